Background: an optimization exercise with open tools, aiming at small area. Do not read the settings as production practice.
Only simulation tests tie the RTL to the original design; equivalence was not proved.
Order is by start time. A run may have started before the one above it ended, and the first run may already hold edits.
The series may have gaps, and a smaller design here may also do less where the tests do not look.

==> design/flow/design.v <==
module gyp_cis_lut (
    input  wire [5:0]        idx,
    output reg  signed [7:0] cos_o,
    output reg  signed [7:0] sin_o
);
    always @(*) begin
        case (idx)
            6'd0 : begin cos_o = 8'sd127; sin_o = 8'sd0; end
            6'd1 : begin cos_o = 8'sd126; sin_o = 8'sd12; end
            6'd2 : begin cos_o = 8'sd125; sin_o = 8'sd25; end
            6'd3 : begin cos_o = 8'sd122; sin_o = 8'sd37; end
            6'd4 : begin cos_o = 8'sd117; sin_o = 8'sd49; end
            6'd5 : begin cos_o = 8'sd112; sin_o = 8'sd60; end
            6'd6 : begin cos_o = 8'sd106; sin_o = 8'sd71; end
            6'd7 : begin cos_o = 8'sd98; sin_o = 8'sd81; end
            6'd8 : begin cos_o = 8'sd90; sin_o = 8'sd90; end
            6'd9 : begin cos_o = 8'sd81; sin_o = 8'sd98; end
            6'd10: begin cos_o = 8'sd71; sin_o = 8'sd106; end
            6'd11: begin cos_o = 8'sd60; sin_o = 8'sd112; end
            6'd12: begin cos_o = 8'sd49; sin_o = 8'sd117; end
            6'd13: begin cos_o = 8'sd37; sin_o = 8'sd122; end
            6'd14: begin cos_o = 8'sd25; sin_o = 8'sd125; end
            6'd15: begin cos_o = 8'sd12; sin_o = 8'sd126; end
            6'd16: begin cos_o = 8'sd0; sin_o = 8'sd127; end
            6'd17: begin cos_o = -8'sd12; sin_o = 8'sd126; end
            6'd18: begin cos_o = -8'sd25; sin_o = 8'sd125; end
            6'd19: begin cos_o = -8'sd37; sin_o = 8'sd122; end
            6'd20: begin cos_o = -8'sd49; sin_o = 8'sd117; end
            6'd21: begin cos_o = -8'sd60; sin_o = 8'sd112; end
            6'd22: begin cos_o = -8'sd71; sin_o = 8'sd106; end
            6'd23: begin cos_o = -8'sd81; sin_o = 8'sd98; end
            6'd24: begin cos_o = -8'sd90; sin_o = 8'sd90; end
            6'd25: begin cos_o = -8'sd98; sin_o = 8'sd81; end
            6'd26: begin cos_o = -8'sd106; sin_o = 8'sd71; end
            6'd27: begin cos_o = -8'sd112; sin_o = 8'sd60; end
            6'd28: begin cos_o = -8'sd117; sin_o = 8'sd49; end
            6'd29: begin cos_o = -8'sd122; sin_o = 8'sd37; end
            6'd30: begin cos_o = -8'sd125; sin_o = 8'sd25; end
            6'd31: begin cos_o = -8'sd126; sin_o = 8'sd12; end
            6'd32: begin cos_o = -8'sd127; sin_o = 8'sd0; end
            6'd33: begin cos_o = -8'sd126; sin_o = -8'sd12; end
            6'd34: begin cos_o = -8'sd125; sin_o = -8'sd25; end
            6'd35: begin cos_o = -8'sd122; sin_o = -8'sd37; end
            6'd36: begin cos_o = -8'sd117; sin_o = -8'sd49; end
            6'd37: begin cos_o = -8'sd112; sin_o = -8'sd60; end
            6'd38: begin cos_o = -8'sd106; sin_o = -8'sd71; end
            6'd39: begin cos_o = -8'sd98; sin_o = -8'sd81; end
            6'd40: begin cos_o = -8'sd90; sin_o = -8'sd90; end
            6'd41: begin cos_o = -8'sd81; sin_o = -8'sd98; end
            6'd42: begin cos_o = -8'sd71; sin_o = -8'sd106; end
            6'd43: begin cos_o = -8'sd60; sin_o = -8'sd112; end
            6'd44: begin cos_o = -8'sd49; sin_o = -8'sd117; end
            6'd45: begin cos_o = -8'sd37; sin_o = -8'sd122; end
            6'd46: begin cos_o = -8'sd25; sin_o = -8'sd125; end
            6'd47: begin cos_o = -8'sd12; sin_o = -8'sd126; end
            6'd48: begin cos_o = 8'sd0; sin_o = -8'sd127; end
            6'd49: begin cos_o = 8'sd12; sin_o = -8'sd126; end
            6'd50: begin cos_o = 8'sd25; sin_o = -8'sd125; end
            6'd51: begin cos_o = 8'sd37; sin_o = -8'sd122; end
            6'd52: begin cos_o = 8'sd49; sin_o = -8'sd117; end
            6'd53: begin cos_o = 8'sd60; sin_o = -8'sd112; end
            6'd54: begin cos_o = 8'sd71; sin_o = -8'sd106; end
            6'd55: begin cos_o = 8'sd81; sin_o = -8'sd98; end
            6'd56: begin cos_o = 8'sd90; sin_o = -8'sd90; end
            6'd57: begin cos_o = 8'sd98; sin_o = -8'sd81; end
            6'd58: begin cos_o = 8'sd106; sin_o = -8'sd71; end
            6'd59: begin cos_o = 8'sd112; sin_o = -8'sd60; end
            6'd60: begin cos_o = 8'sd117; sin_o = -8'sd49; end
            6'd61: begin cos_o = 8'sd122; sin_o = -8'sd37; end
            6'd62: begin cos_o = 8'sd125; sin_o = -8'sd25; end
            6'd63: begin cos_o = 8'sd126; sin_o = -8'sd12; end
            default: begin cos_o = 8'sd0; sin_o = 8'sd0; end
        endcase
    end
endmodule
module gyp_prn_taps (
    input  wire [4:0] sv_idx,
    output reg  [3:0] tap_a,
    output reg  [3:0] tap_b
);
    always @(*) begin
        case (sv_idx)
            5'd0 : begin tap_a = 4'd2; tap_b = 4'd6 ; end   
            5'd1 : begin tap_a = 4'd3; tap_b = 4'd7 ; end   
            5'd2 : begin tap_a = 4'd4; tap_b = 4'd8 ; end   
            5'd3 : begin tap_a = 4'd5; tap_b = 4'd9 ; end   
            5'd4 : begin tap_a = 4'd1; tap_b = 4'd9 ; end   
            5'd5 : begin tap_a = 4'd2; tap_b = 4'd10; end   
            5'd6 : begin tap_a = 4'd1; tap_b = 4'd8 ; end   
            5'd7 : begin tap_a = 4'd2; tap_b = 4'd9 ; end   
            5'd8 : begin tap_a = 4'd3; tap_b = 4'd10; end   
            5'd9 : begin tap_a = 4'd2; tap_b = 4'd3 ; end   
            5'd10: begin tap_a = 4'd3; tap_b = 4'd4 ; end   
            5'd11: begin tap_a = 4'd5; tap_b = 4'd6 ; end   
            5'd12: begin tap_a = 4'd6; tap_b = 4'd7 ; end   
            5'd13: begin tap_a = 4'd7; tap_b = 4'd8 ; end   
            5'd14: begin tap_a = 4'd8; tap_b = 4'd9 ; end   
            5'd15: begin tap_a = 4'd9; tap_b = 4'd10; end   
            5'd16: begin tap_a = 4'd1; tap_b = 4'd4 ; end   
            5'd17: begin tap_a = 4'd2; tap_b = 4'd5 ; end   
            5'd18: begin tap_a = 4'd3; tap_b = 4'd6 ; end   
            5'd19: begin tap_a = 4'd4; tap_b = 4'd7 ; end   
            5'd20: begin tap_a = 4'd5; tap_b = 4'd8 ; end   
            5'd21: begin tap_a = 4'd6; tap_b = 4'd9 ; end   
            5'd22: begin tap_a = 4'd1; tap_b = 4'd3 ; end   
            5'd23: begin tap_a = 4'd4; tap_b = 4'd6 ; end   
            5'd24: begin tap_a = 4'd5; tap_b = 4'd7 ; end   
            5'd25: begin tap_a = 4'd6; tap_b = 4'd8 ; end   
            5'd26: begin tap_a = 4'd7; tap_b = 4'd9 ; end   
            5'd27: begin tap_a = 4'd8; tap_b = 4'd10; end   
            5'd28: begin tap_a = 4'd1; tap_b = 4'd6 ; end   
            5'd29: begin tap_a = 4'd2; tap_b = 4'd7 ; end   
            5'd30: begin tap_a = 4'd3; tap_b = 4'd8 ; end   
            5'd31: begin tap_a = 4'd4; tap_b = 4'd9 ; end   
            default: begin tap_a = 4'd2; tap_b = 4'd6; end
        endcase
    end
endmodule
module gyp_corr_ch (
    input  wire               clk,
    input  wire               rst,
    input  wire               s_valid,
    input  wire signed [7:0]  s_i,
    input  wire signed [7:0]  s_q,
    input  wire               cmd_valid,
    input  wire [1:0]         cmd_op,
    input  wire [31:0]        cmd_data,
    output reg                d_valid,
    output reg  [23:0]        d_ie,
    output reg  [23:0]        d_qe,
    output reg  [23:0]        d_ip,
    output reg  [23:0]        d_qp,
    output reg  [23:0]        d_il,
    output reg  [23:0]        d_ql
);
    localparam OP_CARR  = 2'd0;
    localparam OP_CODE  = 2'd1;
    localparam OP_START = 2'd2;
    localparam OP_STOP  = 2'd3;
    reg         active;
    reg  [4:0]  sv_idx;
    reg  [31:0] carr_fcw;      
    reg  [31:0] code_fcw;      
    reg  [31:0] theta;         
    reg  [31:0] cfrac;         
    reg  [9:0]  chip_cnt;      
    reg  [10:1] g1;            
    reg  [10:1] g2;            
    reg         prev_chip;     
    reg  [23:0] acc_ie, acc_qe, acc_ip, acc_qp, acc_il, acc_ql;
    wire cmd_carr  = cmd_valid && cmd_op == OP_CARR;
    wire cmd_code  = cmd_valid && cmd_op == OP_CODE;
    wire cmd_start = cmd_valid && cmd_op == OP_START;
    wire cmd_stop  = cmd_valid && cmd_op == OP_STOP;
    wire [4:0]  sv_e       = cmd_start ? cmd_data[4:0] : sv_idx;
    wire [31:0] carr_fcw_e = cmd_carr  ? cmd_data : carr_fcw;
    wire [31:0] code_fcw_e = cmd_code  ? cmd_data : code_fcw;
    wire        active_e   = cmd_start ? 1'b1 : (cmd_stop ? 1'b0 : active);
    wire [31:0] theta_e    = cmd_start ? 32'd0 : theta;
    wire [31:0] cfrac_e    = cmd_start ? 32'd0 : cfrac;
    wire [9:0]  chip_cnt_e = cmd_start ? 10'd0 : chip_cnt;
    wire [10:1] g1_e       = cmd_start ? 10'h3ff : g1;
    wire [10:1] g2_e       = cmd_start ? 10'h3ff : g2;
    wire [23:0] acc_ie_e   = cmd_start ? 24'd0 : acc_ie;
    wire [23:0] acc_qe_e   = cmd_start ? 24'd0 : acc_qe;
    wire [23:0] acc_ip_e   = cmd_start ? 24'd0 : acc_ip;
    wire [23:0] acc_qp_e   = cmd_start ? 24'd0 : acc_qp;
    wire [23:0] acc_il_e   = cmd_start ? 24'd0 : acc_il;
    wire [23:0] acc_ql_e   = cmd_start ? 24'd0 : acc_ql;
    wire [3:0] tap_a, tap_b;
    gyp_prn_taps u_taps (.sv_idx(sv_e), .tap_a(tap_a), .tap_b(tap_b));
    wire        chip_last  = (tap_a == 4'd10) ^ (tap_b == 4'd10);
    wire        prev_e     = cmd_start ? chip_last : prev_chip;
    wire        f1 = g1_e[3] ^ g1_e[10];
    wire        f2 = g2_e[2] ^ g2_e[3] ^ g2_e[6] ^ g2_e[8] ^ g2_e[9] ^ g2_e[10];
    wire [10:1] g1_n = {g1_e[9:1], f1};
    wire [10:1] g2_n = {g2_e[9:1], f2};
    wire chip_p = g1_e[10] ^ g2_e[tap_a] ^ g2_e[tap_b];
    wire chip_n = g1_n[10] ^ g2_n[tap_a] ^ g2_n[tap_b];
    wire chip_e = cfrac_e[31] ? chip_n : chip_p;
    wire chip_l = cfrac_e[31] ? chip_p : prev_e;
    wire signed [7:0] cosv, sinv;
    gyp_cis_lut u_lut (.idx(theta_e[31:26]), .cos_o(cosv), .sin_o(sinv));
    wire signed [17:0] prod_re = s_i * cosv + s_q * sinv;
    wire signed [17:0] prod_im = s_q * cosv - s_i * sinv;
    wire signed [17:0] sh_re   = prod_re >>> 7;
    wire signed [17:0] sh_im   = prod_im >>> 7;
    wire signed [23:0] y_re    = {{6{sh_re[17]}}, sh_re};
    wire signed [23:0] y_im    = {{6{sh_im[17]}}, sh_im};
    wire [32:0] cfrac_sum = {1'b0, cfrac_e} + {1'b0, code_fcw_e};
    wire        chip_adv  = cfrac_sum[32];
    wire        epoch_end = chip_adv && chip_cnt_e == 10'd1022;
    wire run = s_valid && active_e;
    wire [23:0] nx_ie = chip_e ? acc_ie_e - y_re : acc_ie_e + y_re;
    wire [23:0] nx_qe = chip_e ? acc_qe_e - y_im : acc_qe_e + y_im;
    wire [23:0] nx_ip = chip_p ? acc_ip_e - y_re : acc_ip_e + y_re;
    wire [23:0] nx_qp = chip_p ? acc_qp_e - y_im : acc_qp_e + y_im;
    wire [23:0] nx_il = chip_l ? acc_il_e - y_re : acc_il_e + y_re;
    wire [23:0] nx_ql = chip_l ? acc_ql_e - y_im : acc_ql_e + y_im;
    always @(posedge clk) begin
        if (rst) begin
            active    <= 1'b0;
            sv_idx    <= 5'd0;
            carr_fcw  <= 32'd0;
            code_fcw  <= 32'd0;
            theta     <= 32'd0;
            cfrac     <= 32'd0;
            chip_cnt  <= 10'd0;
            g1        <= 10'h3ff;
            g2        <= 10'h3ff;
            prev_chip <= 1'b0;
            acc_ie    <= 24'd0;
            acc_qe    <= 24'd0;
            acc_ip    <= 24'd0;
            acc_qp    <= 24'd0;
            acc_il    <= 24'd0;
            acc_ql    <= 24'd0;
            d_valid   <= 1'b0;
            d_ie      <= 24'd0;
            d_qe      <= 24'd0;
            d_ip      <= 24'd0;
            d_qp      <= 24'd0;
            d_il      <= 24'd0;
            d_ql      <= 24'd0;
        end else begin
            active   <= active_e;
            sv_idx   <= sv_e;
            carr_fcw <= carr_fcw_e;
            code_fcw <= code_fcw_e;
            d_valid  <= 1'b0;
            if (run) begin
                theta <= theta_e + carr_fcw_e;
                cfrac <= cfrac_sum[31:0];
                if (chip_adv) begin
                    chip_cnt  <= (chip_cnt_e == 10'd1022) ? 10'd0 : chip_cnt_e + 10'd1;
                    g1        <= g1_n;
                    g2        <= g2_n;
                    prev_chip <= chip_p;
                end else begin
                    chip_cnt  <= chip_cnt_e;
                    g1        <= g1_e;
                    g2        <= g2_e;
                    prev_chip <= prev_e;
                end
                if (epoch_end) begin
                    d_valid <= 1'b1;
                    d_ie    <= nx_ie;
                    d_qe    <= nx_qe;
                    d_ip    <= nx_ip;
                    d_qp    <= nx_qp;
                    d_il    <= nx_il;
                    d_ql    <= nx_ql;
                    acc_ie  <= 24'd0;
                    acc_qe  <= 24'd0;
                    acc_ip  <= 24'd0;
                    acc_qp  <= 24'd0;
                    acc_il  <= 24'd0;
                    acc_ql  <= 24'd0;
                end else begin
                    acc_ie  <= nx_ie;
                    acc_qe  <= nx_qe;
                    acc_ip  <= nx_ip;
                    acc_qp  <= nx_qp;
                    acc_il  <= nx_il;
                    acc_ql  <= nx_ql;
                end
            end else begin
                theta     <= theta_e;
                cfrac     <= cfrac_e;
                chip_cnt  <= chip_cnt_e;
                g1        <= g1_e;
                g2        <= g2_e;
                prev_chip <= prev_e;
                acc_ie    <= acc_ie_e;
                acc_qe    <= acc_qe_e;
                acc_ip    <= acc_ip_e;
                acc_qp    <= acc_qp_e;
                acc_il    <= acc_il_e;
                acc_ql    <= acc_ql_e;
            end
        end
    end
endmodule
module gyp_corr #(
    parameter NCH = 8
) (
    input  wire                 clk,
    input  wire                 rst,
    input  wire                 s_valid,
    input  wire [7:0]           s_i,
    input  wire [7:0]           s_q,
    input  wire                 cmd_valid,
    input  wire [2:0]           cmd_ch,
    input  wire [1:0]           cmd_op,
    input  wire [31:0]          cmd_data,
    output wire [NCH-1:0]       d_valid,
    output wire [NCH*24-1:0]    d_ie,
    output wire [NCH*24-1:0]    d_qe,
    output wire [NCH*24-1:0]    d_ip,
    output wire [NCH*24-1:0]    d_qp,
    output wire [NCH*24-1:0]    d_il,
    output wire [NCH*24-1:0]    d_ql
);
    genvar c;
    generate
        for (c = 0; c < NCH; c = c + 1) begin : g_ch
            gyp_corr_ch u_ch (
                .clk      (clk),
                .rst      (rst),
                .s_valid  (s_valid),
                .s_i      (s_i),
                .s_q      (s_q),
                .cmd_valid(cmd_valid && cmd_ch == c),
                .cmd_op   (cmd_op),
                .cmd_data (cmd_data),
                .d_valid  (d_valid[c]),
                .d_ie     (d_ie[c*24 +: 24]),
                .d_qe     (d_qe[c*24 +: 24]),
                .d_ip     (d_ip[c*24 +: 24]),
                .d_qp     (d_qp[c*24 +: 24]),
                .d_il     (d_il[c*24 +: 24]),
                .d_ql     (d_ql[c*24 +: 24])
            );
        end
    endgenerate
endmodule
==> design/flow/run.sh <==
#!/bin/bash
# synth_recipe.tcl (not shown) runs the flow's synth.tcl, then flattens the netlist and writes it again
# the make line also repeats each setting of config.mk as NAME=value (left out here)
make -C /OpenROAD-flow-scripts/flow DESIGN_CONFIG=/design/flow/config.mk WORK_HOME=/design/flow/orfs CLKGATE_MAP_FILE= SYNTH_SCRIPT=/design/flow/synth_recipe.tcl finish
==> design/flow/config.mk <==
export PLATFORM = sky130hd
export DESIGN_NAME = gyp_corr
export DESIGN_NICKNAME = gyp_corr
export VERILOG_FILES = /design/flow/design.v
export SDC_FILE = /design/flow/constraint.sdc
export NUM_CORES = 8
export LEC_CHECK = 0
export CAP_MARGIN = 20
export CORE_MARGIN = 2
export CORE_UTILIZATION = 30
export SLEW_MARGIN = 20
==> design/flow/constraint.sdc <==
create_clock -name core_clock -period 16.0 [get_ports {clk}]
set_input_delay 3.2000 -clock core_clock [delete_from_list [all_inputs] [get_ports {clk}]]
set_output_delay 3.2000 -clock core_clock [all_outputs]
set_load 0.01 [all_outputs]
==> results of run 1 <==
==> sequential cells by signal (all words and copies together) (netlist names), 40 cells and up <==
name,count
g_ch.u_ch.d_ie,192
g_ch.u_ch.chip_cnt,80
g_ch.u_ch.d_ql,192
g_ch.u_ch.d_ip,192
g_ch.u_ch.d_il,192
g_ch.u_ch.sv_idx,40
g_ch.u_ch.code_fcw,256
g_ch.u_ch.g1,80
g_ch.u_ch.d_qp,192
g_ch.u_ch.d_qe,192
g_ch.u_ch.cfrac,256
g_ch.u_ch.acc_qe,192
g_ch.u_ch.acc_ie,192
g_ch.u_ch.acc_il,192
g_ch.u_ch.theta,256
g_ch.u_ch.acc_ql,192
g_ch.u_ch.g2,80
g_ch.u_ch.acc_ip,192
g_ch.u_ch.acc_qp,192
g_ch.u_ch.carr_fcw,256
==> through the flow <==
stage / std cells / hold slack [ns] / util (%) / setup slack [ns] / area, µm²
global placement: 55900 / 0.432 / 33.2 / -0.0715 / 362000
floorplan: 41000 / 0.435 / - / 0.0921 / 329000
finish: 56800 / 0.439 / 34.6 / 1.08 / 379000
CTS: 56700 / 0.445 / 34.6 / 1.14 / 378000
detailed placement: 55900 / 0.436 / 33.2 / 0.0111 / 362000
global route: 56800 / 0.470 / 34.6 / 0.208 / 378000
==> cells in the final DEF (no fill, tap or decap), types with 360 or more instances in the layout <==
| master | netlist | routed |
|---|---|---|
| nand2_1 | 3874 | 3858 |
| inv_1 | 3813 | 3801 |
| dfxtp_1 | 3632 | 3631 |
| nor2_1 | 3399 | 3361 |
| a21oi_1 | 3357 | 3350 |
| and2_1 | 2933 | 2925 |
| ha_1 | 2920 | 2920 |
| fa_1 | 1824 | 1824 |
| xnor2_1 | 1789 | 1786 |
| buf_4 | 33 | 1359 |
| nand3_1 | 1355 | 1349 |
| o21ai_0 | 1178 | 1171 |
| clkdlybuf4s50_1 | 0 | 1166 |
| nor3_1 | 917 | 906 |
| xor2_1 | 744 | 743 |
| a22o_1 | 716 | 716 |
| mux2_2 | 537 | 537 |
| mux2i_1 | 477 | 474 |
| clkbuf_16 | 0 | 453 |
| a21o_1 | 428 | 427 |
| o21bai_1 | 421 | 420 |
| nor2b_1 | 369 | 360 |
==> final cells by class <==
class	count	area share [%]
inverters	3841	3.82
well taps	14500	4.78
diodes	97	0.0641
repair buffers	2636	6.20
flip-flops and latches	3632	19.2
clock inverters	220	0.821
clock buffers	601	3.35
multi-input cells	31300	61.7
==> worst max-delay path by stage <==
stage / start / end / slack (ns) / cells after the start
CTS: cmd_op[0] / g_ch[2].u_ch.d_qp[23] / 1.14 / 55
detailed placement: cmd_op[0] / g_ch[2].u_ch.d_qp[23] / 0.01 / 55
finish: cmd_ch[2] / g_ch[6].u_ch.d_ie[23] / 1.08 / 54
global placement: cmd_op[0] / g_ch[2].u_ch.d_qp[23] / -0.07 / 55
floorplan: cmd_valid / g_ch[0].u_ch.d_ql[23] / 0.09 / 62
global route: cmd_op[0] / g_ch[2].u_ch.d_qp[23] / 0.21 / 53
==> repair_timing <==
item                                    4_1_cts  5_1_grt
setup buffers                                 0        0
endpoints found under the setup margin        0        1
resized for setup                             0        1
==> Yosys cell counts (all sizes together), types with 146 or more instances <==
| library cell | instances |
|---|---|
| a21oi | 3361 |
| nor2 | 3402 |
| dfxtp | 3632 |
| xor2 | 745 |
| o31ai | 146 |
| mux2i | 483 |
| a22oi | 297 |
| ha | 2920 |
| a211oi | 255 |
| a31oi | 249 |
| xnor2 | 1789 |
| o211ai | 194 |
| o21bai | 421 |
| inv | 3819 |
| and3 | 256 |
| mux2 | 539 |
| o21a | 232 |
| a21o | 429 |
| a22o | 716 |
| clkbuf | 1913 |
| o21ai | 1207 |
| and2 | 2939 |
| nor3 | 920 |
| nand3 | 1355 |
| nor2b | 369 |
| or3 | 269 |
| nand2b | 318 |
| buf | 318 |
| nand2 | 3877 |
| fa | 1824 |
==> worst max-delay path, delay by kind of cell <==
kind | cells | cell delay [ns]
xor gates and xnor gates | 2 | 0.36
buffers and inverters | 12 | 1.89
muxes | 1 | 0.23
adders and majority gates | 8 | 3.20
AOI/OAI and AO/OA | 16 | 3.52
and+or+nand+nor | 15 | 3.39
==> kinds of logic (layout without fill, tap and decap cells) <==
logic type,Yosys count,after routing,synth area share (%)
adders and majority gates,4747,4747,22.2
other,0,97,0
AOI/OAI and AO/OA,8628,8628,16.9
DFF,3632,3632,22.1
muxes,1071,1071,3.66
buffers and inverters,6073,7298,7.02
and+or+nand+nor,14300,14300,21.1
xor gates and xnor gates,2561,2561,6.95
==> routing by layer <==
layer / track usage, % / vias to the layer above / part of all wire [%]
li1: - / 141000 / -
met1: 27.0 / 138000 / 45
met2: 32.6 / 7895 / 45
met3: 2.87 / 1346 / 6.1
met4: 6.50 / 20 / 3.4
met5: 0 / - / 0.010
==> metrics.csv, run 1 <==
stage,metric,value,unit
drt,drt_iter0_markers,22200,
floorplanning,row_count,384,
worst_setup_path,start_kind,primary input,
synthesis,yosysSeqAreaShare,22.1,%
synthesis,syn_nets,45800,
worst_setup_path,reg2reg_from,g_ch[5].u_ch.theta[27],
worst_setup_path,endpoint_kind,register,
timing,finalCritPeriodShare,93.3,%
synthesis,synth_warnings,3,
run_status,outcome,finished clean,
place,hpwlAfterDp,844000,µm
timing,setup_violations,0,
timing,hold_viol,0,
clock_network,cts_tree,built,
clock_network,clock_latency,1.19,ns
worst_setup_path,r2r-end,g_ch[5].u_ch.acc_il[23],
synthesis,synth_edf_count,0,
synthesis,synth.top_cell.area_share,22.1,%
floorplanning,floorplan.initialDensity,30.1,%
place,gp_congestion,0.921,
grt,grt_pass1_vias,273000,
worst_setup_path,r2r_cells,50,
floorplanning,coreArea,1090000,µm²
layout,area_delta_synth_final,15.2,%
timing,skew,0.152,ns
layout,register_area,72700,µm²
grt,overflow,0,
synthesis,syn_avg_cell_area,8.00,µm²
min_path,min_path_cells,2,
timing,worstMarginPinSlew,1.14,ns
floorplanning,fp.dieH,1050,µm
min_path,hp-start,g_ch[0].u_ch.g1[1],
synthesis,yosys.cell_types.count,121,
floorplanning,die_area,1100000,µm²
clock_network,cts_sinks,3632,
min_path,min_to,g_ch[0].u_ch.g1[2],
worst_setup_path,required,17.00,ns
worst_setup_path,critPathSlowestCell,o311a_1,
layout,num-fill-cells,114000,
timing,finalSetupTns,0,ns
worst_setup_path,arrival,15.92,ns
timing,maxSlewHeadroom,23.8,%
synthesis,ys_seq_elements,3632,
clock_network,cts.clk_slew.worst_paths,0.06,ns
min_path,min_path_type,register to register,
grt,grt_pass1_wl,1720000,µm
worst_setup_path,crit_type,primary input to register,
worst_setup_path,r2r_slack,3.96,ns
drt,avgRoutedWirePerCell,20.1,µm
drt,ant_nets,0,
run,drv_cap,0,
layout,multiInputGateArea,234000,µm²
synthesis,synth_area_leaders,"dfxtp_1 22%, ha_1 11%, fa_1 11%",
synthesis,synth_area,329000,µm²
layout,drive_gt1_share,7.75,%
drt,dr.pass1.iters,6,
timing,rsz0062_at_grt,false,
synthesis,synth_top_area_cell,dfxtp_1,
grt,grt_start_max_net_pins,178,
clock_network,root_buffer,clkbuf_16,
drt,vias,288000,
floorplanning,ios,1217,
layout,num-nets-final,46700,
grt,antenna_found_initial,129,
grt,grt_use_total,19.9,%
timing,fmax,67.0,MHz
timing,maxSlewViolCount,0,
floorplanning,die_x,1050,µm
clock_network,ctsHoldBuffers,0,
timing,period_minus_slack,14.92,ns
synthesis,syn_inst,41000,
clock_network,cts_max_level,5,
clock_network,cts_buffers,451,
worst_setup_path,max_stage_delay,0.57,ns
place,portBuffers,1216,
drt,drcViolationCount,0,
worst_setup_path,worst_path_most_repeated_cell,inv_1,
synthesis,async_flop_share,0,%
drt,viasPerCell,5.07,
synthesis,synth_flop_cell,dfxtp_1,
drt,drt-total-wl,1140000,µm
clock_network,cts_buffer_depth,5,
worst_setup_path,crit_fanout,9,
Power of run 1 is not shown: default switching activity piles up to over one toggle a cycle in this logic, so the estimate is an artifact.
==> run 2, diff against run 1 <==
==> design/flow/design.v (replaced) <==
module gyp_cis_lut (
    input  wire [3:0]        j,
    input  wire signed [7:0] xi,       
    input  wire signed [7:0] xq,       
    input  wire signed [8:0] xiq,      
    input  wire signed [8:0] xqmi,     
    input  wire signed [8:0] xni,      
    output wire signed [8:0] hp,
    output wire signed [8:0] hq,
    output wire              nzp,
    output wire              nzq
);
    reg [6:0] c, s;
    always @(*) begin
        case (j)
            4'd0: begin c = 7'd127; s = 7'd0; end
            4'd1: begin c = 7'd126; s = 7'd12; end
            4'd2: begin c = 7'd125; s = 7'd25; end
            4'd3: begin c = 7'd122; s = 7'd37; end
            4'd4: begin c = 7'd117; s = 7'd49; end
            4'd5: begin c = 7'd112; s = 7'd60; end
            4'd6: begin c = 7'd106; s = 7'd71; end
            4'd7: begin c = 7'd98; s = 7'd81; end
            4'd8: begin c = 7'd90; s = 7'd90; end
            4'd9: begin c = 7'd81; s = 7'd98; end
            4'd10: begin c = 7'd71; s = 7'd106; end
            4'd11: begin c = 7'd60; s = 7'd112; end
            4'd12: begin c = 7'd49; s = 7'd117; end
            4'd13: begin c = 7'd37; s = 7'd122; end
            4'd14: begin c = 7'd25; s = 7'd125; end
            4'd15: begin c = 7'd12; s = 7'd126; end
        endcase
    end
    wire [8:0] ai = {xi[7], xi};
    wire [8:0] aq = {xq[7], xq};
    wire [8:0] rp [0:6];
    wire [8:0] rq [0:6];
    genvar k;
    generate
        for (k = 0; k < 7; k = k + 1) begin : g_row
            assign rp[k] = c[k] ? (s[k] ? xiq : ai) : (s[k] ? aq : 9'd0);
            assign rq[k] = c[k] ? (s[k] ? xqmi : aq) : (s[k] ? xni : 9'd0);
        end
    endgenerate
    wire tp_1;
    wire tp_2;
    assign tp_1 = rp[0][6] ^ rp[1][5];
    assign tp_2 = rp[0][6] & rp[1][5];
    wire tp_3;
    wire tp_4;
    assign tp_3 = rp[0][7] ^ rp[1][6] ^ rp[2][5];
    assign tp_4 = (rp[0][7] & rp[1][6]) | (rp[0][7] & rp[2][5]) | (rp[1][6] & rp[2][5]);
    wire tp_5;
    wire tp_6;
    assign tp_5 = ~rp[0][8] ^ rp[1][7] ^ rp[2][6];
    assign tp_6 = (~rp[0][8] & rp[1][7]) | (~rp[0][8] & rp[2][6]) | (rp[1][7] & rp[2][6]);
    wire tp_7;
    wire tp_8;
    assign tp_7 = rp[3][5] ^ rp[4][4];
    assign tp_8 = rp[3][5] & rp[4][4];
    wire tp_9;
    wire tp_10;
    assign tp_9 = ~rp[1][8] ^ rp[2][7] ^ rp[3][6];
    assign tp_10 = (~rp[1][8] & rp[2][7]) | (~rp[1][8] & rp[3][6]) | (rp[2][7] & rp[3][6]);
    wire tp_11;
    wire tp_12;
    assign tp_11 = rp[0][4] ^ rp[1][3];
    assign tp_12 = rp[0][4] & rp[1][3];
    wire tp_13;
    wire tp_14;
    assign tp_13 = rp[0][5] ^ rp[1][4] ^ rp[2][3];
    assign tp_14 = (rp[0][5] & rp[1][4]) | (rp[0][5] & rp[2][3]) | (rp[1][4] & rp[2][3]);
    wire tp_15;
    wire tp_16;
    assign tp_15 = rp[3][2] ^ rp[4][1];
    assign tp_16 = rp[3][2] & rp[4][1];
    wire tp_17;
    wire tp_18;
    assign tp_17 = rp[2][4] ^ rp[3][3] ^ rp[4][2];
    assign tp_18 = (rp[2][4] & rp[3][3]) | (rp[2][4] & rp[4][2]) | (rp[3][3] & rp[4][2]);
    wire tp_19;
    wire tp_20;
    assign tp_19 = rp[5][1] ^ rp[6][0] ^ tp_1;
    assign tp_20 = (rp[5][1] & rp[6][0]) | (rp[5][1] & tp_1) | (rp[6][0] & tp_1);
    wire tp_21;
    wire tp_22;
    assign tp_21 = rp[3][4] ^ rp[4][3] ^ rp[5][2];
    assign tp_22 = (rp[3][4] & rp[4][3]) | (rp[3][4] & rp[5][2]) | (rp[4][3] & rp[5][2]);
    wire tp_23;
    wire tp_24;
    assign tp_23 = rp[6][1] ^ tp_2 ^ tp_3;
    assign tp_24 = (rp[6][1] & tp_2) | (rp[6][1] & tp_3) | (tp_2 & tp_3);
    wire tp_25;
    wire tp_26;
    assign tp_25 = rp[5][3] ^ rp[6][2] ^ 1'b1;
    assign tp_26 = (rp[5][3] & rp[6][2]) | (rp[5][3] & 1'b1) | (rp[6][2] & 1'b1);
    wire tp_27;
    wire tp_28;
    assign tp_27 = tp_4 ^ tp_5 ^ tp_7;
    assign tp_28 = (tp_4 & tp_5) | (tp_4 & tp_7) | (tp_5 & tp_7);
    wire tp_29;
    wire tp_30;
    assign tp_29 = rp[4][5] ^ rp[5][4] ^ rp[6][3];
    assign tp_30 = (rp[4][5] & rp[5][4]) | (rp[4][5] & rp[6][3]) | (rp[5][4] & rp[6][3]);
    wire tp_31;
    wire tp_32;
    assign tp_31 = tp_6 ^ tp_8 ^ tp_9;
    assign tp_32 = (tp_6 & tp_8) | (tp_6 & tp_9) | (tp_8 & tp_9);
    wire tp_33;
    wire tp_34;
    assign tp_33 = ~rp[2][8] ^ rp[3][7] ^ rp[4][6];
    assign tp_34 = (~rp[2][8] & rp[3][7]) | (~rp[2][8] & rp[4][6]) | (rp[3][7] & rp[4][6]);
    wire tp_35;
    wire tp_36;
    assign tp_35 = rp[5][5] ^ rp[6][4] ^ tp_10;
    assign tp_36 = (rp[5][5] & rp[6][4]) | (rp[5][5] & tp_10) | (rp[6][4] & tp_10);
    wire tp_37;
    wire tp_38;
    assign tp_37 = ~rp[3][8] ^ rp[4][7] ^ rp[5][6];
    assign tp_38 = (~rp[3][8] & rp[4][7]) | (~rp[3][8] & rp[5][6]) | (rp[4][7] & rp[5][6]);
    wire tp_39;
    wire tp_40;
    assign tp_39 = rp[0][3] ^ rp[1][2];
    assign tp_40 = rp[0][3] & rp[1][2];
    wire tp_41;
    wire tp_42;
    assign tp_41 = rp[2][2] ^ rp[3][1] ^ rp[4][0];
    assign tp_42 = (rp[2][2] & rp[3][1]) | (rp[2][2] & rp[4][0]) | (rp[3][1] & rp[4][0]);
    wire tp_43;
    wire tp_44;
    assign tp_43 = rp[5][0] ^ tp_12 ^ tp_13;
    assign tp_44 = (rp[5][0] & tp_12) | (rp[5][0] & tp_13) | (tp_12 & tp_13);
    wire tp_45;
    wire tp_46;
    assign tp_45 = tp_14 ^ tp_16 ^ tp_17;
    assign tp_46 = (tp_14 & tp_16) | (tp_14 & tp_17) | (tp_16 & tp_17);
    wire tp_47;
    wire tp_48;
    assign tp_47 = tp_18 ^ tp_20 ^ tp_21;
    assign tp_48 = (tp_18 & tp_20) | (tp_18 & tp_21) | (tp_20 & tp_21);
    wire tp_49;
    wire tp_50;
    assign tp_49 = tp_22 ^ tp_24 ^ tp_25;
    assign tp_50 = (tp_22 & tp_24) | (tp_22 & tp_25) | (tp_24 & tp_25);
    wire tp_51;
    wire tp_52;
    assign tp_51 = tp_26 ^ tp_28 ^ tp_29;
    assign tp_52 = (tp_26 & tp_28) | (tp_26 & tp_29) | (tp_28 & tp_29);
    wire tp_53;
    wire tp_54;
    assign tp_53 = tp_30 ^ tp_32 ^ tp_33;
    assign tp_54 = (tp_30 & tp_32) | (tp_30 & tp_33) | (tp_32 & tp_33);
    wire tp_55;
    wire tp_56;
    assign tp_55 = rp[6][5] ^ tp_34 ^ tp_36;
    assign tp_56 = (rp[6][5] & tp_34) | (rp[6][5] & tp_36) | (tp_34 & tp_36);
    wire tp_57;
    wire tp_58;
    assign tp_57 = ~rp[4][8] ^ rp[5][7] ^ rp[6][6];
    assign tp_58 = (~rp[4][8] & rp[5][7]) | (~rp[4][8] & rp[6][6]) | (rp[5][7] & rp[6][6]);
    wire tp_59;
    wire tp_60;
    assign tp_59 = rp[0][2] ^ rp[1][1];
    assign tp_60 = rp[0][2] & rp[1][1];
    wire tp_61;
    wire tp_62;
    assign tp_61 = rp[2][1] ^ rp[3][0] ^ tp_39;
    assign tp_62 = (rp[2][1] & rp[3][0]) | (rp[2][1] & tp_39) | (rp[3][0] & tp_39);
    wire tp_63;
    wire tp_64;
    assign tp_63 = tp_11 ^ tp_40 ^ tp_41;
    assign tp_64 = (tp_11 & tp_40) | (tp_11 & tp_41) | (tp_40 & tp_41);
    wire tp_65;
    wire tp_66;
    assign tp_65 = tp_15 ^ tp_42 ^ tp_43;
    assign tp_66 = (tp_15 & tp_42) | (tp_15 & tp_43) | (tp_42 & tp_43);
    wire tp_67;
    wire tp_68;
    assign tp_67 = tp_19 ^ tp_44 ^ tp_45;
    assign tp_68 = (tp_19 & tp_44) | (tp_19 & tp_45) | (tp_44 & tp_45);
    wire tp_69;
    wire tp_70;
    assign tp_69 = tp_23 ^ tp_46 ^ tp_47;
    assign tp_70 = (tp_23 & tp_46) | (tp_23 & tp_47) | (tp_46 & tp_47);
    wire tp_71;
    wire tp_72;
    assign tp_71 = tp_27 ^ tp_48 ^ tp_49;
    assign tp_72 = (tp_27 & tp_48) | (tp_27 & tp_49) | (tp_48 & tp_49);
    wire tp_73;
    wire tp_74;
    assign tp_73 = tp_31 ^ tp_50 ^ tp_51;
    assign tp_74 = (tp_31 & tp_50) | (tp_31 & tp_51) | (tp_50 & tp_51);
    wire tp_75;
    wire tp_76;
    assign tp_75 = tp_35 ^ tp_52 ^ tp_53;
    assign tp_76 = (tp_35 & tp_52) | (tp_35 & tp_53) | (tp_52 & tp_53);
    wire tp_77;
    wire tp_78;
    assign tp_77 = tp_37 ^ tp_54 ^ tp_55;
    assign tp_78 = (tp_37 & tp_54) | (tp_37 & tp_55) | (tp_54 & tp_55);
    wire tp_79;
    wire tp_80;
    assign tp_79 = tp_38 ^ tp_56 ^ tp_57;
    assign tp_80 = (tp_38 & tp_56) | (tp_38 & tp_57) | (tp_56 & tp_57);
    wire tp_81;
    wire tp_82;
    assign tp_81 = ~rp[5][8] ^ rp[6][7] ^ tp_58;
    assign tp_82 = (~rp[5][8] & rp[6][7]) | (~rp[5][8] & tp_58) | (rp[6][7] & tp_58);
    wire tp_83;
    wire tp_84;
    assign tp_83 = rp[0][1] ^ rp[1][0];
    assign tp_84 = rp[0][1] & rp[1][0];
    wire tp_85;
    wire tp_86;
    assign tp_85 = rp[2][0] ^ tp_59 ^ tp_84;
    assign tp_86 = (rp[2][0] & tp_59) | (rp[2][0] & tp_84) | (tp_59 & tp_84);
    wire tp_87;
    wire tp_88;
    assign tp_87 = tp_60 ^ tp_61 ^ tp_86;
    assign tp_88 = (tp_60 & tp_61) | (tp_60 & tp_86) | (tp_61 & tp_86);
    wire tp_89;
    wire tp_90;
    assign tp_89 = tp_62 ^ tp_63 ^ tp_88;
    assign tp_90 = (tp_62 & tp_63) | (tp_62 & tp_88) | (tp_63 & tp_88);
    wire tp_91;
    wire tp_92;
    assign tp_91 = tp_64 ^ tp_65 ^ tp_90;
    assign tp_92 = (tp_64 & tp_65) | (tp_64 & tp_90) | (tp_65 & tp_90);
    wire tp_93;
    wire tp_94;
    assign tp_93 = tp_66 ^ tp_67 ^ tp_92;
    assign tp_94 = (tp_66 & tp_67) | (tp_66 & tp_92) | (tp_67 & tp_92);
    wire tp_95;
    wire tp_96;
    assign tp_95 = tp_68 ^ tp_69 ^ tp_94;
    assign tp_96 = (tp_68 & tp_69) | (tp_68 & tp_94) | (tp_69 & tp_94);
    wire tp_97;
    wire tp_98;
    assign tp_97 = tp_70 ^ tp_71 ^ tp_96;
    assign tp_98 = (tp_70 & tp_71) | (tp_70 & tp_96) | (tp_71 & tp_96);
    wire tp_99;
    wire tp_100;
    assign tp_99 = tp_72 ^ tp_73 ^ tp_98;
    assign tp_100 = (tp_72 & tp_73) | (tp_72 & tp_98) | (tp_73 & tp_98);
    wire tp_101;
    wire tp_102;
    assign tp_101 = tp_74 ^ tp_75 ^ tp_100;
    assign tp_102 = (tp_74 & tp_75) | (tp_74 & tp_100) | (tp_75 & tp_100);
    wire tp_103;
    wire tp_104;
    assign tp_103 = tp_76 ^ tp_77 ^ tp_102;
    assign tp_104 = (tp_76 & tp_77) | (tp_76 & tp_102) | (tp_77 & tp_102);
    wire tp_105;
    wire tp_106;
    assign tp_105 = tp_78 ^ tp_79 ^ tp_104;
    assign tp_106 = (tp_78 & tp_79) | (tp_78 & tp_104) | (tp_79 & tp_104);
    wire tp_107;
    wire tp_108;
    assign tp_107 = tp_80 ^ tp_81 ^ tp_106;
    assign tp_108 = (tp_80 & tp_81) | (tp_80 & tp_106) | (tp_81 & tp_106);
    wire tp_109;
    wire tp_110;
    assign tp_109 = ~rp[6][8] ^ tp_82 ^ tp_108;
    assign tp_110 = (~rp[6][8] & tp_82) | (~rp[6][8] & tp_108) | (tp_82 & tp_108);
    wire tp_111;
    assign tp_111 = 1'b1 ^ tp_110;
    wire [15:0] P = {tp_111, tp_109, tp_107, tp_105, tp_103, tp_101, tp_99, tp_97, tp_95, tp_93, tp_91, tp_89, tp_87, tp_85, tp_83, rp[0][0]};
    wire tq_1;
    wire tq_2;
    assign tq_1 = rq[0][6] ^ rq[1][5];
    assign tq_2 = rq[0][6] & rq[1][5];
    wire tq_3;
    wire tq_4;
    assign tq_3 = rq[0][7] ^ rq[1][6] ^ rq[2][5];
    assign tq_4 = (rq[0][7] & rq[1][6]) | (rq[0][7] & rq[2][5]) | (rq[1][6] & rq[2][5]);
    wire tq_5;
    wire tq_6;
    assign tq_5 = ~rq[0][8] ^ rq[1][7] ^ rq[2][6];
    assign tq_6 = (~rq[0][8] & rq[1][7]) | (~rq[0][8] & rq[2][6]) | (rq[1][7] & rq[2][6]);
    wire tq_7;
    wire tq_8;
    assign tq_7 = rq[3][5] ^ rq[4][4];
    assign tq_8 = rq[3][5] & rq[4][4];
    wire tq_9;
    wire tq_10;
    assign tq_9 = ~rq[1][8] ^ rq[2][7] ^ rq[3][6];
    assign tq_10 = (~rq[1][8] & rq[2][7]) | (~rq[1][8] & rq[3][6]) | (rq[2][7] & rq[3][6]);
    wire tq_11;
    wire tq_12;
    assign tq_11 = rq[0][4] ^ rq[1][3];
    assign tq_12 = rq[0][4] & rq[1][3];
    wire tq_13;
    wire tq_14;
    assign tq_13 = rq[0][5] ^ rq[1][4] ^ rq[2][3];
    assign tq_14 = (rq[0][5] & rq[1][4]) | (rq[0][5] & rq[2][3]) | (rq[1][4] & rq[2][3]);
    wire tq_15;
    wire tq_16;
    assign tq_15 = rq[3][2] ^ rq[4][1];
    assign tq_16 = rq[3][2] & rq[4][1];
    wire tq_17;
    wire tq_18;
    assign tq_17 = rq[2][4] ^ rq[3][3] ^ rq[4][2];
    assign tq_18 = (rq[2][4] & rq[3][3]) | (rq[2][4] & rq[4][2]) | (rq[3][3] & rq[4][2]);
    wire tq_19;
    wire tq_20;
    assign tq_19 = rq[5][1] ^ rq[6][0] ^ tq_1;
    assign tq_20 = (rq[5][1] & rq[6][0]) | (rq[5][1] & tq_1) | (rq[6][0] & tq_1);
    wire tq_21;
    wire tq_22;
    assign tq_21 = rq[3][4] ^ rq[4][3] ^ rq[5][2];
    assign tq_22 = (rq[3][4] & rq[4][3]) | (rq[3][4] & rq[5][2]) | (rq[4][3] & rq[5][2]);
    wire tq_23;
    wire tq_24;
    assign tq_23 = rq[6][1] ^ tq_2 ^ tq_3;
    assign tq_24 = (rq[6][1] & tq_2) | (rq[6][1] & tq_3) | (tq_2 & tq_3);
    wire tq_25;
    wire tq_26;
    assign tq_25 = rq[5][3] ^ rq[6][2] ^ 1'b1;
    assign tq_26 = (rq[5][3] & rq[6][2]) | (rq[5][3] & 1'b1) | (rq[6][2] & 1'b1);
    wire tq_27;
    wire tq_28;
    assign tq_27 = tq_4 ^ tq_5 ^ tq_7;
    assign tq_28 = (tq_4 & tq_5) | (tq_4 & tq_7) | (tq_5 & tq_7);
    wire tq_29;
    wire tq_30;
    assign tq_29 = rq[4][5] ^ rq[5][4] ^ rq[6][3];
    assign tq_30 = (rq[4][5] & rq[5][4]) | (rq[4][5] & rq[6][3]) | (rq[5][4] & rq[6][3]);
    wire tq_31;
    wire tq_32;
    assign tq_31 = tq_6 ^ tq_8 ^ tq_9;
    assign tq_32 = (tq_6 & tq_8) | (tq_6 & tq_9) | (tq_8 & tq_9);
    wire tq_33;
    wire tq_34;
    assign tq_33 = ~rq[2][8] ^ rq[3][7] ^ rq[4][6];
    assign tq_34 = (~rq[2][8] & rq[3][7]) | (~rq[2][8] & rq[4][6]) | (rq[3][7] & rq[4][6]);
    wire tq_35;
    wire tq_36;
    assign tq_35 = rq[5][5] ^ rq[6][4] ^ tq_10;
    assign tq_36 = (rq[5][5] & rq[6][4]) | (rq[5][5] & tq_10) | (rq[6][4] & tq_10);
    wire tq_37;
    wire tq_38;
    assign tq_37 = ~rq[3][8] ^ rq[4][7] ^ rq[5][6];
    assign tq_38 = (~rq[3][8] & rq[4][7]) | (~rq[3][8] & rq[5][6]) | (rq[4][7] & rq[5][6]);
    wire tq_39;
    wire tq_40;
    assign tq_39 = rq[0][3] ^ rq[1][2];
    assign tq_40 = rq[0][3] & rq[1][2];
    wire tq_41;
    wire tq_42;
    assign tq_41 = rq[2][2] ^ rq[3][1] ^ rq[4][0];
    assign tq_42 = (rq[2][2] & rq[3][1]) | (rq[2][2] & rq[4][0]) | (rq[3][1] & rq[4][0]);
    wire tq_43;
    wire tq_44;
    assign tq_43 = rq[5][0] ^ tq_12 ^ tq_13;
    assign tq_44 = (rq[5][0] & tq_12) | (rq[5][0] & tq_13) | (tq_12 & tq_13);
    wire tq_45;
    wire tq_46;
    assign tq_45 = tq_14 ^ tq_16 ^ tq_17;
    assign tq_46 = (tq_14 & tq_16) | (tq_14 & tq_17) | (tq_16 & tq_17);
    wire tq_47;
    wire tq_48;
    assign tq_47 = tq_18 ^ tq_20 ^ tq_21;
    assign tq_48 = (tq_18 & tq_20) | (tq_18 & tq_21) | (tq_20 & tq_21);
    wire tq_49;
    wire tq_50;
    assign tq_49 = tq_22 ^ tq_24 ^ tq_25;
    assign tq_50 = (tq_22 & tq_24) | (tq_22 & tq_25) | (tq_24 & tq_25);
    wire tq_51;
    wire tq_52;
    assign tq_51 = tq_26 ^ tq_28 ^ tq_29;
    assign tq_52 = (tq_26 & tq_28) | (tq_26 & tq_29) | (tq_28 & tq_29);
    wire tq_53;
    wire tq_54;
    assign tq_53 = tq_30 ^ tq_32 ^ tq_33;
    assign tq_54 = (tq_30 & tq_32) | (tq_30 & tq_33) | (tq_32 & tq_33);
    wire tq_55;
    wire tq_56;
    assign tq_55 = rq[6][5] ^ tq_34 ^ tq_36;
    assign tq_56 = (rq[6][5] & tq_34) | (rq[6][5] & tq_36) | (tq_34 & tq_36);
    wire tq_57;
    wire tq_58;
    assign tq_57 = ~rq[4][8] ^ rq[5][7] ^ rq[6][6];
    assign tq_58 = (~rq[4][8] & rq[5][7]) | (~rq[4][8] & rq[6][6]) | (rq[5][7] & rq[6][6]);
    wire tq_59;
    wire tq_60;
    assign tq_59 = rq[0][2] ^ rq[1][1];
    assign tq_60 = rq[0][2] & rq[1][1];
    wire tq_61;
    wire tq_62;
    assign tq_61 = rq[2][1] ^ rq[3][0] ^ tq_39;
    assign tq_62 = (rq[2][1] & rq[3][0]) | (rq[2][1] & tq_39) | (rq[3][0] & tq_39);
    wire tq_63;
    wire tq_64;
    assign tq_63 = tq_11 ^ tq_40 ^ tq_41;
    assign tq_64 = (tq_11 & tq_40) | (tq_11 & tq_41) | (tq_40 & tq_41);
    wire tq_65;
    wire tq_66;
    assign tq_65 = tq_15 ^ tq_42 ^ tq_43;
    assign tq_66 = (tq_15 & tq_42) | (tq_15 & tq_43) | (tq_42 & tq_43);
    wire tq_67;
    wire tq_68;
    assign tq_67 = tq_19 ^ tq_44 ^ tq_45;
    assign tq_68 = (tq_19 & tq_44) | (tq_19 & tq_45) | (tq_44 & tq_45);
    wire tq_69;
    wire tq_70;
    assign tq_69 = tq_23 ^ tq_46 ^ tq_47;
    assign tq_70 = (tq_23 & tq_46) | (tq_23 & tq_47) | (tq_46 & tq_47);
    wire tq_71;
    wire tq_72;
    assign tq_71 = tq_27 ^ tq_48 ^ tq_49;
    assign tq_72 = (tq_27 & tq_48) | (tq_27 & tq_49) | (tq_48 & tq_49);
    wire tq_73;
    wire tq_74;
    assign tq_73 = tq_31 ^ tq_50 ^ tq_51;
    assign tq_74 = (tq_31 & tq_50) | (tq_31 & tq_51) | (tq_50 & tq_51);
    wire tq_75;
    wire tq_76;
    assign tq_75 = tq_35 ^ tq_52 ^ tq_53;
    assign tq_76 = (tq_35 & tq_52) | (tq_35 & tq_53) | (tq_52 & tq_53);
    wire tq_77;
    wire tq_78;
    assign tq_77 = tq_37 ^ tq_54 ^ tq_55;
    assign tq_78 = (tq_37 & tq_54) | (tq_37 & tq_55) | (tq_54 & tq_55);
    wire tq_79;
    wire tq_80;
    assign tq_79 = tq_38 ^ tq_56 ^ tq_57;
    assign tq_80 = (tq_38 & tq_56) | (tq_38 & tq_57) | (tq_56 & tq_57);
    wire tq_81;
    wire tq_82;
    assign tq_81 = ~rq[5][8] ^ rq[6][7] ^ tq_58;
    assign tq_82 = (~rq[5][8] & rq[6][7]) | (~rq[5][8] & tq_58) | (rq[6][7] & tq_58);
    wire tq_83;
    wire tq_84;
    assign tq_83 = rq[0][1] ^ rq[1][0];
    assign tq_84 = rq[0][1] & rq[1][0];
    wire tq_85;
    wire tq_86;
    assign tq_85 = rq[2][0] ^ tq_59 ^ tq_84;
    assign tq_86 = (rq[2][0] & tq_59) | (rq[2][0] & tq_84) | (tq_59 & tq_84);
    wire tq_87;
    wire tq_88;
    assign tq_87 = tq_60 ^ tq_61 ^ tq_86;
    assign tq_88 = (tq_60 & tq_61) | (tq_60 & tq_86) | (tq_61 & tq_86);
    wire tq_89;
    wire tq_90;
    assign tq_89 = tq_62 ^ tq_63 ^ tq_88;
    assign tq_90 = (tq_62 & tq_63) | (tq_62 & tq_88) | (tq_63 & tq_88);
    wire tq_91;
    wire tq_92;
    assign tq_91 = tq_64 ^ tq_65 ^ tq_90;
    assign tq_92 = (tq_64 & tq_65) | (tq_64 & tq_90) | (tq_65 & tq_90);
    wire tq_93;
    wire tq_94;
    assign tq_93 = tq_66 ^ tq_67 ^ tq_92;
    assign tq_94 = (tq_66 & tq_67) | (tq_66 & tq_92) | (tq_67 & tq_92);
    wire tq_95;
    wire tq_96;
    assign tq_95 = tq_68 ^ tq_69 ^ tq_94;
    assign tq_96 = (tq_68 & tq_69) | (tq_68 & tq_94) | (tq_69 & tq_94);
    wire tq_97;
    wire tq_98;
    assign tq_97 = tq_70 ^ tq_71 ^ tq_96;
    assign tq_98 = (tq_70 & tq_71) | (tq_70 & tq_96) | (tq_71 & tq_96);
    wire tq_99;
    wire tq_100;
    assign tq_99 = tq_72 ^ tq_73 ^ tq_98;
    assign tq_100 = (tq_72 & tq_73) | (tq_72 & tq_98) | (tq_73 & tq_98);
    wire tq_101;
    wire tq_102;
    assign tq_101 = tq_74 ^ tq_75 ^ tq_100;
    assign tq_102 = (tq_74 & tq_75) | (tq_74 & tq_100) | (tq_75 & tq_100);
    wire tq_103;
    wire tq_104;
    assign tq_103 = tq_76 ^ tq_77 ^ tq_102;
    assign tq_104 = (tq_76 & tq_77) | (tq_76 & tq_102) | (tq_77 & tq_102);
    wire tq_105;
    wire tq_106;
    assign tq_105 = tq_78 ^ tq_79 ^ tq_104;
    assign tq_106 = (tq_78 & tq_79) | (tq_78 & tq_104) | (tq_79 & tq_104);
    wire tq_107;
    wire tq_108;
    assign tq_107 = tq_80 ^ tq_81 ^ tq_106;
    assign tq_108 = (tq_80 & tq_81) | (tq_80 & tq_106) | (tq_81 & tq_106);
    wire tq_109;
    wire tq_110;
    assign tq_109 = ~rq[6][8] ^ tq_82 ^ tq_108;
    assign tq_110 = (~rq[6][8] & tq_82) | (~rq[6][8] & tq_108) | (tq_82 & tq_108);
    wire tq_111;
    assign tq_111 = 1'b1 ^ tq_110;
    wire [15:0] Q = {tq_111, tq_109, tq_107, tq_105, tq_103, tq_101, tq_99, tq_97, tq_95, tq_93, tq_91, tq_89, tq_87, tq_85, tq_83, rq[0][0]};
    assign hp  = P[15:7];
    assign hq  = Q[15:7];
    assign nzp = |P[6:0];
    assign nzq = |Q[6:0];
endmodule
module gyp_prn_taps (
    input  wire [4:0]  sv_idx,
    output reg  [10:1] g2_init,
    output reg         c_last
);
    always @(*) begin
        case (sv_idx)
            5'd0 : begin g2_init = 10'h0df; c_last = 1'b0; end   
            5'd1 : begin g2_init = 10'h06f; c_last = 1'b0; end   
            5'd2 : begin g2_init = 10'h037; c_last = 1'b0; end   
            5'd3 : begin g2_init = 10'h01b; c_last = 1'b0; end   
            5'd4 : begin g2_init = 10'h1a4; c_last = 1'b0; end   
            5'd5 : begin g2_init = 10'h0d2; c_last = 1'b1; end   
            5'd6 : begin g2_init = 10'h1a6; c_last = 1'b0; end   
            5'd7 : begin g2_init = 10'h0d3; c_last = 1'b0; end   
            5'd8 : begin g2_init = 10'h069; c_last = 1'b1; end   
            5'd9 : begin g2_init = 10'h0bb; c_last = 1'b0; end   
            5'd10: begin g2_init = 10'h05d; c_last = 1'b0; end   
            5'd11: begin g2_init = 10'h017; c_last = 1'b0; end   
            5'd12: begin g2_init = 10'h00b; c_last = 1'b0; end   
            5'd13: begin g2_init = 10'h005; c_last = 1'b0; end   
            5'd14: begin g2_init = 10'h002; c_last = 1'b0; end   
            5'd15: begin g2_init = 10'h001; c_last = 1'b1; end   
            5'd16: begin g2_init = 10'h191; c_last = 1'b0; end   
            5'd17: begin g2_init = 10'h0c8; c_last = 1'b0; end   
            5'd18: begin g2_init = 10'h064; c_last = 1'b0; end   
            5'd19: begin g2_init = 10'h032; c_last = 1'b0; end   
            5'd20: begin g2_init = 10'h019; c_last = 1'b0; end   
            5'd21: begin g2_init = 10'h00c; c_last = 1'b0; end   
            5'd22: begin g2_init = 10'h1cc; c_last = 1'b0; end   
            5'd23: begin g2_init = 10'h039; c_last = 1'b0; end   
            5'd24: begin g2_init = 10'h01c; c_last = 1'b0; end   
            5'd25: begin g2_init = 10'h00e; c_last = 1'b0; end   
            5'd26: begin g2_init = 10'h007; c_last = 1'b0; end   
            5'd27: begin g2_init = 10'h003; c_last = 1'b1; end   
            5'd28: begin g2_init = 10'h1a8; c_last = 1'b0; end   
            5'd29: begin g2_init = 10'h0d4; c_last = 1'b0; end   
            5'd30: begin g2_init = 10'h06a; c_last = 1'b0; end   
            default: begin g2_init = 10'h035; c_last = 1'b0; end   
        endcase
    end
endmodule
module gyp_corr_ch (
    input  wire               clk,
    input  wire               rst,
    input  wire               s_valid,      
    input  wire               s_valid_d,
    input  wire signed [7:0]  xi,
    input  wire signed [7:0]  xq,
    input  wire signed [8:0]  xiq,          
    input  wire signed [8:0]  xqmi,         
    input  wire signed [8:0]  xni,          
    input  wire               ld_carr,
    input  wire               ld_code,
    input  wire               start,
    input  wire               stop,
    input  wire [31:0]        cmd_data,
    input  wire [10:1]        g2_init,      
    input  wire               c_last,       
    output reg                d_valid,
    output reg  [23:0]        d_ie,
    output reg  [23:0]        d_qe,
    output reg  [23:0]        d_ip,
    output reg  [23:0]        d_qp,
    output reg  [23:0]        d_il,
    output reg  [23:0]        d_ql
);
    reg         active;
    reg         carr_set;      
    reg         code_set;      
    reg  [31:0] carr_fcw;
    reg  [31:0] code_fcw;
    reg  [15:0] th_lo;         
    reg         th_c;          
    reg  [15:0] th_hi;         
    reg  [15:0] cf_lo;         
    reg         cf_c;
    reg  [15:0] cf_hi;
    reg  [10:1] g1;            
    reg  [10:1] g2;            
    reg         prev_chip;     
    reg         ev;            
    reg         st1, st2;      
    wire [31:0] carr_e  = ld_carr ? cmd_data : carr_fcw;
    wire [31:0] code_e  = ld_code ? cmd_data : code_fcw;
    wire        carr_on = s_valid & (ld_carr | carr_set);
    wire        code_on = s_valid & (ld_code | code_set);
    wire [15:0] th_lo_s, cf_lo_s;
    wire        th_lo_c, cf_lo_c;
    gyp_add #(16) u_thl (.a(th_lo & {16{~start}}), .b(carr_e[15:0] & {16{carr_on}}),
                         .ci(1'b0), .s(th_lo_s), .co(th_lo_c));
    gyp_add #(16) u_cfl (.a(cf_lo & {16{~start}}), .b(code_e[15:0] & {16{code_on}}),
                         .ci(1'b0), .s(cf_lo_s), .co(cf_lo_c));
    wire [15:0] th_hi_s, cf_hi_s;
    wire        adv;           
    gyp_add #(16) u_thh (.a(th_hi), .b(carr_fcw[31:16] & {16{s_valid_d & carr_set}}),
                         .ci(th_c), .s(th_hi_s), .co());
    gyp_add #(16) u_cfh (.a(cf_hi), .b(code_fcw[31:16] & {16{s_valid_d & code_set}}),
                         .ci(cf_c), .s(cf_hi_s), .co(adv));
    wire run       = s_valid_d & active;
    wire epoch_end = run & adv & (g1 == 10'h1ff);    
    wire chip_p = g1[10] ^ g2[10];
    wire chip_n = g1[9] ^ g2[9];
    wire half   = cf_hi[15];
    wire chip_e = half ? chip_n : chip_p;
    wire chip_l = half ? chip_p : prev_chip;
    wire [5:0] idx = th_hi[15:10];
    wire signed [8:0] hp, hq;
    wire nzp, nzq;
    gyp_cis_lut u_lut (.j(idx[3:0]), .xi(xi), .xq(xq), .xiq(xiq), .xqmi(xqmi), .xni(xni),
                       .hp(hp), .hq(hq), .nzp(nzp), .nzq(nzq));
    reg  [8:0] p_yr, p_yq;     
    reg        p_nzr, p_nzq, p_nr, p_nq, p_ce, p_cp, p_cl;
    wire clr = d_valid | st2;
    wire [23:0] n_ie, n_qe, n_ip, n_qp, n_il, n_ql;
    gyp_acc u_ie (.acc(d_ie), .clr(clr), .y(p_yr), .nz(p_nzr), .neg(p_nr), .chip(p_ce), .s(n_ie));
    gyp_acc u_qe (.acc(d_qe), .clr(clr), .y(p_yq), .nz(p_nzq), .neg(p_nq), .chip(p_ce), .s(n_qe));
    gyp_acc u_ip (.acc(d_ip), .clr(clr), .y(p_yr), .nz(p_nzr), .neg(p_nr), .chip(p_cp), .s(n_ip));
    gyp_acc u_qp (.acc(d_qp), .clr(clr), .y(p_yq), .nz(p_nzq), .neg(p_nq), .chip(p_cp), .s(n_qp));
    gyp_acc u_il (.acc(d_il), .clr(clr), .y(p_yr), .nz(p_nzr), .neg(p_nr), .chip(p_cl), .s(n_il));
    gyp_acc u_ql (.acc(d_ql), .clr(clr), .y(p_yq), .nz(p_nzq), .neg(p_nq), .chip(p_cl), .s(n_ql));
    always @(posedge clk) begin
        carr_fcw <= carr_e;
        code_fcw <= code_e;
        th_lo    <= th_lo_s;
        th_c     <= th_lo_c;
        cf_lo    <= cf_lo_s;
        cf_c     <= cf_lo_c;
        th_hi    <= th_hi_s & {16{~start}};
        cf_hi    <= cf_hi_s & {16{~start}};
        if (start) begin
            g1        <= 10'h3ff;
            g2        <= g2_init;
            prev_chip <= c_last;
        end else if (adv) begin
            g1        <= {g1[9:1], g1[3] ^ g1[10]};
            g2        <= {g2[9:1], g2[2] ^ g2[3] ^ g2[6] ^ g2[8] ^ g2[9] ^ g2[10]};
            prev_chip <= chip_p;
        end
        st1   <= start;
        st2   <= st1;
        p_yr  <= idx[4] ? hq : hp;
        p_nzr <= idx[4] ? nzq : nzp;
        p_nr  <= idx[5];
        p_yq  <= idx[4] ? hp : hq;
        p_nzq <= idx[4] ? nzp : nzq;
        p_nq  <= idx[5] ^ idx[4];
        p_ce  <= chip_e;
        p_cp  <= chip_p;
        p_cl  <= chip_l;
        d_ie  <= n_ie;
        d_qe  <= n_qe;
        d_ip  <= n_ip;
        d_qp  <= n_qp;
        d_il  <= n_il;
        d_ql  <= n_ql;
        if (rst) begin
            active   <= 1'b0;
            carr_set <= 1'b0;
            code_set <= 1'b0;
            ev       <= 1'b0;
            d_valid  <= 1'b0;
        end else begin
            active   <= start | (active & ~stop);
            carr_set <= carr_set | ld_carr;
            code_set <= code_set | ld_code;
            ev       <= epoch_end;
            d_valid  <= ev;
        end
    end
endmodule
module gyp_acc (
    input  wire [23:0] acc,
    input  wire        clr,
    input  wire [8:0]  y,
    input  wire        nz,
    input  wire        neg,      
    input  wire        chip,     
    output wire [23:0] s
);
    wire t = chip ^ neg;
    gyp_add #(24) u_add (.a(acc & {24{~clr}}), .b({{15{y[8] ^ t}}, y ^ {9{t}}}),
                         .ci(t ^ (neg & nz)), .s(s), .co());
endmodule
module gyp_add #(
    parameter W = 8
) (
    input  wire [W-1:0] a,
    input  wire [W-1:0] b,
    input  wire         ci,
    output wire [W-1:0] s,
    output wire         co
);
    wire [W:0] c;
    assign c[0] = ci;
    genvar k;
    generate
        for (k = 0; k < W; k = k + 1) begin : g_bit
            assign s[k]   = a[k] ^ b[k] ^ c[k];
            assign c[k+1] = (a[k] & b[k]) | (a[k] & c[k]) | (b[k] & c[k]);
        end
    endgenerate
    assign co = c[W];
endmodule
module gyp_corr #(
    parameter NCH = 8
) (
    input  wire                 clk,
    input  wire                 rst,
    input  wire                 s_valid,
    input  wire [7:0]           s_i,
    input  wire [7:0]           s_q,
    input  wire                 cmd_valid,
    input  wire [2:0]           cmd_ch,
    input  wire [1:0]           cmd_op,
    input  wire [31:0]          cmd_data,
    output wire [NCH-1:0]       d_valid,
    output wire [NCH*24-1:0]    d_ie,
    output wire [NCH*24-1:0]    d_qe,
    output wire [NCH*24-1:0]    d_ip,
    output wire [NCH*24-1:0]    d_qp,
    output wire [NCH*24-1:0]    d_il,
    output wire [NCH*24-1:0]    d_ql
);
    reg               s_valid_d;
    reg  signed [7:0] xi, xq;
    always @(posedge clk) begin
        s_valid_d <= s_valid;
        xi        <= s_valid ? s_i : 8'd0;
        xq        <= s_valid ? s_q : 8'd0;
    end
    wire signed [8:0] xiq  = xi + xq;
    wire signed [8:0] xqmi = xq - xi;
    wire signed [8:0] xni  = -xi;
    wire [10:1] g2_init;
    wire        c_last;
    gyp_prn_taps u_taps (.sv_idx(cmd_data[4:0]), .g2_init(g2_init), .c_last(c_last));
    genvar c;
    generate
        for (c = 0; c < NCH; c = c + 1) begin : g_ch
            wire sel = cmd_valid && cmd_ch == c;
            gyp_corr_ch u_ch (
                .clk      (clk),
                .rst      (rst),
                .s_valid  (s_valid),
                .s_valid_d(s_valid_d),
                .xi       (xi),
                .xq       (xq),
                .xiq      (xiq),
                .xqmi     (xqmi),
                .xni      (xni),
                .ld_carr  (sel && cmd_op == 2'd0),
                .ld_code  (sel && cmd_op == 2'd1),
                .start    (sel && cmd_op == 2'd2),
                .stop     (sel && cmd_op == 2'd3),
                .cmd_data (cmd_data),
                .g2_init  (g2_init),
                .c_last   (c_last),
                .d_valid  (d_valid[c]),
                .d_ie     (d_ie[c*24 +: 24]),
                .d_qe     (d_qe[c*24 +: 24]),
                .d_ip     (d_ip[c*24 +: 24]),
                .d_qp     (d_qp[c*24 +: 24]),
                .d_il     (d_il[c*24 +: 24]),
                .d_ql     (d_ql[c*24 +: 24])
            );
        end
    endgenerate
endmodule
--- a/design/flow/config.mk
+++ b/design/flow/config.mk
@@ -7,5 +7,5 @@
 export LEC_CHECK = 0
 export CAP_MARGIN = 20
 export CORE_MARGIN = 2
-export CORE_UTILIZATION = 30
+export CORE_UTILIZATION = 50
 export SLEW_MARGIN = 20
==> metrics.csv, run 2 <==
stage,metric,value,unit,change
run_status,outcome,finished clean,,unchanged
timing,rsz0062_at_grt,false,,unchanged
drt,avgRoutedWirePerCell,22.9,µm,was 20.1 µm
grt,grt_pass1_vias,113000,,was 273000
worst_setup_path,critPathSlowestCell,buf_4,,was o311a_1
worst_setup_path,required,16.82,ns,was 17.00 ns
clock_network,cts_setup_buffers,0,,unchanged
synthesis,synth_commonest_cells,"2401 x dfxtp_1, 2346 x fa_1, 2203 x nand2_1, 1953 x inv_1, 785 x clkbuf_1",,"was 3874 x nand2_1, 3813 x inv_1, 3632 x dfxtp_1, 3399 x nor2_1, 3357 x a21oi_1"
layout,area_delta_synth_final,16.5,%,was 15.2%
synthesis,ys_seq_elements,2745,,was 3632
synthesis,syn_avg_cell_area,10.6,µm²,was 8.00 µm²
worst_setup_path,crit_fanout,65,,was 9
clock_network,cts_buffers,316,,was 451
place,portBuffers,1216,,unchanged
clock_network,cts.clk_slew.worst_paths,0.06,ns,about the same
synthesis,yosys.cell_types.count,87,,was 121
synthesis,syn_inst,15500,,was 41000
floorplanning,floorplan.initialDensity,50.2,%,was 30.1%
synthesis,synth.top_cell.area_share,29.3,%,was 22.1%
grt,grt_pass1_wl,729000,µm,was 1720000 µm
clock_network,cts_tree,built,,unchanged
synthesis,async_flop_share,0,%,unchanged
grt,overflow,0,,unchanged
min_path,min_path_type,register to register,,unchanged
timing,fmax,80.8,MHz,was 67.0 MHz
floorplanning,die_x,577,µm,was 1050 µm
synthesis,syn_nets,18200,,was 45800
drt,drt-total-wl,481000,µm,was 1140000 µm
floorplanning,ios,1217,,unchanged
drt,drcViolationCount,0,,unchanged
place,gp_congestion,0.953,,was 0.921
drt,vias,112000,,was 288000
run,drv_cap,0,,unchanged
grt,antenna_found_initial,47,,was 129
synthesis,synth_area,164000,µm²,was 329000 µm²
worst_setup_path,arrival,13.18,ns,was 15.92 ns
clock_network,cts_sinks,2745,,was 3632
layout,reg_top3,"g_ch.u_ch.carr_fcw (256), g_ch.u_ch.code_fcw (256)",,
layout,num-fill-cells,27900,,was 114000
layout,num-nets-final,19000,,was 46700
clock_network,ctsHoldBuffers,0,,unchanged
clock_network,clock_latency,0.94,ns,was 1.19 ns
synthesis,synth_edf_count,344,,was 0
layout,multiInputGateArea,95100,µm²,was 234000 µm²
synthesis,synth_warnings,4,,was 3
synthesis,synth_area_leaders,"dfxtp_1 29%, fa_1 29%, edfxtp_1 6.3%",,"was dfxtp_1 22%, ha_1 11%, fa_1 11%"
timing,finalCritPeriodShare,77.3,%,was 93.3%
floorplanning,die_area,333000,µm²,was 1100000 µm²
floorplanning,fp.dieH,577,µm,was 1050 µm
worst_setup_path,start_kind,register,,was primary input
worst_setup_path,crit_type,register to register,,was primary input to register
timing,period_minus_slack,12.37,ns,was 14.92 ns
floorplanning,coreArea,327000,µm²,was 1090000 µm²
layout,layout_common_cells,"2385 x dfxtp_1, 2344 x fa_1, 2196 x nand2_1, 1949 x inv_1, 1195 x clkdlybuf4s50_1",,"was 3858 x nand2_1, 3801 x inv_1, 3631 x dfxtp_1, 3361 x nor2_1, 3350 x a21oi_1"
drt,viasPerCell,5.32,,was 5.07
timing,maxSlewViolCount,0,,unchanged
synthesis,synth_flop_cell,dfxtp_1,,unchanged
grt,grt_use_total,29.0,%,was 19.9%
synthesis,synth_top_area_cell,dfxtp_1,,unchanged
clock_network,cts_buffer_depth,4,,was 5
layout,register_area,58400,µm²,was 72700 µm²
worst_setup_path,worst_path_most_repeated_cell,fa_1,,was inv_1
layout,drive_gt1_share,9.63,%,was 7.75%
synthesis,yosysSeqAreaShare,35.6,%,was 22.1%
clock_network,cts.repair.resized,0,,unchanged
clock_network,root_buffer,clkbuf_16,,unchanged
worst_setup_path,endpoint_kind,register,,unchanged
floorplanning,row_count,210,,was 384
place,hpwlAfterDp,342000,µm,was 844000 µm
timing,worstMarginPinSlew,1.24,ns,was 1.14 ns
timing,skew,0.0524,ns,was 0.152 ns
drt,ant_nets,0,,unchanged
layout,final_common_cell,dfxtp_1,,was nand2_1
timing,hold_viol,0,,unchanged
timing,finalSetupTns,0,ns,unchanged
grt,grt_start_max_net_pins,145,,was 178
timing,maxSlewHeadroom,17.1,%,was 23.8%
drt,dr.pass1.iters,7,,was 6
clock_network,cts_max_level,5,,unchanged
synthesis,yosys.cell_count.top_type,dfxtp_1,,was nand2_1
drt,drt_iter0_markers,9522,,was 22200
timing,setup_violations,0,,unchanged
worst_setup_path,max_stage_delay,0.66,ns,was 0.57 ns
[run 2: metal layers]
layer	vias up	track usage [%]	share of wire [%]
li1	50400	-	-
met1	55600	38.7	41
met2	4499	46.1	46
met3	1073	6.94	9.0
met4	30	10.2	3.8
met5	-	0	0.042
[run 2: kinds of logic (layout without fill, tap and decap cells)]
family | count (synthesis) | count (layout) | synth area share, %
and+or+nand+nor | 3886 | 3886 | 10.7
buffers and inverters | 2973 | 4060 | 6.98
DFF | 2745 | 2745 | 35.6
adders and majority gates | 2568 | 2568 | 30.3
AOI/OAI and AO/OA | 1975 | 1975 | 7.83
xor gates and xnor gates | 741 | 741 | 4.18
muxes | 647 | 647 | 4.37
other | 0 | 18 | 0
[run 2: final cells by class]
class,count,area share (%)
multi-input combinational,9817,49.7
sequential,2745,30.6
timing repair buffer,1523,7.54
clock buffer,467,4.84
inverter,1964,3.86
tap,4346,2.84
clock inverter,106,0.616
antenna,18,0.0236
[run 2: final timing paths]
check	endpoint	from	slack (ns)	depth (start not counted)
worst max-delay path	g_ch[5].u_ch.d_qp[23]	g_ch[5].u_ch.st2	3.63	28
worst min-delay path	g_ch[2].u_ch.st2	g_ch[2].u_ch.st1	0.33	0
worst max register to register	g_ch[5].u_ch.d_qp[23]	g_ch[5].u_ch.st2	3.63	28
worst min register to register	g_ch[2].u_ch.st2	g_ch[2].u_ch.st1	0.33	0
[run 2: stage by stage]
stage | area, µm² | hold WS (ns) | utilization [%] | instances | setup slack, ns
detailed placement | 181000 | 0.314 | 55.3 | 20400 | 2.73
floorplan | 164000 | 0.310 | - | 15500 | 4.16
CTS | 191000 | 0.327 | 58.5 | 21000 | 3.49
global placement | 181000 | 0.310 | 55.3 | 20400 | 2.87
global route | 191000 | 0.325 | 58.5 | 21000 | 3.06
finish | 191000 | 0.325 | 58.5 | 21000 | 3.63
[run 2: critical path, delay by kind of cell, from the launching register on]
kind	cells	cell delay (ns)
flops	1	0.32
xor+xnor	1	0.14
buf+inv	2	0.71
simple gates	2	0.78
fa+ha+maj	23	10.35
Power of run 2 is left out for the same reason.
==> run 3, diff against run 2 <==
==> design/flow/flow/run.sh (new file) <==
#!/bin/bash
# The standard ORFS layout (standard.sh) with three changes:
#  - synthesis skips the generic ABC pass inside Yosys's synth (SYNTH_ARGS=-noabc), so the
#    explicit adders reach extract_fa as written; the registers are the same as the
#    standard synthesis's;
#  - ports are buffered with sky130_fd_sc_hd__buf_1 instead of the default delay buffer;
#  - the clock tree uses clkbuf_4 cells in small clusters and no dummy loads.
# Each tool's full output is in standard.log (and ORFS's per-step logs under orfs/logs).
set -euo pipefail
export SYNTH_ARGS="-noabc"
export BUFFER_PORTS_ARGS="-buffer_cell sky130_fd_sc_hd__buf_1"
export CTS_ARGS="-sink_clustering_enable -repair_clock_nets -dont_use_dummy_load -buf_list sky130_fd_sc_hd__clkbuf_4 -sink_clustering_size 8 -sink_clustering_max_diameter 40"
bash standard.sh finish > standard.log 2>&1
==> design/flow/standard.sh (new file) <==
#!/bin/bash
# synth_recipe.tcl (not shown) runs the flow's synth.tcl, then flattens the netlist and writes it again
# the make line also repeats each setting of config.mk as NAME=value (left out here)
make -C /OpenROAD-flow-scripts/flow DESIGN_CONFIG=/design/flow/config.mk WORK_HOME=/design/flow/orfs CLKGATE_MAP_FILE= SYNTH_SCRIPT=/design/flow/synth_recipe.tcl "${@:-finish}"
removed: design/flow/run.sh
==> metrics.csv, run 3 <==
stage,metric,value,unit,change
place,hpwlAfterDp,332000,µm,was 342000 µm
drt,viasPerCell,5.52,,was 5.32
floorplanning,floorplan.initialDensity,50.2,%,about the same
min_path,hp-start,g_ch[6].u_ch.st1,,was g_ch[2].u_ch.st1
grt,overflow,0,,unchanged
clock_network,cts.repair.resized,0,,unchanged
clock_network,cts_tree,built,,unchanged
synthesis,synth_flop_cell,dfxtp_1,,unchanged
floorplanning,die_area,330000,µm²,was 333000 µm²
drt,drt-total-wl,473000,µm,was 481000 µm
worst_setup_path,crit_fanout,98,,was 65
synthesis,synth_top_area_cell,dfxtp_1,,unchanged
grt,grt_use_total,28.6,%,was 29.0%
drt,avgRoutedWirePerCell,23.9,µm,was 22.9 µm
timing,skew,0.164,ns,was 0.0524 ns
min_path,min_path_cells,0,,unchanged
timing,setup_violations,0,,unchanged
layout,layout_common_cells,"2382 x dfxtp_1, 2344 x fa_1, 1670 x and2_1, 1225 x nand2_1, 1203 x buf_1",,"was 2385 x dfxtp_1, 2344 x fa_1, 2196 x nand2_1, 1949 x inv_1, 1195 x clkdlybuf4s50_1"
drt,ant_nets,0,,unchanged
worst_setup_path,endpoint_kind,register,,unchanged
timing,hold_viol,0,,unchanged
layout,num-nets-final,18000,,was 19000
synthesis,yosys.cell_types.count,79,,was 87
place,portBuffers,1216,,unchanged
clock_network,cts_buffer_depth,4,,unchanged
place,gp_congestion,0.918,,was 0.953
worst_setup_path,crit_end,g_ch[1].u_ch.d_il[23],,was g_ch[5].u_ch.d_qp[23]
clock_network,cts_sinks,2745,,unchanged
timing,finalWorstSetupSlack,3.74,ns,was 3.63 ns
layout,final-instance-count-excl-fill,19800,,was 21000
timing,rsz0062_at_grt,false,,unchanged
drt,dr.pass1.iters,8,,was 7
run_status,outcome,finished clean,,unchanged
timing,maxSlewHeadroom,20.2,%,was 17.1%
worst_setup_path,r2r_slack,3.74,ns,was 3.63 ns
worst_setup_path,crit_type,register to register,,unchanged
layout,reg_top3,"g_ch.u_ch.carr_fcw (256), g_ch.u_ch.code_fcw (256)",,unchanged
clock_network,cts_max_level,5,,unchanged
synthesis,syn_nets,17100,,was 18200
synthesis,synth.top_cell.area_share,29.5,%,was 29.3%
worst_setup_path,r2r-end,g_ch[1].u_ch.d_il[23],,was g_ch[5].u_ch.d_qp[23]
worst_setup_path,arrival,13.55,ns,was 13.18 ns
min_path,min_path_type,register to register,,unchanged
clock_network,ctsHoldBuffers,0,,unchanged
drt,drcViolationCount,0,,unchanged
grt,grt_pass1_wl,716000,µm,was 729000 µm
grt,grt_pass1_vias,111000,,was 113000
synthesis,synth_area,163000,µm²,was 164000 µm²
layout,area_delta_synth_final,7.82,%,was 16.5%
clock_network,cts.clk_slew.worst_paths,0.09,ns,was 0.06 ns
clock_network,clock_latency,1.54,ns,was 0.94 ns
layout,drive_gt1_share,9.04,%,was 9.63%
place,placed_cell_area,172000,µm²,was 181000 µm²
place,dpl.cell_count,19300,,was 20400
floorplanning,ios,1217,,unchanged
floorplanning,die_x,575,µm,was 577 µm
timing,finalSetupTns,0,ns,unchanged
grt,grt_start_max_net_pins,108,,was 145
worst_setup_path,start_kind,register,,unchanged
worst_setup_path,crit_path_start,g_ch[1].u_ch.d_valid,,was g_ch[5].u_ch.st2
timing,maxSlewViolCount,0,,unchanged
floorplanning,coreArea,324000,µm²,was 327000 µm²
timing,worstMarginPinSlew,1.20,ns,was 1.24 ns
synthesis,syn_inst,14500,,was 15500
worst_setup_path,r2r_cells,27,,was 28
synthesis,synth_commonest_cells,"2401 x dfxtp_1, 2346 x fa_1, 1671 x and2_1, 1231 x nand2_1, 947 x clkbuf_1",,"was 2401 x dfxtp_1, 2346 x fa_1, 2203 x nand2_1, 1953 x inv_1, 785 x clkbuf_1"
timing,finalCritPeriodShare,76.6,%,was 77.3%
run,drv_cap,0,,unchanged
timing,fmax,81.6,MHz,was 80.8 MHz
floorplanning,fp.dieH,575,µm,was 577 µm
floorplanning,row_count,209,,was 210
place,post-place-ws,3.77,ns,was 2.73 ns
clock_network,root_buffer,clkbuf_4,,was clkbuf_16
synthesis,synth_edf_count,344,,unchanged
layout,final_common_cell,dfxtp_1,,unchanged
synthesis,synth_warnings,4,,unchanged
drt,vias,109000,,was 112000
synthesis,synth_area_leaders,"dfxtp_1 30%, fa_1 29%, and2_1 6.4%",,"was dfxtp_1 29%, fa_1 29%, edfxtp_1 6.3%"
synthesis,syn_avg_cell_area,11.2,µm²,was 10.6 µm²
clock_network,cts_setup_buffers,0,,unchanged
layout,fin_area,176000,µm²,was 191000 µm²
synthesis,yosys.cell_count.top_type,dfxtp_1,,unchanged
synthesis,ys_seq_elements,2745,,unchanged
grt,antenna_found_initial,40,,was 47
synthesis,yosysSeqAreaShare,35.8,%,was 35.6%
synthesis,async_flop_share,0,%,unchanged
worst_setup_path,required,17.29,ns,was 16.82 ns
timing,period_minus_slack,12.26,ns,was 12.37 ns
clock_network,cts_buffers,451,,was 316
drt,drt_iter0_markers,9120,,was 9522
worst_setup_path,reg2reg_from,g_ch[1].u_ch.d_valid,,was g_ch[5].u_ch.st2
[run 3: cell types whose count changed after synthesis, sizes merged, moves of 69 or more]
cell	previous run	this run
a22o	182	257
a22oi	231	21
a31oi	42	194
and2	387	1671
and3	19	268
clkbuf	787	947
inv	1959	303
mux2	529	349
mux2i	116	223
nand2	2211	1231
nor2	536	428
o221ai	166	97
xnor2	567	665
xor2	174	78
[run 3: how the worst min path moves through the flow]
stage                        to  slack, ns
2_1_floorplan  g_ch[0].u_ch.st2       0.31
3_3_place_gp   g_ch[6].u_ch.st2       0.31
3_5_place_dp   g_ch[6].u_ch.st2       0.31
4_1_cts        g_ch[6].u_ch.st2       0.33
5_1_grt        g_ch[6].u_ch.st2       0.33
6_report       g_ch[6].u_ch.st2       0.33
[run 3: worst max-delay path, stage by stage, from the launching register on]
cell and delay [ns]:
dfxtp_1 0.39, nor2_4 0.17, buf_4 0.38, and2_1 0.30, fa_1 0.40, fa_1 0.47
fa_1 0.46, fa_1 0.47, fa_1 0.46, fa_1 0.46, fa_1 0.46, fa_1 0.46
fa_1 0.47, fa_1 0.46, fa_1 0.46, fa_1 0.46, fa_1 0.46, fa_1 0.47
fa_1 0.46, fa_1 0.47, fa_1 0.47, fa_1 0.46, fa_1 0.48, fa_1 0.47
fa_1 0.46, fa_1 0.46, fa_1 0.44, xor2_1 0.17
[run 3: layout make-up]
cell class	instances	area, µm²
diodes	17	42.5
clock buffers	451	3390
multi-input cells	10300	99800
flip-flops and latches	2745	58400
repair buffers	1585	7400
well taps	4325	5410
fillers	28700	149000
inverters	317	1190
[run 3: per-layer routing]
| layer | up-vias | track usage (%) | routed length [µm] |
|---|---|---|---|
| li1 | 49300 | - | - |
| met1 | 54400 | 38.4 | 198000 |
| met2 | 4347 | 45.3 | 217000 |
| met3 | 1122 | 6.28 | 39200 |
| met4 | 36 | 10.9 | 19500 |
| met5 | - | 0 | 253 |
[run 3: metrics by stage]
stage | hold WS (ns) | utilization [%]
floorplan | 0.310 | -
global placement | 0.314 | 53.1
detailed placement | 0.314 | 53.1
CTS | 0.325 | 54.2
global route | 0.325 | 54.2
finish | 0.328 | 54.2
[run 3: kinds of logic after synthesis]
group / share of synthesized area, %
simple gates: 14.4
xor+xnor: 4.23
mux: 3.78
fa+ha+maj: 30.1
compound gates: 8.22
buf+inv: 3.41
flops: 35.8
Power of run 3 is left out for the same reason.
==> run 4, diff against run 3 <==
--- a/design/flow/design.v
+++ b/design/flow/design.v
@@ -10,27 +10,28 @@
     output wire              nzp,
     output wire              nzq
 );
-    reg [6:0] c, s;
-    always @(*) begin
-        case (j)
-            4'd0: begin c = 7'd127; s = 7'd0; end
-            4'd1: begin c = 7'd126; s = 7'd12; end
-            4'd2: begin c = 7'd125; s = 7'd25; end
-            4'd3: begin c = 7'd122; s = 7'd37; end
-            4'd4: begin c = 7'd117; s = 7'd49; end
-            4'd5: begin c = 7'd112; s = 7'd60; end
-            4'd6: begin c = 7'd106; s = 7'd71; end
-            4'd7: begin c = 7'd98; s = 7'd81; end
-            4'd8: begin c = 7'd90; s = 7'd90; end
-            4'd9: begin c = 7'd81; s = 7'd98; end
-            4'd10: begin c = 7'd71; s = 7'd106; end
-            4'd11: begin c = 7'd60; s = 7'd112; end
-            4'd12: begin c = 7'd49; s = 7'd117; end
-            4'd13: begin c = 7'd37; s = 7'd122; end
-            4'd14: begin c = 7'd25; s = 7'd125; end
-            4'd15: begin c = 7'd12; s = 7'd126; end
-        endcase
-    end
+    wire [6:0] sa, sb, sab;
+    assign sa[0] = (j == 4'd0) | (j == 4'd9) | (j == 4'd10) | (j == 4'd13);
+    assign sa[1] = (j == 4'd0) | (j == 4'd1) | (j == 4'd3) | (j == 4'd7);
+    assign sa[2] = (j == 4'd0) | (j == 4'd2) | (j == 4'd4) | (j == 4'd10) | (j == 4'd11) | (j == 4'd13);
+    assign sa[3] = (j == 4'd0) | (j == 4'd3) | (j == 4'd6) | (j == 4'd11);
+    assign sa[4] = (j == 4'd0) | (j == 4'd1) | (j == 4'd3) | (j == 4'd9);
+    assign sa[5] = (j == 4'd0) | (j == 4'd1) | (j == 4'd2) | (j == 4'd6) | (j == 4'd7);
+    assign sa[6] = (j == 4'd0) | (j == 4'd1) | (j == 4'd2) | (j == 4'd3) | (j == 4'd4) | (j == 4'd5);
+    assign sb[0] = (j == 4'd3) | (j == 4'd6) | (j == 4'd7);
+    assign sb[1] = (j == 4'd9) | (j == 4'd13) | (j == 4'd15);
+    assign sb[2] = (j == 4'd3) | (j == 4'd5) | (j == 4'd6) | (j == 4'd12) | (j == 4'd14);
+    assign sb[3] = (j == 4'd5) | (j == 4'd10) | (j == 4'd13);
+    assign sb[4] = (j == 4'd7) | (j == 4'd13) | (j == 4'd15);
+    assign sb[5] = (j == 4'd9) | (j == 4'd10) | (j == 4'd14) | (j == 4'd15);
+    assign sb[6] = (j == 4'd11) | (j == 4'd12) | (j == 4'd13) | (j == 4'd14) | (j == 4'd15);
+    assign sab[0] = (j == 4'd2) | (j == 4'd4) | (j == 4'd12) | (j == 4'd14);
+    assign sab[1] = (j == 4'd6) | (j == 4'd8) | (j == 4'd10);
+    assign sab[2] = (j == 4'd1) | (j == 4'd15);
+    assign sab[3] = (j == 4'd1) | (j == 4'd2) | (j == 4'd8) | (j == 4'd14) | (j == 4'd15);
+    assign sab[4] = (j == 4'd2) | (j == 4'd4) | (j == 4'd5) | (j == 4'd8) | (j == 4'd11) | (j == 4'd12) | (j == 4'd14);
+    assign sab[5] = (j == 4'd3) | (j == 4'd4) | (j == 4'd5) | (j == 4'd11) | (j == 4'd12) | (j == 4'd13);
+    assign sab[6] = (j == 4'd6) | (j == 4'd7) | (j == 4'd8) | (j == 4'd9) | (j == 4'd10);
     wire [8:0] ai = {xi[7], xi};
     wire [8:0] aq = {xq[7], xq};
     wire [8:0] rp [0:6];
@@ -38,8 +39,8 @@
     genvar k;
     generate
         for (k = 0; k < 7; k = k + 1) begin : g_row
-            assign rp[k] = c[k] ? (s[k] ? xiq : ai) : (s[k] ? aq : 9'd0);
-            assign rq[k] = c[k] ? (s[k] ? xqmi : aq) : (s[k] ? xni : 9'd0);
+            assign rp[k] = ({9{sa[k]}} & ai) | ({9{sb[k]}} & aq) | ({9{sab[k]}} & xiq);
+            assign rq[k] = ({9{sa[k]}} & aq) | ({9{sb[k]}} & xni) | ({9{sab[k]}} & xqmi);
         end
     endgenerate
     wire tp_1;
==> metrics.csv, run 4 <==
stage,metric,value,unit,change
timing,setup_violations,0,,unchanged
floorplanning,die_area,314000,µm²,was 330000 µm²
grt,grt_pass1_wl,704000,µm,was 716000 µm
floorplanning,ios,1217,,unchanged
drt,viasPerCell,5.80,,was 5.52
grt,grtUsageMet2,47.1,%,was 45.3%
layout,num-fill-cells,26600,,was 28700
min_path,min_path_cells,0,,unchanged
worst_setup_path,critPathSlowestCell,xnor2_2,,was fa_1
clock_network,ctsHoldBuffers,0,,unchanged
grt,antenna_found_initial,27,,was 40
place,gp_congestion,0.971,,was 0.918
layout,layout_common_cells,"2345 x fa_1, 2271 x dfxtp_1, 1651 x and2_1, 1185 x buf_1, 688 x o21ai_0",,"was 2382 x dfxtp_1, 2344 x fa_1, 1670 x and2_1, 1225 x nand2_1, 1203 x buf_1"
min_path,hp-start,g_ch[1].u_ch.st1,,was g_ch[6].u_ch.st1
floorplanning,floorplan.initialDensity,50.2,%,about the same
layout,register_area,56200,µm²,was 58400 µm²
timing,worstMarginPinSlew,1.24,ns,was 1.20 ns
synthesis,synth.top_cell.area_share,30.4,%,was 29.5%
clock_network,cts_max_level,5,,unchanged
synthesis,yosys.cell_count.top_type,fa_1,,was dfxtp_1
timing,maxSlewViolCount,0,,unchanged
timing,fmax,81.4,MHz,was 81.6 MHz
floorplanning,die_x,560,µm,was 575 µm
synthesis,synth_flop_cell,dfxtp_1,,unchanged
floorplanning,row_count,204,,was 209
layout,final_common_cell,fa_1,,was dfxtp_1
clock_network,cts_buffers,428,,was 451
timing,finalCritPeriodShare,76.8,%,was 76.6%
synthesis,yosys.cell_types.count,88,,was 79
synthesis,synth_top_area_cell,fa_1,,was dfxtp_1
worst_setup_path,required,17.13,ns,was 17.29 ns
clock_network,cts_sinks,2633,,was 2745
drt,dr.pass1.iters,11,,was 8
floorplanning,coreArea,308000,µm²,was 324000 µm²
run_status,outcome,finished clean,,unchanged
synthesis,syn_nets,15400,,was 17100
layout,num-nets-final,16400,,was 18000
run,drv_cap,0,,unchanged
clock_network,cts.repair.resized,0,,unchanged
min_path,min_path_type,register to register,,unchanged
drt,drcViolationCount,0,,unchanged
drt,vias,104000,,was 109000
drt,ant_nets,0,,unchanged
worst_setup_path,crit_type,register to register,,unchanged
worst_setup_path,max_stage_delay,0.55,ns,was 0.48 ns
synthesis,yosysSeqAreaShare,36.3,%,was 35.8%
clock_network,cts_tree,built,,unchanged
worst_setup_path,crit_fanout,9,,was 98
layout,multiInputGateArea,94500,µm²,was 99800 µm²
synthesis,synth_area,155000,µm²,was 163000 µm²
worst_setup_path,endpoint_kind,register,,unchanged
synthesis,async_flop_share,0,%,unchanged
grt,met3_usage,6.91,%,was 6.28%
drt,drt-total-wl,467000,µm,was 473000 µm
worst_setup_path,start_kind,register,,unchanged
synthesis,synth_area_leaders,"fa_1 30%, dfxtp_1 30%, edfxtp_1 6.7%",,"was dfxtp_1 30%, fa_1 29%, and2_1 6.4%"
worst_setup_path,worst_path_most_repeated_cell,fa_1,,unchanged
clock_network,clock_latency,1.45,ns,was 1.54 ns
layout,drive_gt1_share,10.2,%,was 9.04%
floorplanning,fp.dieH,560,µm,was 575 µm
drt,drt_iter0_markers,10300,,was 9120
grt,grt_start_max_net_pins,145,,was 108
place,placed_cell_area,164000,µm²,was 172000 µm²
clock_network,cts.clk_slew.worst_paths,0.08,ns,was 0.09 ns
synthesis,syn_inst,12800,,was 14500
synthesis,syn_avg_cell_area,12.0,µm²,was 11.2 µm²
worst_setup_path,r2r_cells,26,,was 27
clock_network,root_buffer,clkbuf_4,,unchanged
synthesis,synth_warnings,4,,unchanged
synthesis,synth_commonest_cells,"2346 x fa_1, 2289 x dfxtp_1, 1651 x and2_1, 812 x clkbuf_1, 699 x o21ai_0",,"was 2401 x dfxtp_1, 2346 x fa_1, 1671 x and2_1, 1231 x nand2_1, 947 x clkbuf_1"
grt,grt_busiest_layer,met2,,unchanged
layout,fin_area,167000,µm²,was 176000 µm²
timing,maxSlewHeadroom,17.1,%,was 20.2%
grt,gr-usage-met1,38.1,%,was 38.4%
timing,finalWorstSetupSlack,3.71,ns,was 3.74 ns
worst_setup_path,arrival,13.43,ns,was 13.55 ns
clock_network,cts_setup_buffers,0,,unchanged
drt,avgRoutedWirePerCell,26.0,µm,was 23.9 µm
grt,overflow,0,,unchanged
timing,finalSetupTns,0,ns,unchanged
worst_setup_path,crit_path_start,g_ch[5].u_ch.p_ce,,was g_ch[1].u_ch.d_valid
grt,grt_use_total,29.5,%,was 28.6%
layout,area_delta_synth_final,8.09,%,was 7.82%
layout,reg_top3,"g_ch.u_ch.carr_fcw (256), g_ch.u_ch.code_fcw (256)",,unchanged
synthesis,synth_edf_count,344,,unchanged
timing,hold_viol,0,,unchanged
timing,period_minus_slack,12.29,ns,was 12.26 ns
timing,rsz0062_at_grt,false,,unchanged
place,hpwlAfterDp,331000,µm,was 332000 µm
place,post-place-ws,3.61,ns,was 3.77 ns
clock_network,cts_buffer_depth,4,,unchanged
grt,grt_pass1_vias,111000,,about the same
worst_setup_path,reg2reg_from,g_ch[5].u_ch.p_ce,,was g_ch[1].u_ch.d_valid
synthesis,ys_seq_elements,2633,,was 2745
place,portBuffers,1216,,unchanged
timing,skew,0.199,ns,was 0.164 ns
run 4: cell types whose count changed after synthesis, sizes merged, moves of 105 or more:
| cell | before | now |
|---|---|---|
| nor2 | 428 | 282 |
| a21oi | 403 | 131 |
| nand2 | 1231 | 393 |
| a22o | 257 | 25 |
| a222oi | 0 | 119 |
| dfxtp | 2401 | 2289 |
| mux2i | 223 | 111 |
| a221o | 1 | 106 |
| a22oi | 21 | 532 |
| clkbuf | 947 | 813 |
| nand2b | 230 | 80 |
| a31oi | 194 | 3 |
run 4: area by class of cell:
| cell class | instances | area share (%) |
|---|---|---|
| inverter | 284 | 0.638 |
| multi-input combinational | 8952 | 56.5 |
| timing repair buffer | 1522 | 4.15 |
| tap | 4120 | 3.09 |
| antenna | 18 | 0.0270 |
| clock buffer | 428 | 1.92 |
| sequential | 2633 | 33.6 |
run 4: logic make-up (layout without fill, tap and decap cells):
kind of cell               Yosys count  after routing  synth area share [%]
DFF                               2633           2633                  36.3
buffers and inverters             1254           2234                  3.18
muxes                              504            504                  3.58
adders and majority gates         2510           2510                  31.7
and+or+nand+nor                   3217           3217                  11.9
other                                0             18                     0
xor gates and xnor gates           760            760                  4.54
AOI/OAI and AO/OA                 1961           1961                  8.72
run 4: worst max-delay path, delay by kind of cell (launching register included):
| family | cells | cell delay, ns |
|---|---|---|
| XOR/XNOR | 3 | 0.91 |
| adder cells (fa/ha/maj) | 23 | 10.70 |
| flip-flops | 1 | 0.40 |
run 4: path summary, 6_finish.rpt:
| check | endpoint | slack (ns) |
|---|---|---|
| min reg2reg | g_ch[1].u_ch.st2 | 0.33 |
| max reg2reg | g_ch[5].u_ch.d_ie[23] | 3.71 |
| max | g_ch[5].u_ch.d_ie[23] | 3.71 |
| min | g_ch[1].u_ch.st2 | 0.33 |
run 4: per-stage QoR:
stage,hold slack [ns],util [%],cells
detailed placement,0.312,53.2,17500
global route,0.337,54.2,17900
global placement,0.312,53.2,17500
floorplan,0.310,-,12800
CTS,0.332,54.2,17900
finish,0.333,54.2,18000
run 4: layer usage:
metal / part of all wire [%] / up-vias / wire [µm]
met2: 46 / 5169 / 217000
met3: 8.8 / 1415 / 41100
met4: 5.2 / 32 / 24400
met5: 0.051 / - / 237
li1: - / 44700 / -
met1: 40 / 52800 / 185000
Power of run 4 is not shown: the default activity estimate is doubtful for this run.
==> run 5, diff against run 4 <==
==> design/flow/flow/run.sh (replaced) <==
#!/bin/bash
# The standard ORFS layout (standard.sh) with three changes:
#  - synthesis skips the generic ABC pass inside Yosys's synth (SYNTH_ARGS=-noabc), so the
#    explicit adders reach extract_fa as written; the registers are the same as the
#    standard synthesis's;
#  - ports are buffered with sky130_fd_sc_hd__buf_1 instead of the default delay buffer;
#  - the clock tree uses clkbuf_4 cells in small clusters and no dummy loads;
#  - after global routing, gates off the critical paths are downsized (RECOVER_POWER=100).
# Each tool's full output is in standard.log (and ORFS's per-step logs under orfs/logs).
set -euo pipefail
export SYNTH_ARGS="-noabc"
export BUFFER_PORTS_ARGS="-buffer_cell sky130_fd_sc_hd__buf_1"
export RECOVER_POWER=100
export CTS_ARGS="-sink_clustering_enable -repair_clock_nets -dont_use_dummy_load -buf_list sky130_fd_sc_hd__clkbuf_4 -sink_clustering_size 8 -sink_clustering_max_diameter 40"
bash standard.sh finish > standard.log 2>&1
==> metrics.csv, run 5 <==
stage,metric,value,unit,change
run_status,outcome,finished with violations,,was finished clean
run_status,violations,"max-capacitance violations, max-slew violations",,
grt,grt_pass1_wl,704000,µm,unchanged
layout,num-fill-cells,26700,,was 26600
timing,maxSlewHeadroom,-157,%,was 17.1%
synthesis,yosys.cell_count.top_type,fa_1,,unchanged
synthesis,yosysSeqAreaShare,36.3,%,unchanged
timing,hold_viol,0,,unchanged
place,hpwlAfterDp,331000,µm,unchanged
drt,viasPerCell,5.80,,about the same
floorplanning,ios,1217,,unchanged
drt,ant_nets,0,,unchanged
worst_setup_path,r2r_cells,24,,was 26
clock_network,cts_buffer_depth,4,,unchanged
timing,worstMarginPinSlew,3.85,ns,was 1.24 ns
timing,fmax,70.3,MHz,was 81.4 MHz
synthesis,synth_top_area_cell,fa_1,,unchanged
timing,rsz0062_at_grt,false,,unchanged
worst_setup_path,crit_type,register to register,,unchanged
synthesis,syn_nets,15400,,unchanged
synthesis,synth_edf_count,344,,unchanged
clock_network,cts_max_level,5,,unchanged
synthesis,syn_inst,12800,,unchanged
drt,drt-total-wl,468000,µm,was 467000 µm
worst_setup_path,arrival,15.51,ns,was 13.43 ns
run,drv_cap,48,,was 0
grt,gr-usage-met1,38.1,%,unchanged
synthesis,synth.top_cell.area_share,30.4,%,unchanged
synthesis,async_flop_share,0,%,unchanged
layout,drive_gt1_share,8.98,%,was 10.2%
clock_network,cts_sinks,2633,,unchanged
synthesis,synth_commonest_cells,"2346 x fa_1, 2289 x dfxtp_1, 1651 x and2_1, 812 x clkbuf_1, 699 x o21ai_0",,unchanged
clock_network,cts.repair.resized,0,,unchanged
layout,reg_top3,"g_ch.u_ch.carr_fcw (256), g_ch.u_ch.code_fcw (256)",,unchanged
timing,finalSetupTns,0,ns,unchanged
floorplanning,coreArea,308000,µm²,unchanged
timing,finalCritPeriodShare,88.9,%,was 76.8%
place,portBuffers,1216,,unchanged
grt,overflow,0,,unchanged
min_path,hp-start,g_ch[6].u_ch.st1,,was g_ch[1].u_ch.st1
layout,layout_common_cells,"2345 x fa_1, 2274 x dfxtp_1, 1445 x and2_1, 1124 x buf_1, 692 x o21ai_0",,"was 2345 x fa_1, 2271 x dfxtp_1, 1651 x and2_1, 1185 x buf_1, 688 x o21ai_0"
synthesis,synth_area_leaders,"fa_1 30%, dfxtp_1 30%, edfxtp_1 6.7%",,unchanged
clock_network,cts_tree,built,,unchanged
min_path,min_path_type,register to register,,unchanged
timing,maxSlewViolCount,2154,,was 0
synthesis,ys_seq_elements,2633,,unchanged
timing,setup_violations,0,,unchanged
synthesis,synth_area,155000,µm²,unchanged
worst_setup_path,start_kind,register,,unchanged
clock_network,ctsHoldBuffers,0,,unchanged
grt,grt_start_max_net_pins,145,,unchanged
clock_network,cts.clk_slew.worst_paths,0.09,ns,was 0.08 ns
synthesis,synth_warnings,4,,unchanged
min_path,min_to,g_ch[6].u_ch.st2,,was g_ch[1].u_ch.st2
drt,drt_iter0_markers,10300,,about the same
worst_setup_path,r2r_slack,1.78,ns,was 3.71 ns
drt,vias,104000,,about the same
min_path,min_path_cells,0,,unchanged
worst_setup_path,required,17.29,ns,was 17.13 ns
layout,num-nets-final,16400,,unchanged
worst_setup_path,endpoint_kind,register,,unchanged
synthesis,syn_avg_cell_area,12.0,µm²,unchanged
layout,area_delta_synth_final,7.80,%,was 8.09%
floorplanning,die_area,314000,µm²,unchanged
grt,grt_use_total,29.5,%,unchanged
synthesis,yosys.cell_types.count,88,,unchanged
clock_network,cts_buffers,428,,unchanged
worst_setup_path,reg2reg_from,xi[2],,was g_ch[5].u_ch.p_ce
floorplanning,die_x,560,µm,unchanged
floorplanning,floorplan.initialDensity,50.2,%,unchanged
clock_network,cts_setup_buffers,0,,unchanged
drt,drcViolationCount,0,,unchanged
layout,final_common_cell,fa_1,,unchanged
grt,grt_busiest_layer,met2,,unchanged
drt,avgRoutedWirePerCell,26.1,µm,was 26.0 µm
timing,period_minus_slack,14.22,ns,was 12.29 ns
place,gp_congestion,0.971,,unchanged
floorplanning,fp.dieH,560,µm,unchanged
drt,dr.pass1.iters,13,,was 11
clock_network,root_buffer,clkbuf_4,,unchanged
synthesis,synth_flop_cell,dfxtp_1,,unchanged
grt,antenna_found_initial,28,,was 27
floorplanning,row_count,204,,unchanged
worst_setup_path,r2r-end,g_ch[2].u_ch.p_yr[7],,was g_ch[5].u_ch.d_ie[23]
timing,skew,0.202,ns,was 0.199 ns
worst_setup_path,crit_fanout,49,,was 9
grt,grtUsageMet2,47.1,%,unchanged
clock_network,clock_latency,1.46,ns,was 1.45 ns
grt,met3_usage,6.91,%,unchanged
grt,grt_pass1_vias,111000,,unchanged
-- run 5: cells by family (layout without fill, tap and decap cells) --
logic type / after synthesis / in the layout / share of synthesized area (%)
adder cells (fa/ha/maj): 2510 / 2510 / 31.7
multiplexers: 504 / 504 / 3.58
AO/OA/AOI/OAI: 1961 / 1961 / 8.72
XOR/XNOR: 760 / 760 / 4.54
other: 0 / 16 / 0
buffers and inverters: 1254 / 2234 / 3.18
AND/OR/NAND/NOR: 3217 / 3217 / 11.9
flip-flops: 2633 / 2633 / 36.3
-- run 5: area by class of cell --
class | count | area, µm² | share of cell area, %
Multi-Input combinational cell | 8952 | 94200 | 56.5
Sequential cell | 2633 | 56200 | 33.7
Timing Repair Buffer | 1522 | 6730 | 4.04
Tap cell | 4120 | 5150 | 3.09
Clock buffer | 428 | 3210 | 1.93
Inverter | 284 | 1070 | 0.640
Antenna cell | 16 | 40.0 | 0.0240
-- run 5: worst max-delay path, stage by stage, from the launching register on --
cell and delay, ns:
dfxtp_1 0.32, clkbuf_1 1.94, clkinv_1 2.04, ha_1 1.29
inv_1 0.18, o21bai_1 0.31, a21oi_1 0.14, xnor2_1 0.78
buf_4 0.80, o21ai_0 0.27, fa_1 0.53, fa_1 0.54
fa_1 0.44, fa_1 0.44, fa_1 0.48, fa_1 0.47
fa_1 0.42, fa_1 0.39, fa_1 0.39, fa_1 0.40
fa_1 0.39, fa_1 0.38, inv_1 0.10, fa_1 0.48
mux2i_1 0.16
-- run 5: how the worst max path moves through the flow --
stage,endpoint,from
after floorplan,g_ch[1].u_ch.d_qe[23],g_ch[1].u_ch.p_nq
after global placement,g_ch[1].u_ch.d_qp[23],g_ch[1].u_ch.p_nq
after detailed placement,g_ch[5].u_ch.th_lo[15],cmd_ch[1]
after CTS,g_ch[5].u_ch.d_ie[23],g_ch[5].u_ch.p_nr
after global routing,g_ch[4].u_ch.d_ql[23],g_ch[4].u_ch.d_valid
final,g_ch[2].u_ch.p_yr[7],xi[2]
-- run 5: metal layers --
| metal | wire length (µm) | share of wire, % |
|---|---|---|
| met3 | 42000 | 9.0 |
| met4 | 24200 | 5.2 |
| met2 | 217000 | 46 |
| met1 | 185000 | 39 |
| met5 | 188 | 0.040 |
-- run 5: stage by stage --
| stage | std cells | area, µm² | util, % | worst slack [ns] | hold WS (ns) |
|---|---|---|---|---|---|
| floorplan | 12800 | 155000 | - | 4.20 | 0.310 |
| global placement | 17500 | 164000 | 53.2 | 3.76 | 0.312 |
| detailed placement | 17500 | 164000 | 53.2 | 3.61 | 0.312 |
| CTS | 17900 | 167000 | 54.2 | 3.58 | 0.332 |
| global route | 17900 | 167000 | 54.1 | 1.67 | 0.337 |
| finish | 18000 | 167000 | 54.1 | 1.78 | 0.332 |
Power of run 5 is not shown: the default activity estimate is doubtful for this run.
==> run 6, diff against run 5 <==
==> design/flow/run.sh (new file) <==
#!/bin/bash
# synth_recipe.tcl (not shown) runs the flow's synth.tcl, then flattens the netlist and writes it again
# the make line also repeats each setting of config.mk as NAME=value (left out here)
make -C /OpenROAD-flow-scripts/flow DESIGN_CONFIG=/design/flow/config.mk WORK_HOME=/design/flow/orfs CLKGATE_MAP_FILE= SYNTH_SCRIPT=/design/flow/synth_recipe.tcl finish
--- a/design/flow/config.mk
+++ b/design/flow/config.mk
@@ -8,4 +8,7 @@
 export CAP_MARGIN = 20
 export CORE_MARGIN = 2
 export CORE_UTILIZATION = 50
+export CTS_BUF_LIST = sky130_fd_sc_hd__clkbuf_4
+export CTS_CLUSTER_DIAMETER = 40
+export CTS_CLUSTER_SIZE = 8
 export SLEW_MARGIN = 20
removed: design/flow/flow/run.sh
removed: design/flow/standard.sh
==> metrics.csv, run 6 <==
stage,metric,value,unit,change
clock_network,cts_tree,built,,unchanged
run,drv_cap,0,,was 48
run_status,outcome,finished clean,,was finished with violations
worst_setup_path,arrival,13.74,ns,was 15.51 ns
synthesis,synth_flop_cell,dfxtp_1,,unchanged
floorplanning,coreArea,312000,µm²,was 308000 µm²
clock_network,cts_buffers,438,,was 428
timing,fmax,80.0,MHz,was 70.3 MHz
place,gp_congestion,0.958,,was 0.971
drt,viasPerCell,5.55,,was 5.80
clock_network,root_buffer,clkbuf_4,,unchanged
grt,grt_use_total,30.9,%,was 29.5%
synthesis,synth_edf_count,344,,unchanged
drt,drt_iter0_markers,11100,,was 10300
timing,hold_viol,0,,unchanged
synthesis,syn_inst,14500,,was 12800
synthesis,synth_area_leaders,"fa_1 30%, dfxtp_1 29%, edfxtp_1 6.6%",,"was fa_1 30%, dfxtp_1 30%, edfxtp_1 6.7%"
timing,setup_violations,0,,unchanged
drt,drcViolationCount,0,,unchanged
timing,maxSlewViolCount,0,,was 2154
place,hpwlAfterDp,351000,µm,was 331000 µm
worst_setup_path,r2r_cells,27,,was 24
timing,finalWorstSetupSlack,3.50,ns,was 1.78 ns
worst_setup_path,endpoint_kind,register,,unchanged
drt,vias,111000,,was 104000
worst_setup_path,crit_fanout,66,,was 49
layout,utilization,57.8,%,was 54.1%
layout,num-nets-final,18100,,was 16400
timing,finalSetupTns,0,ns,unchanged
min_path,min_path_type,register to register,,unchanged
clock_network,cts.repair.resized,0,,unchanged
drt,drt-total-wl,493000,µm,was 468000 µm
floorplanning,die_area,319000,µm²,was 314000 µm²
clock_network,clock_latency,1.57,ns,was 1.46 ns
clock_network,cts_max_level,5,,unchanged
timing,worstMarginPinSlew,1.39,ns,was 3.85 ns
worst_setup_path,start_kind,register,,unchanged
synthesis,synth_top_area_cell,fa_1,,unchanged
grt,overflow,0,,unchanged
grt,antenna_found_initial,43,,was 28
synthesis,syn_nets,17100,,was 15400
place,post-place-ws,1.94,ns,was 3.61 ns
synthesis,yosys.cell_count.top_type,fa_1,,unchanged
drt,dr.pass1.iters,14,,was 13
min_path,min_path_cells,0,,unchanged
clock_network,cts_sinks,2633,,unchanged
layout,drive_gt1_share,10.7,%,was 8.98%
worst_setup_path,r2r_slack,3.50,ns,was 1.78 ns
timing,period_minus_slack,12.50,ns,was 14.22 ns
layout,area_delta_synth_final,14.8,%,was 7.80%
floorplanning,ios,1217,,unchanged
grt,grt_pass1_vias,117000,,was 111000
synthesis,synth_area,157000,µm²,was 155000 µm²
clock_network,cts.clk_slew.worst_paths,0.10,ns,was 0.09 ns
place,portBuffers,1216,,unchanged
grt,grt_pass1_wl,741000,µm,was 704000 µm
synthesis,synth_commonest_cells,"2346 x fa_1, 2289 x dfxtp_1, 2146 x inv_1, 1627 x nand2_1, 718 x clkbuf_1",,"was 2346 x fa_1, 2289 x dfxtp_1, 1651 x and2_1, 812 x clkbuf_1, 699 x o21ai_0"
synthesis,synth_warnings,4,,unchanged
synthesis,synth.top_cell.area_share,29.9,%,was 30.4%
synthesis,syn_avg_cell_area,10.9,µm²,was 12.0 µm²
timing,maxSlewHeadroom,6.87,%,was -157%
worst_setup_path,crit_type,register to register,,unchanged
place,placed_cell_area,174000,µm²,was 164000 µm²
synthesis,ys_seq_elements,2633,,unchanged
drt,avgRoutedWirePerCell,24.7,µm,was 26.1 µm
timing,skew,0.249,ns,was 0.202 ns
clock_network,cts_setup_buffers,0,,unchanged
layout,final_common_cell,fa_1,,unchanged
worst_setup_path,required,17.23,ns,was 17.29 ns
clock_network,cts_buffer_depth,4,,unchanged
clock_network,ctsHoldBuffers,0,,unchanged
synthesis,async_flop_share,0,%,unchanged
layout,reg_top3,"g_ch.u_ch.carr_fcw (256), g_ch.u_ch.code_fcw (256)",,unchanged
layout,layout_common_cells,"2346 x fa_1, 2272 x dfxtp_1, 2145 x inv_1, 1619 x nand2_1, 1190 x clkdlybuf4s50_1",,"was 2345 x fa_1, 2274 x dfxtp_1, 1445 x and2_1, 1124 x buf_1, 692 x o21ai_0"
timing,rsz0062_at_grt,false,,unchanged
floorplanning,die_x,565,µm,was 560 µm
floorplanning,floorplan.initialDensity,50.3,%,was 50.2%
layout,fin_area,181000,µm²,was 167000 µm²
floorplanning,row_count,205,,was 204
synthesis,yosys.cell_types.count,87,,was 88
synthesis,yosysSeqAreaShare,35.7,%,was 36.3%
floorplanning,fp.dieH,565,µm,was 560 µm
timing,finalCritPeriodShare,78.2,%,was 88.9%
drt,ant_nets,0,,unchanged
grt,grt_start_max_net_pins,90,,was 145
==> run 6: worst paths after layout <==
path	start	end
hold / removal	g_ch[4].u_ch.st1	g_ch[4].u_ch.st2
setup / recovery	g_ch[3].u_ch.d_valid	g_ch[3].u_ch.d_qp[22]
hold reg to reg	g_ch[4].u_ch.st1	g_ch[4].u_ch.st2
setup reg to reg	g_ch[3].u_ch.d_valid	g_ch[3].u_ch.d_qp[22]
==> run 6: per-stage QoR <==
| step | hold slack (ns) | cells |
|---|---|---|
| 2_1_floorplan | 0.310 | 14500 |
| 3_3_place_gp | 0.311 | 19200 |
| 3_5_place_dp | 0.312 | 19200 |
| 4_1_cts | 0.269 | 20000 |
| 5_1_grt | 0.318 | 20000 |
| 6_report | 0.299 | 20000 |
==> run 6: worst max-delay path, stage by stage (launching register included) <==
cell	delay, ns
dfxtp_1	0.35
nor2_4	0.45
buf_16	0.25
buf_4	0.57
nand2_1	0.15
fa_1	0.43
fa_1	0.46
fa_1	0.47
fa_1	0.46
fa_1	0.46
fa_1	0.47
fa_1	0.47
fa_1	0.47
fa_1	0.47
fa_1	0.48
fa_1	0.47
fa_1	0.46
fa_1	0.46
fa_1	0.46
fa_1	0.47
fa_1	0.48
fa_1	0.47
fa_1	0.47
fa_1	0.46
fa_1	0.47
fa_1	0.46
fa_1	0.55
inv_1	0.04
==> run 6: cell families after synthesis <==
family	share of synthesized area, %
AND/OR/NAND/NOR	8.82
multiplexers	3.66
AO/OA/AOI/OAI	8.53
buffers and inverters	7.59
adder cells (fa/ha/maj)	31.2
flip-flops	35.7
XOR/XNOR	4.47
==> run 6: final cells by class <==
class / count / area [µm²]
Antenna cell: 17 / 42.5
Clock buffer: 570 / 4280
Clock inverter: 179 / 1960
Fill cell: 26400 / 132000
Inverter: 2176 / 8170
Multi-Input combinational cell: 8742 / 90400
Sequential cell: 2633 / 56200
Tap cell: 4140 / 5180
Timing Repair Buffer: 1513 / 14300
==> run 6: layer usage <==
layer  wire, µm  vias to the layer above  track usage (%)
met5        152                        -                0
met4      25800                       22             14.2
met3      48400                     1400             8.33
met2     230000                     5371             49.6
met1     189000                    56000             39.1
li1           -                    48100                -
Power of run 6 is left out: the tool's default activity adds up to more than one toggle a clock period on the data nets, which glitch-free logic cannot reach.

[port drivers added, routing unchanged]
No port has a modelled driver above. Below, the same layouts with a new extraction and two added sets of constraints.
Step 1 sets driving cells, clkbuf_16 on the clock port and buf_2 on the other inputs (assumed; they add their load-dependent delay and slew).
Step 2 also shifts input and output timing later by t, the mid clock arrival at the registers, as if the neighbouring blocks saw the same clock.
Slacks: ideal / step 1 / step 2; pairs: ideal / step 1.
run	t, ns	slack for setup (ns)	worst hold slack (ns)	clock arrival spread, ns	pins driven straight from the clock port
run 1	1.292	1.076 / 1.061 / -0.231	0.439 / 0.439 / 0.439	0.152 / 0.152	1
run 2	1.019	3.631 / 3.631 / 2.718	0.325 / 0.325 / 0.325	0.063 / 0.063	1
run 3	1.545	3.745 / 3.745 / 3.745	0.328 / 0.328 / 0.328	0.194 / 0.194	1
run 4	1.444	3.708 / 3.708 / 3.708	0.333 / 0.333 / 0.333	0.232 / 0.232	1
run 5	1.450	1.782 / 1.782 / 1.782	0.332 / 0.332 / 0.332	0.238 / 0.238	1
run 6	1.536	3.495 / 3.495 / 2.416	0.299 / 0.299 / 0.299	0.263 / 0.264	1
With both steps, setup timing fails in run 1, where it was met with ideal ports. For run 1, which loses most, drivers alone change the setup slack by -0.015 ns; drivers and shift together by -1.307 ns.
